From an optimization exercise on the open Yosys and OpenROAD flow, aimed at small area, a short achievable clock period and few clock cycles; shortcuts taken in it are not production practice.
In this exercise RTL edits were held to simulation tests only and were not proved equivalent to the original.
The runs stand in the order in which they began. Some may have run side by side, so a run need not build on the results above it, and the first need not be the original design.
The series may have gaps, and a smaller design here may also do less where the tests do not look.
Power figures rest on the tool's default switching activity, not on a simulated workload.

### flow/design.v
module gfce (
    input  wire        clk,
    input  wire        rst,
    input  wire        cmd_valid,
    input  wire [63:0] cmd_data,
    output wire        cmd_rsp_valid,
    output wire [63:0] cmd_rsp_data,
    input  wire        cfg_valid,
    input  wire [63:0] cfg_data,
    output wire        cfg_rsp_valid,
    output wire [63:0] cfg_rsp_data,
    output wire        mem_rd_en,
    output wire [31:0] mem_rd_addr,
    input  wire [7:0]  mem_rd_data,
    output wire        mem_wr_en,
    output wire [31:0] mem_wr_addr,
    output wire [7:0]  mem_wr_data
);
    localparam OP_STRMCFG   = 8'h01;
    localparam OP_STRMFREE  = 8'h02;
    localparam OP_NEGOTIATE = 8'h03;
    localparam OP_PROCESS   = 8'h04;
    localparam OP_CONFIGURE = 8'h05;
    localparam OP_RBSET     = 8'h06;
    localparam OP_RBGET     = 8'h07;
    localparam OP_RBADVR    = 8'h08;
    localparam OP_RBADVW    = 8'h09;
    localparam OP_GETST     = 8'h0A;
    localparam OP_GETGAIN   = 8'h0B;
    localparam RC_OK       = 3'd0;
    localparam RC_UNSUP    = 3'd1;
    localparam RC_NOTRES   = 3'd2;
    localparam RC_BADCMD   = 3'd3;
    localparam RC_BADARG   = 3'd4;
    localparam RC_BADRING  = 3'd5;
    integer i;
    reg        rst_q;
    reg        cv, fv;
    reg [63:0] cq, fq;
    always @(posedge clk) begin
        rst_q <= rst;
        cv    <= cmd_valid & ~rst;
        fv    <= cfg_valid & ~rst;
        cq    <= cmd_data;
        fq    <= cfg_data;
    end
    reg [30:0] gain [0:7];        
    reg [30:0] act  [0:7];        
    reg        act_z;
    reg [3:0]  channels;
    reg [1:0]  src_fmt, sink_fmt;
    reg        resolved;
    reg [31:0] r_addr [0:1];
    reg [31:0] r_end  [0:1];
    reg [31:0] r_rptr [0:1];
    reg [31:0] r_wptr [0:1];
    reg        running;           
    reg        adv_busy;          
    reg        adv_up;            
    reg        adv_ring, adv_w;
    reg [32:0] adv_sum;
    reg [32:0] adv_d;
    reg [5:0]  adv_cnt;
    reg        crv, frv;
    reg [2:0]  crc;
    reg [31:0] crd;
    reg        fr3, fr4;
    reg        rd_en, wr_en;
    reg [7:0]  wr_data;
    reg        rd_act;
    reg [1:0]  rd_pos;
    reg [2:0]  rd_ch;
    reg [31:0] rd_frm;            
    reg        v1, bv;
    reg [7:0]  bq;
    reg [1:0]  mac_j;
    reg [2:0]  mac_ch;
    reg [39:0] acc;
    reg        sticky;
    reg        fin;
    reg [23:0] wr_sr;
    reg [1:0]  wr_left;
    assign mem_rd_en     = rd_en;
    assign mem_rd_addr   = r_rptr[0];
    assign mem_wr_en     = wr_en;
    assign mem_wr_addr   = r_wptr[1];
    assign mem_wr_data   = wr_data;
    assign cmd_rsp_valid = crv;
    assign cmd_rsp_data  = {24'd0, 5'd0, crc, crd};
    assign cfg_rsp_valid = frv;
    assign cfg_rsp_data  = {24'd0, 5'd0, fr4, fr3, fr3, 32'd0};
    function ring_valid;
        input [31:0] base;
        input [31:0] lim;
        input [31:0] rp;
        input [31:0] wp;
        begin
            ring_valid = (base < lim) && (rp >= base) && (rp < lim) &&
                         (wp >= base) && (wp < lim);
        end
    endfunction
    function cmd_legal;
        input [63:0] w;
        reg [7:0] op, a, b, rsv;
        reg [31:0] imm;
        begin
            op  = w[63:56];
            a   = w[55:48];
            b   = w[47:40];
            rsv = w[39:32];
            imm = w[31:0];
            if (rsv != 8'd0)
                cmd_legal = 1'b0;
            else
                case (op)
                    OP_STRMCFG:   cmd_legal = (b == 8'd0) && (imm == 32'd0);
                    OP_STRMFREE:  cmd_legal = (a == 8'd0) && (b == 8'd0) && (imm == 32'd0);
                    OP_NEGOTIATE: cmd_legal = (imm == 32'd0);
                    OP_PROCESS:   cmd_legal = (a == 8'd0) && (b == 8'd0);
                    OP_CONFIGURE: cmd_legal = (b == 8'd0);
                    OP_RBSET:     cmd_legal = 1'b1;
                    OP_RBGET:     cmd_legal = (imm == 32'd0);
                    OP_RBADVR:    cmd_legal = (b == 8'd0);
                    OP_RBADVW:    cmd_legal = (b == 8'd0);
                    OP_GETST:     cmd_legal = (a == 8'd0) && (b == 8'd0) && (imm == 32'd0);
                    OP_GETGAIN:   cmd_legal = (imm == 32'd0);
                    default:      cmd_legal = 1'b0;
                endcase
        end
    endfunction
    wire ring0_ok = ring_valid(r_addr[0], r_end[0], r_rptr[0], r_wptr[0]);
    wire ring1_ok = ring_valid(r_addr[1], r_end[1], r_rptr[1], r_wptr[1]);
    wire [7:0]  c_op  = cq[63:56];
    wire [7:0]  c_a   = cq[55:48];
    wire [7:0]  c_b   = cq[47:40];
    wire [31:0] c_imm = cq[31:0];
    wire        c_go  = cv & ~running & ~adv_busy;
    wire        c_legal = cmd_legal(cq);
    wire        c_ok  = c_go & c_legal;
    wire is_strmcfg = c_op == OP_STRMCFG;
    wire is_free    = c_op == OP_STRMFREE;
    wire is_neg     = c_op == OP_NEGOTIATE;
    wire is_proc    = c_op == OP_PROCESS;
    wire is_conf    = c_op == OP_CONFIGURE;
    wire is_rbset   = c_op == OP_RBSET;
    wire is_rbget   = c_op == OP_RBGET;
    wire is_adv     = (c_op == OP_RBADVR) || (c_op == OP_RBADVW);
    wire is_getst   = c_op == OP_GETST;
    wire is_getgain = c_op == OP_GETGAIN;
    wire a_ring_bad  = c_a > 8'd1;
    wire b_field_bad = c_b > 8'd3;
    wire a_ch_bad    = c_a > 8'd7;
    wire c_ring_ok  = c_a[0] ? ring1_ok : ring0_ok;
    wire do_strmcfg = c_ok & is_strmcfg & (c_a <= 8'd8);
    wire do_free    = c_ok & is_free;
    wire do_neg     = c_ok & is_neg & (c_a <= 8'd2) & (c_b <= 8'd2);
    wire do_proc    = c_ok & is_proc & resolved & ring0_ok & ring1_ok;
    wire proc_run   = (c_imm != 32'd0) && (channels != 4'd0);
    wire do_conf    = c_ok & is_conf & ~a_ch_bad;
    wire do_rbset   = c_ok & is_rbset & ~a_ring_bad & ~b_field_bad;
    wire do_adv     = c_ok & is_adv & ~a_ring_bad & c_ring_ok;
    reg [2:0]  dec_code;
    reg [31:0] dec_data;
    reg [31:0] ring_field;
    reg [30:0] gain_field;
    always @(*) begin
        case (c_b[1:0])
            2'd0:    ring_field = r_addr[c_a[0]];
            2'd1:    ring_field = r_end[c_a[0]];
            2'd2:    ring_field = r_rptr[c_a[0]];
            default: ring_field = r_wptr[c_a[0]];
        endcase
        if (c_b[1])
            gain_field = act_z ? 31'd0 : act[c_a[2:0]];
        else
            gain_field = gain[c_a[2:0]];
        dec_code = RC_OK;
        dec_data = 32'd0;
        if (!c_legal) begin
            dec_code = RC_BADCMD;
        end else if (is_strmcfg) begin
            if (c_a > 8'd8) dec_code = RC_BADARG;
        end else if (is_neg) begin
            if (c_a > 8'd2 || c_b > 8'd2) dec_code = RC_UNSUP;
        end else if (is_proc) begin
            if (!resolved) dec_code = RC_NOTRES;
            else if (!(ring0_ok && ring1_ok)) dec_code = RC_BADRING;
        end else if (is_conf) begin
            if (a_ch_bad) dec_code = RC_BADARG;
        end else if (is_rbset) begin
            if (a_ring_bad || b_field_bad) dec_code = RC_BADARG;
        end else if (is_rbget) begin
            if (a_ring_bad || b_field_bad) dec_code = RC_BADARG;
            else dec_data = ring_field;
        end else if (is_adv) begin
            if (a_ring_bad) dec_code = RC_BADARG;
            else if (!c_ring_ok) dec_code = RC_BADRING;
        end else if (is_getst) begin
            dec_data = {8'd0, 4'd0, channels, 6'd0, sink_fmt, 2'd0, src_fmt, 3'd0, resolved};
        end else if (is_getgain) begin
            if (a_ch_bad || c_b > 8'd2) dec_code = RC_BADARG;
            else dec_data = {1'b0, gain_field};
        end
    end
    wire c_later = do_adv | (do_proc & proc_run);
    wire f_legal = cmd_legal(fq) && (fq[63:56] == OP_CONFIGURE);
    wire f_a_bad = fq[55:48] > 8'd7;
    wire do_fconf = fv & f_legal & ~f_a_bad;
    wire [30:0] c_gain = c_imm[30:0] | {31{c_imm[31]}};
    wire [30:0] f_gain = fq[30:0] | {31{fq[31]}};
    wire [30:0] gbus   = (do_fconf ? f_gain : c_gain) & {31{~rst_q}};
    wire [2:0]  gsel   = do_fconf ? fq[50:48] : c_a[2:0];
    wire        gwr    = do_fconf | do_conf;
    always @(posedge clk) begin
        for (i = 0; i < 8; i = i + 1) begin
            if (rst_q || (gwr && gsel == i[2:0]))
                gain[i] <= gbus;
            if (do_proc)
                act[i] <= gain[i];
        end
        if (rst_q)
            act_z <= 1'b1;
        else if (do_proc)
            act_z <= 1'b0;
    end
    always @(posedge clk) begin
        if (rst_q) begin
            channels <= 4'd0;
            src_fmt  <= 2'd0;
            sink_fmt <= 2'd0;
            resolved <= 1'b0;
        end else begin
            if (do_strmcfg) begin
                channels <= c_a[3:0];
                resolved <= 1'b0;
            end
            if (do_free) begin
                channels <= 4'd0;
                resolved <= 1'b0;
            end
            if (do_neg) begin
                src_fmt  <= c_a[1:0];
                sink_fmt <= c_b[1:0];
                resolved <= 1'b1;
            end
        end
    end
    wire src16  = src_fmt == 2'd0;
    wire src24  = src_fmt == 2'd1;
    wire sink16 = sink_fmt == 2'd0;
    wire sink24 = sink_fmt == 2'd1;
    wire [3:0] routine = {2'd0, src_fmt} * 4'd3 + {2'd0, sink_fmt};
    wire [1:0] slot_last = (src16 && sink16) ? 2'd1 : 2'd3;
    wire [1:0] rd_lastb  = src16 ? 2'd1 : 2'd3;      
    wire [1:0] mac_lastb = src16 ? 2'd1 : (src24 ? 2'd2 : 2'd3);
    wire [31:0] adv_base  = r_addr[adv_ring];
    wire [33:0] adv_d2    = {adv_d, 1'b0};
    wire        adv_dbl   = adv_up && (adv_d2 <= {1'b0, adv_sum});
    wire [33:0] adv_diff  = {1'b0, adv_sum} - {1'b0, adv_d};
    wire        adv_ge    = ~adv_diff[33];
    wire [32:0] adv_rem   = adv_ge ? adv_diff[32:0] : adv_sum;
    wire        adv_last  = adv_busy && !adv_dbl && (adv_cnt == 6'd0);
    wire [31:0] adv_res   = adv_base + adv_rem[31:0];
    wire [31:0] dec_ptr   = c_op[0] ? r_wptr[c_a[0]] : r_rptr[c_a[0]];
    wire [31:0] dec_base  = r_addr[c_a[0]];
    always @(posedge clk) begin
        if (rst) begin
            adv_busy <= 1'b0;
        end else if (do_adv) begin
            adv_busy <= 1'b1;
        end else if (adv_last) begin
            adv_busy <= 1'b0;
        end
        if (do_adv) begin
            adv_ring <= c_a[0];
            adv_w    <= c_op[0];
            adv_up   <= 1'b1;
            adv_sum  <= {1'b0, dec_ptr - dec_base} + {1'b0, c_imm};
            adv_d    <= {1'b0, r_end[c_a[0]] - dec_base};
            adv_cnt  <= 6'd0;
        end else if (adv_busy) begin
            if (adv_dbl) begin
                adv_d   <= adv_d2[32:0];
                adv_cnt <= adv_cnt + 6'd1;
            end else begin
                adv_up  <= 1'b0;
                adv_sum <= adv_rem;
                adv_d   <= {1'b0, adv_d[32:1]};
                adv_cnt <= adv_cnt - 6'd1;
            end
        end
    end
    wire rd_slot_end = rd_pos == slot_last;
    wire rd_ch_end   = rd_ch == channels - 4'd1;
    wire rd_frm_end  = rd_frm == 32'd1;
    wire rd_all_end  = rd_slot_end & rd_ch_end & rd_frm_end;
    reg        rd_act_n;
    reg [1:0]  rd_pos_n;
    always @(*) begin
        rd_act_n = rd_act;
        rd_pos_n = rd_pos + 2'd1;
        if (rd_slot_end) rd_pos_n = 2'd0;
        if (rd_act && rd_all_end) rd_act_n = 1'b0;
        if (do_proc && proc_run) begin
            rd_act_n = 1'b1;
            rd_pos_n = 2'd0;
        end
    end
    always @(posedge clk) begin
        if (rst) begin
            rd_act <= 1'b0;
            rd_en  <= 1'b0;
        end else begin
            rd_act <= rd_act_n;
            rd_en  <= rd_act_n && (rd_pos_n <= rd_lastb);
        end
        rd_pos <= rd_pos_n;
        if (do_proc) begin
            rd_ch  <= 3'd0;
            rd_frm <= c_imm;
        end else if (rd_act && rd_slot_end) begin
            if (rd_ch_end) begin
                rd_ch  <= 3'd0;
                rd_frm <= rd_frm - 32'd1;
            end else begin
                rd_ch  <= rd_ch + 3'd1;
            end
        end
    end
    wire        mac_first = mac_j == 2'd0;
    wire        mac_last  = mac_j == mac_lastb;
    wire        mac_use   = bv && (mac_j <= mac_lastb);
    wire [30:0] mac_m     = act[mac_ch];
    wire signed [8:0]  mac_b = {mac_last & bq[7], bq};
    wire signed [40:0] mac_p = mac_b * $signed({1'b0, mac_m});
    wire [39:0] mac_base  = mac_first ? 40'd0 : {8'd0, acc[39:8]};
    wire [39:0] mac_sum   = mac_base + mac_p[39:0];
    wire [1:0]  mac_jlast = rd_lastb;
    always @(posedge clk) begin
        if (rst) begin
            v1  <= 1'b0;
            bv  <= 1'b0;
            fin <= 1'b0;
        end else begin
            v1  <= rd_en;
            bv  <= v1;
            fin <= mac_use && mac_last;
        end
        bq <= mem_rd_data;
        if (do_proc) begin
            mac_j  <= 2'd0;
            mac_ch <= 3'd0;
        end else if (bv) begin
            mac_j <= (mac_j == mac_jlast) ? 2'd0 : mac_j + 2'd1;
            if (mac_use && mac_last)
                mac_ch <= (mac_ch == channels - 4'd1) ? 3'd0 : mac_ch + 3'd1;
        end
        if (mac_use) begin
            acc    <= mac_sum;
            sticky <= mac_first ? 1'b0 : (sticky | (acc[7:0] != 8'd0));
        end
    end
    reg [32:0] cv_q;
    reg        cv_rb, cv_below;
    reg [32:0] cv_r, cv_y;
    reg        cv_over, cv_under;
    reg [31:0] cv_v;
    wire       cv_neg = acc[39];
    always @(*) begin
        case (routine)
            4'd7, 4'd8: begin
                cv_q = acc[39:7];
                cv_rb = acc[6];
                cv_below = sticky | (acc[5:0] != 6'd0);
            end
            4'd4, 4'd5: begin
                cv_q = {{8{acc[39]}}, acc[39:15]};
                cv_rb = acc[14];
                cv_below = sticky | (acc[13:0] != 14'd0);
            end
            default: begin
                cv_q = {{16{acc[39]}}, acc[39:23]};
                cv_rb = acc[22];
                cv_below = sticky | (acc[21:0] != 22'd0);
            end
        endcase
        cv_r = cv_q + {32'd0, cv_rb & (~cv_neg | cv_below)};
        if (routine == 4'd7)
            cv_y = {{8{cv_r[32]}}, cv_r[32:8]} +
                   {32'd0, cv_r[7] & (~cv_r[32] | (cv_r[6:0] != 7'd0))};
        else
            cv_y = cv_r;
        case (routine)
            4'd8: begin
                cv_over  = 1'b0;
                cv_under = 1'b0;
            end
            4'd4, 4'd5, 4'd7: begin
                cv_over  = ~cv_y[32] & (cv_y[31:23] != 9'h000);
                cv_under =  cv_y[32] & (cv_y[31:23] != 9'h1FF);
            end
            default: begin
                cv_over  = ~cv_y[32] & (cv_y[31:15] != 17'h00000);
                cv_under =  cv_y[32] & (cv_y[31:15] != 17'h1FFFF);
            end
        endcase
        if (cv_over)
            cv_v = sink16 ? 32'h0000_7FFF : (sink24 ? 32'h007F_FFFF : 32'h7FFF_FFFF);
        else if (cv_under)
            cv_v = sink16 ? 32'hFFFF_8000 : (sink24 ? 32'hFF80_0000 : 32'h8000_0000);
        else if (routine == 4'd2)
            cv_v = {cv_y[15:0], 16'd0};
        else if (routine == 4'd1 || routine == 4'd5)
            cv_v = {cv_y[23:0], 8'd0};
        else
            cv_v = cv_y[31:0];
    end
    wire pipe_idle = ~rd_act & ~rd_en & ~v1 & ~bv & ~fin;
    wire proc_done = running & pipe_idle & (wr_left == 2'd1);
    always @(posedge clk) begin
        if (rst) begin
            wr_en   <= 1'b0;
            wr_left <= 2'd0;
        end else if (fin) begin
            wr_en   <= 1'b1;
            wr_left <= sink16 ? 2'd1 : 2'd3;
        end else if (wr_left != 2'd0) begin
            wr_en   <= 1'b1;
            wr_left <= wr_left - 2'd1;
        end else begin
            wr_en   <= 1'b0;
        end
        if (fin) begin
            wr_data <= cv_v[7:0];
            wr_sr   <= cv_v[31:8];
        end else begin
            wr_data <= wr_sr[7:0];
            wr_sr   <= {8'd0, wr_sr[23:8]};
        end
    end
    always @(posedge clk) begin
        if (rst)
            running <= 1'b0;
        else if (do_proc && proc_run)
            running <= 1'b1;
        else if (proc_done)
            running <= 1'b0;
    end
    wire [31:0] wbus = (adv_busy ? adv_res : c_imm) & {32{~rst_q}};
    wire [31:0] rp0_inc = r_rptr[0] + 32'd1;
    wire [31:0] rp0_nxt = (rp0_inc == r_end[0]) ? r_addr[0] : rp0_inc;
    wire [31:0] wp1_inc = r_wptr[1] + 32'd1;
    wire [31:0] wp1_nxt = (wp1_inc == r_end[1]) ? r_addr[1] : wp1_inc;
    always @(posedge clk) begin
        for (i = 0; i < 2; i = i + 1) begin
            if (rst_q || (do_rbset && c_a[0] == i[0] && c_b[1:0] == 2'd0))
                r_addr[i] <= wbus;
            if (rst_q || (do_rbset && c_a[0] == i[0] && c_b[1:0] == 2'd1))
                r_end[i] <= wbus;
        end
        if (rd_en)
            r_rptr[0] <= rp0_nxt;
        else if (rst_q || (do_rbset && !c_a[0] && c_b[1:0] == 2'd2) ||
                 (adv_last && !adv_ring && !adv_w))
            r_rptr[0] <= wbus;
        if (rst_q || (do_rbset && c_a[0] && c_b[1:0] == 2'd2) ||
            (adv_last && adv_ring && !adv_w))
            r_rptr[1] <= wbus;
        if (rst_q || (do_rbset && !c_a[0] && c_b[1:0] == 2'd3) ||
            (adv_last && !adv_ring && adv_w))
            r_wptr[0] <= wbus;
        if (wr_en)
            r_wptr[1] <= wp1_nxt;
        else if (rst_q || (do_rbset && c_a[0] && c_b[1:0] == 2'd3) ||
                 (adv_last && adv_ring && adv_w))
            r_wptr[1] <= wbus;
    end
    always @(posedge clk) begin
        if (rst) begin
            crv <= 1'b0;
            frv <= 1'b0;
        end else begin
            crv <= (c_go & ~c_later) | adv_last | proc_done;
            frv <= fv;
        end
        crc <= c_go ? dec_code : RC_OK;
        crd <= c_go ? dec_data : 32'd0;
        fr3 <= ~f_legal;
        fr4 <= f_legal & f_a_bad;
    end
endmodule
### flow/config.mk
export PLATFORM = sky130hd
export DESIGN_NAME = gfce
export DESIGN_NICKNAME = gfce
export VERILOG_FILES = /design/flow/design.v
export SDC_FILE = /design/flow/constraint.sdc
export NUM_CORES = 4
export LEC_CHECK = 0
export CAP_MARGIN = 20
export CORE_MARGIN = 2
export CORE_UTILIZATION = 40
export SLEW_MARGIN = 20
### flow/run.sh
#!/bin/bash
# synth_recipe.tcl (not shown) runs the flow's synth.tcl, then flattens the netlist and writes it again
# the make line also repeats each setting of config.mk as NAME=value (left out here)
make -C /OpenROAD-flow-scripts/flow DESIGN_CONFIG=/design/flow/config.mk WORK_HOME=/design/flow/orfs CLKGATE_MAP_FILE= SYNTH_SCRIPT=/design/flow/synth_recipe.tcl finish
### flow/constraint.sdc
create_clock -name core_clock -period 30.0 [get_ports {clk}]
set_input_delay 6.0000 -clock core_clock [delete_from_list [all_inputs] [get_ports {clk}]]
set_output_delay 6.0000 -clock core_clock [all_outputs]
set_load 0.01 [all_outputs]
==> results of run 1 <==
[per-stage QoR]
step                power [W]  setup slack (ns)  hold slack [ns]   util
floorplan             0.00285             19.18            0.419      -
global route          0.00514             18.78            0.442  0.452
CTS                   0.00494             19.46            0.429  0.452
detailed placement    0.00334             19.46            0.429  0.430
finish                0.00494             19.33            0.426  0.452
global placement      0.00331             19.62            0.424  0.430
[how the worst max path moves through the flow]
| stage | endpoint |
|---|---|
| floorplan | rd_frm[0] |
| global placement | wr_sr[21] |
| detailed placement | wr_sr[21] |
| CTS | wr_sr[17] |
| global route | wr_sr[17] |
| finish | wr_sr[17] |
[power by group]
group / internal, W / switching [W]
clock network: 0.000907 / 0.000702
registers: 0.00182 / 0.0000993
logic: 0.000570 / 0.000839
[placed cells by master (no fill, tap or decap), types with 92 or more instances in the layout]
master             n
edfxtp_1         892
a21oi_1          388
dfxtp_1          234
fa_1             241
a21o_1           167
nor3_1           113
and2_1           123
nor2_1           501
xor2_1            98
ha_1             638
o21ai_0          442
nor2b_1           92
inv_1            514
mux2i_1          125
buf_4            161
nand2_1          664
xnor2_1          280
nand2b_1          95
nand3_1          118
clkbuf_16        137
clkdlybuf4s50_1  253
[cells in the mapped netlist, types with 40 or more instances]
cell type / instances / area share
edfxtp_1: 892 / 0.34
nand2_1: 665 / 0.032
ha_1: 639 / 0.10
inv_1: 516 / 0.025
nor2_1: 508 / 0.024
o21ai_0: 448 / 0.029
a21oi_1: 388 / 0.025
xnor2_1: 280 / 0.031
clkbuf_1: 278 / 0.013
dfxtp_1: 248 / 0.064
fa_1: 241 / 0.062
a21o_1: 176 / 0.017
mux2i_1: 125 / 0.016
and2_1: 123 / 0.0098
nand3_1: 119 / 0.0076
nor3_1: 116 / 0.0074
xor2_1: 98 / 0.011
nand2b_1: 96 / 0.0077
buf_4: 95 / 0.0091
nor2b_1: 93 / 0.0074
mux4_2: 86 / 0.025
nand4_1: 86 / 0.0069
o21a_1: 80 / 0.0077
a22oi_1: 72 / 0.0069
o211ai_1: 71 / 0.0068
mux2_2: 66 / 0.0095
nor4_1: 62 / 0.0050
a211oi_1: 61 / 0.0059
a221oi_1: 57 / 0.0064
o22ai_1: 50 / 0.0040
a31oi_1: 46 / 0.0037
a222oi_1: 44 / 0.0056
a22o_1: 40 / 0.0045
[kinds of logic after synthesis]
group | share of synthesized area
buffers and inverters | 0.0506
other | 0.0000480
adders and majority gates | 0.164
and+or+nand+nor | 0.128
xor gates and xnor gates | 0.0431
DFF | 0.406
muxes | 0.0503
AOI/OAI and AO/OA | 0.158
[area by class of cell]
cell class | count | area share
multi-input cells | 5545 | 0.489
flip-flops and latches | 1140 | 0.361
repair buffers | 417 | 0.0430
clock buffers | 167 | 0.0408
well taps | 2542 | 0.0362
inverters | 519 | 0.0222
clock inverters | 70 | 0.00727
diodes | 7 | 0.000199
[registers in the layout, summed over array words and instances, names as in the netlist, 6 cells and up]
name,cells
crd,32
rd_frm,32
act,248
gain,248
r_addr,64
fq,64
r_wptr,64
adv_sum,33
adv_d,33
r_rptr,64
wr_sr,24
cq,64
adv_cnt,6
wr_data,8
acc,40
bq,8
r_end,64
[worst max-delay path: cells and delay by family (launching register included)]
family	cells	cell delay, ns
and+or+nand+nor	16	5.34
AOI/OAI and AO/OA	8	2.64
adders and majority gates	6	2.08
DFF	1	0.51
[routing by layer]
| layer | GRT usage | routed length (µm) |
|---|---|---|
| met5 | 0 | 28 |
| met4 | 0.232 | 27900 |
| met3 | 0.0434 | 21800 |
| met2 | 0.472 | 137000 |
| met1 | 0.351 | 111000 |
==> impl_results.md, run 1 <==
- Syn-to-layout area delta: 12.5%
- Via count: 62692
- Maxcap violations: 0
- Crit Path Max Fanout: 29
- Area of the multi-input gates: 43000 µm²
- Critical R2R Capture: wr_sr[17]
- Drt first pass iters: 6
- Avg Cell Area, Syn: just over 10 µm²
- Top cell by count, worst path: ha_1
- Tot GR Track Use: 0.293
- Via density: 6.02
- Post-Layout Inst Area: just under 90000 µm²
- H-tree level count: 4
- Worst Skew: 0.0460 ns
- Synth Flop Type: edfxtp_1
- Cell count after synthesis: about 7500
- TNS Setup: 0 ns
- Final Setup Violations: 0
- CTS tree: built
- Initial antenna violation count: 7
- Layout Cells excl Fill: 10407
- Post-CTS Hold Fix Bufs: 0
- Final Critical Period: approximately 11 ns
- Synth unique cells: roughly 110
- R2R Setup Slk: between 15 and 20 ns
- Post-synth EDFFs: 892
- Worst Hold Endpoint: act[2][11]
- Slew Limit Fails: 0
- Row count: around 160
- Tcrit/Tclk final: 0.356
- # IOs: around 340
- FMAX: around 0.094 GHz
- Worst Hold Class: reg2reg
- Yosys warning count: 7
- Final hold violation count: 0
- Crit path from: sink_fmt[1]
- Worst-Skew Late Latency: ~0.8 ns
- DRC: 0
- Post-Syn Area: 78100 µm²
- Hold path cells: 0
- Max rail drop VDD: approximately 0.000061 V
- Post-synthesis sequential area ratio: 0.406
- Leakage power: 34.7 nW
- Worst path max stage delay: around 0.84 ns
- Antenna-violating nets left: 0
- RePlAce Congestion: 0.985
- Starting Density: 0.402
- Fraction of layout cells with a size suffix above 1: 0.0844
- Core ar.: 195000 µm²
- Min-delay src: gain[2][11]
- Run status: finished clean
- CTS resizes: 0
- Worst setup path category: reg2reg
- Die Ht: roughly 450 µm
- Die ar.: between 150000 and 200000 µm²
- Slew margin rel.: 0.157
- RSZ-0062 raised after global routing: false
- CTS clk-pin slew, worst paths: around 0.060 ns
- Max clock buf depth: 3
- CP arrival: 11.34 ns
- Startpoint types: register
- Worst Reg-to-Reg Cells: 30
- Gr ovfl total: 0
- Drt wl/cell: approximately 29 µm
- Worst-margin pin slew: between 1 and 1.5 ns
- Yosys reg bits: around 1100
- R2R Path Start: sink_fmt[1]
- Post-CTS Setup Bufs: 0
- IO buf count: 253
- Initial DRC count: 6996
- CP required: 30.67 ns
- FF/Latch Area: 31800 µm²
- CTS Buf Count: 133
- Fillers: 18184
- Clock sinks: between 1000 and 1500
- Worst setup EP type: register
- Largest net degree at the start of global routing: a little over 90
- Vias in the first global route: 61288
- Placed inst area: about 84000 µm²
- First-pass GRT wire length: 426000 µm
- WL final: 297000 µm
- Die W: approximately 450 µm
- Asr flop ratio synth: 0
- Pwr Density: 56.2 nW/µm²
- Post-layout nets: just under 9000
- Root Driver: clkbuf_16
- Placed instance count: slightly above 10000
- DP HPWL: between 200000 and 250000 µm
- Critical Path Slowest Stage Cell: a31oi_4
Testbench counts, summed over its fixed seeds: cycles 133,174.
==> inputs of run 2 (changes only) <==
--- a/flow/design.v
+++ b/flow/design.v
@@ -58,3 +58,4 @@
     reg        adv_busy;          
-    reg        adv_up;            
+    reg [1:0]  adv_st;            
+    reg        adv_fin;           
     reg        adv_ring, adv_w;
@@ -91,12 +92,2 @@
     assign cfg_rsp_data  = {24'd0, 5'd0, fr4, fr3, fr3, 32'd0};
-    function ring_valid;
-        input [31:0] base;
-        input [31:0] lim;
-        input [31:0] rp;
-        input [31:0] wp;
-        begin
-            ring_valid = (base < lim) && (rp >= base) && (rp < lim) &&
-                         (wp >= base) && (wp < lim);
-        end
-    endfunction
     function cmd_legal;
@@ -130,4 +121,7 @@
     endfunction
-    wire ring0_ok = ring_valid(r_addr[0], r_end[0], r_rptr[0], r_wptr[0]);
-    wire ring1_ok = ring_valid(r_addr[1], r_end[1], r_rptr[1], r_wptr[1]);
+    reg [1:0]  ring_ok;
+    wire ring0_ok = ring_ok[0];
+    wire ring1_ok = ring_ok[1];
+    reg        chk_busy, chk_ring, chk_acc;
+    reg [2:0]  chk_step;
     wire [7:0]  c_op  = cq[63:56];
@@ -136,3 +130,3 @@
     wire [31:0] c_imm = cq[31:0];
-    wire        c_go  = cv & ~running & ~adv_busy;
+    wire        c_go  = cv & ~running & ~adv_busy & ~chk_busy;
     wire        c_legal = cmd_legal(cq);
@@ -163,15 +157,31 @@
     reg [31:0] dec_data;
+    reg        fs_ring;
+    reg [1:0]  fs_field;
     reg [31:0] ring_field;
-    reg [30:0] gain_field;
     always @(*) begin
-        case (c_b[1:0])
-            2'd0:    ring_field = r_addr[c_a[0]];
-            2'd1:    ring_field = r_end[c_a[0]];
-            2'd2:    ring_field = r_rptr[c_a[0]];
-            default: ring_field = r_wptr[c_a[0]];
+        if (chk_busy) begin
+            fs_ring  = chk_ring;
+            fs_field = (chk_step == 3'd0) ? 2'd0 : ((chk_step[2] | chk_step[1] & chk_step[0]) ? 2'd3 : 2'd2);
+        end else if (adv_busy) begin
+            fs_ring  = adv_ring;
+            fs_field = 2'd1;
+        end else if (is_adv) begin
+            fs_ring  = c_a[0];
+            fs_field = {1'b1, c_op[0]};
+        end else begin
+            fs_ring  = c_a[0];
+            fs_field = c_b[1:0];
+        end
+        case (fs_field)
+            2'd0:    ring_field = r_addr[fs_ring];
+            2'd1:    ring_field = r_end[fs_ring];
+            2'd2:    ring_field = r_rptr[fs_ring];
+            default: ring_field = r_wptr[fs_ring];
         endcase
-        if (c_b[1])
-            gain_field = act_z ? 31'd0 : act[c_a[2:0]];
-        else
-            gain_field = gain[c_a[2:0]];
+    end
+    wire [2:0]  mac_ch_nxt = (mac_ch == channels - 4'd1) ? 3'd0 : mac_ch + 3'd1;
+    wire [3:0]  g_sel = running ? {1'b1, mac_ch_nxt} : {c_b[1], c_a[2:0]};
+    wire [30:0] g_rd  = g_sel[3] ? act[g_sel[2:0]] : gain[g_sel[2:0]];
+    wire [30:0] gain_field = (c_b[1] & act_z) ? 31'd0 : g_rd;
+    always @(*) begin
         dec_code = RC_OK;
@@ -204,3 +214,3 @@
     end
-    wire c_later = do_adv | (do_proc & proc_run);
+    wire c_later = do_adv | (do_proc & proc_run) | do_rbset;
     wire f_legal = cmd_legal(fq) && (fq[63:56] == OP_CONFIGURE);
@@ -249,5 +259,12 @@
     wire src24  = src_fmt == 2'd1;
+    wire src32  = src_fmt[1];
     wire sink16 = sink_fmt == 2'd0;
     wire sink24 = sink_fmt == 2'd1;
-    wire [3:0] routine = {2'd0, src_fmt} * 4'd3 + {2'd0, sink_fmt};
+    wire sink32 = sink_fmt[1];
+    wire rt8    = src32 & sink32;                   
+    wire rt7    = src32 & sink24;                   
+    wire rt45   = src24 & ~sink16;                  
+    wire lim24  = rt45 | rt7;                       
+    wire post8  = (src16 & sink24) | (src24 & sink32);
+    wire post16 = src16 & sink32;
     wire [1:0] slot_last = (src16 && sink16) ? 2'd1 : 2'd3;
@@ -255,12 +272,27 @@
     wire [1:0] mac_lastb = src16 ? 2'd1 : (src24 ? 2'd2 : 2'd3);
-    wire [31:0] adv_base  = r_addr[adv_ring];
-    wire [33:0] adv_d2    = {adv_d, 1'b0};
-    wire        adv_dbl   = adv_up && (adv_d2 <= {1'b0, adv_sum});
-    wire [33:0] adv_diff  = {1'b0, adv_sum} - {1'b0, adv_d};
-    wire        adv_ge    = ~adv_diff[33];
-    wire [32:0] adv_rem   = adv_ge ? adv_diff[32:0] : adv_sum;
-    wire        adv_last  = adv_busy && !adv_dbl && (adv_cnt == 6'd0);
-    wire [31:0] adv_res   = adv_base + adv_rem[31:0];
-    wire [31:0] dec_ptr   = c_op[0] ? r_wptr[c_a[0]] : r_rptr[c_a[0]];
-    wire [31:0] dec_base  = r_addr[c_a[0]];
+    wire [31:0] addr_r = r_addr[chk_busy ? chk_ring : adv_ring];
+    reg  [32:0] au_x, au_y;
+    reg         au_sub;
+    always @(*) begin
+        au_x   = adv_sum;
+        au_y   = {1'b0, addr_r};
+        au_sub = 1'b1;
+        if (!adv_busy) begin
+            au_x   = {1'b0, ring_field};
+            au_y   = {1'b0, c_imm};
+            au_sub = 1'b0;
+        end else if (adv_fin) begin
+            au_sub = 1'b0;
+        end else if (adv_st == 2'd1) begin
+            au_x   = {1'b0, ring_field};
+        end else if (adv_st == 2'd2) begin
+            au_y   = {adv_d[31:0], 1'b0};
+        end else if (adv_st == 2'd3) begin
+            au_y   = adv_d;
+        end
+    end
+    wire [33:0] au_out  = {1'b0, au_x} + {1'b0, au_y ^ {33{au_sub}}} + {33'd0, au_sub};
+    wire        au_ge   = au_out[33];           
+    wire        adv_last = adv_busy & adv_fin;
+    wire [31:0] adv_res  = au_out[31:0];
     always @(posedge clk) begin
@@ -276,16 +308,33 @@
             adv_w    <= c_op[0];
-            adv_up   <= 1'b1;
-            adv_sum  <= {1'b0, dec_ptr - dec_base} + {1'b0, c_imm};
-            adv_d    <= {1'b0, r_end[c_a[0]] - dec_base};
+            adv_st   <= 2'd0;
+            adv_fin  <= 1'b0;
+            adv_sum  <= au_out[32:0];
             adv_cnt  <= 6'd0;
         end else if (adv_busy) begin
-            if (adv_dbl) begin
-                adv_d   <= adv_d2[32:0];
-                adv_cnt <= adv_cnt + 6'd1;
-            end else begin
-                adv_up  <= 1'b0;
-                adv_sum <= adv_rem;
+            case (adv_st)
+            2'd0: begin
+                adv_sum <= au_out[32:0];
+                adv_st  <= 2'd1;
+            end
+            2'd1: begin
+                adv_d   <= au_out[32:0];
+                adv_st  <= 2'd2;
+            end
+            2'd2: begin
+                if (au_ge && !adv_d[32]) begin
+                    adv_d   <= {adv_d[31:0], 1'b0};
+                    adv_cnt <= adv_cnt + 6'd1;
+                end else begin
+                    adv_st  <= 2'd3;
+                end
+            end
+            default: begin
+                if (au_ge)
+                    adv_sum <= au_out[32:0];
                 adv_d   <= {1'b0, adv_d[32:1]};
                 adv_cnt <= adv_cnt - 6'd1;
+                if (adv_cnt == 6'd0)
+                    adv_fin <= 1'b1;
             end
+            endcase
         end
@@ -332,3 +381,3 @@
     wire        mac_use   = bv && (mac_j <= mac_lastb);
-    wire [30:0] mac_m     = act[mac_ch];
+    reg  [30:0] mac_m;
     wire signed [8:0]  mac_b = {mac_last & bq[7], bq};
@@ -352,6 +401,9 @@
             mac_ch <= 3'd0;
+            mac_m  <= g_rd;
         end else if (bv) begin
             mac_j <= (mac_j == mac_jlast) ? 2'd0 : mac_j + 2'd1;
-            if (mac_use && mac_last)
-                mac_ch <= (mac_ch == channels - 4'd1) ? 3'd0 : mac_ch + 3'd1;
+            if (mac_use && mac_last) begin
+                mac_ch <= mac_ch_nxt;
+                mac_m  <= g_rd;
+            end
         end
@@ -362,46 +414,35 @@
     end
-    reg [32:0] cv_q;
-    reg        cv_rb, cv_below;
-    reg [32:0] cv_r, cv_y;
-    reg        cv_over, cv_under;
-    reg [31:0] cv_v;
-    wire       cv_neg = acc[39];
+    wire        cv_neg = acc[39];
+    wire        cv_in1 = acc[6] & (~cv_neg | sticky | (acc[5:0] != 6'd0));
+    wire [8:0]  cv_t   = {1'b0, acc[14:7]} + {8'd0, cv_in1};
+    reg  [32:0] cv_q;
+    reg         cv_inc;
+    reg  [32:0] cv_y;
+    reg         cv_over, cv_under;
+    reg  [31:0] cv_v;
     always @(*) begin
-        case (routine)
-            4'd7, 4'd8: begin
-                cv_q = acc[39:7];
-                cv_rb = acc[6];
-                cv_below = sticky | (acc[5:0] != 6'd0);
-            end
-            4'd4, 4'd5: begin
-                cv_q = {{8{acc[39]}}, acc[39:15]};
-                cv_rb = acc[14];
-                cv_below = sticky | (acc[13:0] != 14'd0);
-            end
-            default: begin
-                cv_q = {{16{acc[39]}}, acc[39:23]};
-                cv_rb = acc[22];
-                cv_below = sticky | (acc[21:0] != 22'd0);
-            end
-        endcase
-        cv_r = cv_q + {32'd0, cv_rb & (~cv_neg | cv_below)};
-        if (routine == 4'd7)
-            cv_y = {{8{cv_r[32]}}, cv_r[32:8]} +
-                   {32'd0, cv_r[7] & (~cv_r[32] | (cv_r[6:0] != 7'd0))};
-        else
-            cv_y = cv_r;
-        case (routine)
-            4'd8: begin
-                cv_over  = 1'b0;
-                cv_under = 1'b0;
-            end
-            4'd4, 4'd5, 4'd7: begin
-                cv_over  = ~cv_y[32] & (cv_y[31:23] != 9'h000);
-                cv_under =  cv_y[32] & (cv_y[31:23] != 9'h1FF);
-            end
-            default: begin
-                cv_over  = ~cv_y[32] & (cv_y[31:15] != 17'h00000);
-                cv_under =  cv_y[32] & (cv_y[31:15] != 17'h1FFFF);
-            end
-        endcase
+        if (rt8) begin
+            cv_q   = acc[39:7];
+            cv_inc = cv_in1;
+        end else if (rt7) begin
+            cv_q   = {{8{acc[39]}}, acc[39:15]};
+            cv_inc = cv_t[8] | (cv_t[7] & (~cv_neg | (cv_t[6:0] != 7'd0)));
+        end else if (rt45) begin
+            cv_q   = {{8{acc[39]}}, acc[39:15]};
+            cv_inc = acc[14] & (~cv_neg | sticky | (acc[13:0] != 14'd0));
+        end else begin
+            cv_q   = {{16{acc[39]}}, acc[39:23]};
+            cv_inc = acc[22] & (~cv_neg | sticky | (acc[21:0] != 22'd0));
+        end
+        cv_y = cv_q + {32'd0, cv_inc};
+        if (rt8) begin
+            cv_over  = 1'b0;
+            cv_under = 1'b0;
+        end else if (lim24) begin
+            cv_over  = ~cv_y[32] & (cv_y[31:23] != 9'h000);
+            cv_under =  cv_y[32] & (cv_y[31:23] != 9'h1FF);
+        end else begin
+            cv_over  = ~cv_y[32] & (cv_y[31:15] != 17'h00000);
+            cv_under =  cv_y[32] & (cv_y[31:15] != 17'h1FFFF);
+        end
         if (cv_over)
@@ -410,5 +451,5 @@
             cv_v = sink16 ? 32'hFFFF_8000 : (sink24 ? 32'hFF80_0000 : 32'h8000_0000);
-        else if (routine == 4'd2)
+        else if (post16)
             cv_v = {cv_y[15:0], 16'd0};
-        else if (routine == 4'd1 || routine == 4'd5)
+        else if (post8)
             cv_v = {cv_y[23:0], 8'd0};
@@ -477,2 +518,26 @@
     end
+    wire [31:0] chk_b   = chk_step[0] ? addr_r : r_end[chk_ring];
+    wire        chk_lt  = ring_field < chk_b;
+    wire        chk_ok  = chk_step[0] ? ~chk_lt : chk_lt;
+    wire        chk_end = chk_busy && chk_step == 3'd4;
+    always @(posedge clk) begin
+        if (rst)
+            chk_busy <= 1'b0;
+        else if (do_rbset)
+            chk_busy <= 1'b1;
+        else if (chk_end)
+            chk_busy <= 1'b0;
+        if (do_rbset) begin
+            chk_ring <= c_a[0];
+            chk_step <= 3'd0;
+            chk_acc  <= 1'b1;
+        end else begin
+            chk_step <= chk_step + 3'd1;
+            chk_acc  <= chk_acc & chk_ok;
+        end
+        if (rst_q)
+            ring_ok <= 2'b00;
+        else if (chk_end)
+            ring_ok[chk_ring] <= chk_acc & chk_ok;
+    end
     always @(posedge clk) begin
@@ -482,3 +547,3 @@
         end else begin
-            crv <= (c_go & ~c_later) | adv_last | proc_done;
+            crv <= (c_go & ~c_later) | adv_last | proc_done | chk_end;
             frv <= fv;
==> run 2 against run 1 <==
Effect of this change:
- still clean
- utilization is 0.54 points higher
- combinational power is 26% lower
- setup slack better by 2.3 ns
- critical endpoint is now mem_rd_en
==> impl_results.md, run 2 <==
- Worst Skew: between 0.02 and 0.03 ns
- Via count: about 52000
- Vias in the first global route: 50141
- Row count: 150
- CTS resizes: 0
- Slew Limit Fails: 0
- Syn-to-layout area delta: 13.6%
- # IOs: approximately 340
- Worst setup path category: reg2out
- Worst path max stage delay: 0.67 ns
- CP required: about 24 ns
- Max clock buf depth: 3
- Maxcap violations: 0
- Initial antenna violation count: 12
- Commonest non-fill, non-tap cell in the layout: edfxtp_1
- Worst Hold Class: reg2reg
- CTS clk-pin slew, worst paths: 0.05 ns
- Avg Cell Area, Syn: between 10 and 15 µm²
- Startpoint types: register
- Worst-Skew Late Latency: roughly 0.8 ns
- Root Driver: clkbuf_16
- Die ar.: 172000 µm²
- Die W: approximately 410 µm
- Yosys warning count: 7
- Final hold slack: around 0.44 ns
- RePlAce Congestion: ~0.91
- Synth Flop Type: edfxtp_1
- Run status: finished clean
- Number of cells on the critical path: 2
- Via density: 5.83
- Cell count after synthesis: roughly 6400
- Hold path cells: 0
- Most frequent cells in the layout: edfxtp_1 (925), nand2_1 (738), nor2_1 (490)
- Clock sinks: 1181
- Initial DRC count: 5165
- Core ar.: 167000 µm²
- TNS Setup: 0 ns
- Drt wl/cell: about 25 µm
- Final Setup Violations: 0
- Post-layout nets: slightly above 7000
- Worst Reg-to-Reg Cells: 23
- Post-synth EDFFs: a little over 900
- FMAX: approximately 0.12 GHz
- First-pass GRT wire length: about 330000 µm
- Gr ovfl total: 0
- Crit path cell chain: buf_4 > clkdlybuf4s50_1
- Asr flop ratio synth: 0
- Worst setup EP type: primary output
- Design Power: roughly 0.0046 W
- CTS Buf Count: ~140
- Yosys reg bits: roughly 1200
- RSZ-0062 raised after global routing: false
- Max rail drop VDD: 0.0000444 V
- Fin util: 0.457
- Tcrit/Tclk final: 0.279
- H-tree level count: 4
- Most frequent cell after synthesis: edfxtp_1
- Slew margin rel.: 0.266
- Post-synthesis sequential area ratio: 0.489
- Post-CTS Hold Fix Bufs: 0
- Tot GR Track Use: 0.254
- Buf+Inv Stages, Crit Path: 2
- Biggest area consumer among synthesized cells: edfxtp_1
- Post-synth top cells: edfxtp_1 (925), nand2_1 (739), nor2_1 (498)
- Final Critical Period: around 8.4 ns
- Drt first pass iters: 6
- Worst-margin pin slew: 1.09 ns
- Final hold violation count: 0
- Starting Density: 0.403
- Synth top area cells: edfxtp_1 (41%), dfxtp_1 (7.6%), fa_1 (7.0%)
- Antenna-violating nets left: 0
- Die Ht: between 400 and 500 µm
- CTS tree: built
- Post-Syn Area: 67300 µm²
- Leakage power: 28.8 nW
- IO buf count: 253
- DRC: 0
- Top flop regs: act: 248 flops, gain: 248 flops
- Synth unique cells: 114
- Largest net degree at the start of global routing: roughly 150
- Top delay family on crit path: buffers and inverters
- Post-CTS Setup Bufs: 0
- DP HPWL: about 160000 µm
- Fraction of layout cells with a size suffix above 1: 0.0791
- CP arrival: around 2.4 ns
- Critical Path Slowest Stage Cell: clkdlybuf4s50_1
- WL final: between 200000 and 250000 µm
- Post-synth top area share: 0.412
- Crit Path Max Fanout: 32
- Pwr Density: roughly 61 nW/µm²
## run 2: final timing paths
| kind | startpoint | end | slack (ns) |
|---|---|---|---|
| setup / recovery | rd_en | mem_rd_en | 21.64 |
| hold / removal | gain[1][22] | act[1][22] | 0.44 |
| setup reg to reg | cq[61] | adv_sum[22] | 22.09 |
| hold reg to reg | gain[1][22] | act[1][22] | 0.44 |
## run 2: logic make-up (layout without fill, tap and decap cells)
kind of cell,Yosys count,after routing,synth area share
flops,1181,1181,0.489
mux,231,231,0.0383
buf+inv,859,1032,0.0548
simple gates,2033,2033,0.142
other cells,1,94,0.0000557
compound gates,1350,1350,0.133
fa+ha+maj,431,431,0.106
xor+xnor,280,280,0.0366
## run 2: per-layer routing
layer | vias to the layer above | routed length, µm | track usage
li1 | 22931 | - | -
met1 | 25683 | 86600 | 0.318
met2 | 2389 | 107000 | 0.419
met3 | 522 | 17100 | 0.0448
met4 | 8 | 12700 | 0.136
met5 | - | 55 | 0
## run 2: power breakdown
| part | switching, W | internal, W | total [W] | leakage (nW) |
|---|---|---|---|---|
| Combinational | 0.000621 | 0.000421 | 0.00104 | 15.6 |
| Sequential | 0.0000779 | 0.00189 | 0.00197 | 11.0 |
| Clock | 0.000704 | 0.000933 | 0.00164 | 2.16 |
| Total | 0.00140 | 0.00325 | 0.00465 | 28.8 |
## run 2: stage by stage
stage	cell area (µm²)	worst slack (ns)	std cells
finish	76500	21.64	8836
global route	76500	21.59	8833
CTS	76400	21.62	8830
detailed placement	72000	22.24	8582
global placement	72000	22.44	8581
floorplan	67700	19.77	6455
## run 2: layout make-up
class | count | area, µm²
antenna | 4 | 10.0
clock buffer | 174 | 3700
clock inverter | 74 | 668
fill | 15476 | 90700
inverter | 411 | 1550
multi-input combinational | 4415 | 31400
sequential | 1181 | 32900
tap | 2204 | 2760
timing repair buffer | 373 | 3510
Testbench counts for the RTL of run 2, summed over its fixed seeds: cycles 135,742.
==> inputs of run 3 (changes only) <==
--- a/flow/design.v
+++ b/flow/design.v
@@ -38,3 +38,6 @@
     reg        cv, fv;
-    reg [63:0] cq, fq;
+    reg [63:0] cq;
+    reg        f_legal, f_a_bad;
+    reg [2:0]  f_ch;
+    reg [30:0] f_gain;
     always @(posedge clk) begin
@@ -44,3 +47,6 @@
         cq    <= cmd_data;
-        fq    <= cfg_data;
+        f_legal <= (cfg_data[63:56] == OP_CONFIGURE) && (cfg_data[47:32] == 16'd0);
+        f_a_bad <= cfg_data[55:51] != 5'd0;
+        f_ch    <= cfg_data[50:48];
+        f_gain  <= cfg_data[30:0] | {31{cfg_data[31]}};
     end
@@ -61,4 +67,4 @@
     reg        adv_ring, adv_w;
-    reg [32:0] adv_sum;
-    reg [32:0] adv_d;
+    wire [32:0] adv_sum;          
+    reg [32:0] adv_d;             
     reg [5:0]  adv_cnt;
@@ -73,3 +79,3 @@
     reg [2:0]  rd_ch;
-    reg [31:0] rd_frm;            
+    wire [31:0] rd_frm = adv_d[31:0];    
     reg        v1, bv;
@@ -79,2 +85,3 @@
     reg [39:0] acc;
+    assign adv_sum = acc[32:0];
     reg        sticky;
@@ -92,2 +99,26 @@
     assign cfg_rsp_data  = {24'd0, 5'd0, fr4, fr3, fr3, 32'd0};
+    function [31:0] dec32;           
+        input [31:0] a;
+        reg          k;
+        integer      n;
+        begin
+            k = 1'b1;
+            for (n = 0; n < 32; n = n + 1) begin
+                dec32[n] = a[n] ^ k;
+                k = k & ~a[n];
+            end
+        end
+    endfunction
+    function lt32;                   
+        input [31:0] a;
+        input [31:0] b;
+        reg          k;
+        integer      n;
+        begin
+            k = 1'b0;
+            for (n = 0; n < 32; n = n + 1)
+                k = (~a[n] & b[n]) | (~(a[n] ^ b[n]) & k);
+            lt32 = k;
+        end
+    endfunction
     function cmd_legal;
@@ -167,8 +198,5 @@
             fs_field = 2'd1;
-        end else if (is_adv) begin
-            fs_ring  = c_a[0];
-            fs_field = {1'b1, c_op[0]};
         end else begin
             fs_ring  = c_a[0];
-            fs_field = c_b[1:0];
+            fs_field = c_op[3] ? {1'b1, c_op[0]} : c_b[1:0];
         end
@@ -215,9 +243,6 @@
     wire c_later = do_adv | (do_proc & proc_run) | do_rbset;
-    wire f_legal = cmd_legal(fq) && (fq[63:56] == OP_CONFIGURE);
-    wire f_a_bad = fq[55:48] > 8'd7;
     wire do_fconf = fv & f_legal & ~f_a_bad;
     wire [30:0] c_gain = c_imm[30:0] | {31{c_imm[31]}};
-    wire [30:0] f_gain = fq[30:0] | {31{fq[31]}};
     wire [30:0] gbus   = (do_fconf ? f_gain : c_gain) & {31{~rst_q}};
-    wire [2:0]  gsel   = do_fconf ? fq[50:48] : c_a[2:0];
+    wire [2:0]  gsel   = do_fconf ? f_ch : c_a[2:0];
     wire        gwr    = do_fconf | do_conf;
@@ -296,2 +321,3 @@
     wire        adv_last = adv_busy & adv_fin;
+    wire        adv_swe  = do_adv | (adv_busy & ((adv_st == 2'd0) | ((adv_st == 2'd3) & au_ge)));
     wire [31:0] adv_res  = au_out[31:0];
@@ -310,3 +336,2 @@
             adv_fin  <= 1'b0;
-            adv_sum  <= au_out[32:0];
             adv_cnt  <= 6'd0;
@@ -315,3 +340,2 @@
             2'd0: begin
-                adv_sum <= au_out[32:0];
                 adv_st  <= 2'd1;
@@ -319,3 +343,2 @@
             2'd1: begin
-                adv_d   <= au_out[32:0];
                 adv_st  <= 2'd2;
@@ -324,3 +347,2 @@
                 if (au_ge && !adv_d[32]) begin
-                    adv_d   <= {adv_d[31:0], 1'b0};
                     adv_cnt <= adv_cnt + 6'd1;
@@ -331,5 +353,2 @@
             default: begin
-                if (au_ge)
-                    adv_sum <= au_out[32:0];
-                adv_d   <= {1'b0, adv_d[32:1]};
                 adv_cnt <= adv_cnt - 6'd1;
@@ -368,3 +387,2 @@
             rd_ch  <= 3'd0;
-            rd_frm <= c_imm;
         end else if (rd_act && rd_slot_end) begin
@@ -372,3 +390,2 @@
                 rd_ch  <= 3'd0;
-                rd_frm <= rd_frm - 32'd1;
             end else begin
@@ -378,2 +395,14 @@
     end
+    always @(posedge clk) begin
+        if (do_proc)
+            adv_d <= {1'b0, c_imm};
+        else if (rd_act && rd_slot_end && rd_ch_end)
+            adv_d <= {1'b0, dec32(rd_frm)};
+        else if (adv_busy && adv_st == 2'd1)
+            adv_d <= au_out[32:0];
+        else if (adv_busy && adv_st == 2'd2 && au_ge && !adv_d[32])
+            adv_d <= {adv_d[31:0], 1'b0};
+        else if (adv_busy && adv_st == 2'd3)
+            adv_d <= {1'b0, adv_d[32:1]};
+    end
     wire        mac_first = mac_j == 2'd0;
@@ -412,2 +441,4 @@
             sticky <= mac_first ? 1'b0 : (sticky | (acc[7:0] != 8'd0));
+        end else if (adv_swe) begin
+            acc    <= {7'd0, au_out[32:0]};
         end
@@ -490,6 +521,10 @@
     wire [31:0] wbus = (adv_busy ? adv_res : c_imm) & {32{~rst_q}};
-    wire [31:0] rp0_inc = r_rptr[0] + 32'd1;
-    wire [31:0] rp0_nxt = (rp0_inc == r_end[0]) ? r_addr[0] : rp0_inc;
-    wire [31:0] wp1_inc = r_wptr[1] + 32'd1;
-    wire [31:0] wp1_nxt = (wp1_inc == r_end[1]) ? r_addr[1] : wp1_inc;
+    wire [31:0] rp0_inc = r_rptr[0] + {31'd0, rd_en};
+    wire [31:0] rp0_nxt = (rd_en && rp0_inc == r_end[0]) ? r_addr[0] : rp0_inc;
+    wire [31:0] wp1_inc = r_wptr[1] + {31'd0, wr_en};
+    wire [31:0] wp1_nxt = (wr_en && wp1_inc == r_end[1]) ? r_addr[1] : wp1_inc;
+    wire rp0_set = rst_q || (do_rbset && !c_a[0] && c_b[1:0] == 2'd2) ||
+                   (adv_last && !adv_ring && !adv_w);
+    wire wp1_set = rst_q || (do_rbset && c_a[0] && c_b[1:0] == 2'd3) ||
+                   (adv_last && adv_ring && adv_w);
     always @(posedge clk) begin
@@ -501,7 +536,3 @@
         end
-        if (rd_en)
-            r_rptr[0] <= rp0_nxt;
-        else if (rst_q || (do_rbset && !c_a[0] && c_b[1:0] == 2'd2) ||
-                 (adv_last && !adv_ring && !adv_w))
-            r_rptr[0] <= wbus;
+        r_rptr[0] <= rp0_set ? wbus : rp0_nxt;
         if (rst_q || (do_rbset && c_a[0] && c_b[1:0] == 2'd2) ||
@@ -512,10 +543,6 @@
             r_wptr[0] <= wbus;
-        if (wr_en)
-            r_wptr[1] <= wp1_nxt;
-        else if (rst_q || (do_rbset && c_a[0] && c_b[1:0] == 2'd3) ||
-                 (adv_last && adv_ring && adv_w))
-            r_wptr[1] <= wbus;
+        r_wptr[1] <= wp1_set ? wbus : wp1_nxt;
     end
     wire [31:0] chk_b   = chk_step[0] ? addr_r : r_end[chk_ring];
-    wire        chk_lt  = ring_field < chk_b;
+    wire        chk_lt  = lt32(ring_field, chk_b);
     wire        chk_ok  = chk_step[0] ? ~chk_lt : chk_lt;
==> flow/flow/run.sh (new file) <==
#!/bin/bash
# Layout: the standard flow (standard.sh, with its unchanged standard
# synthesis) with two layout choices:
#  - the port buffers are sky130_fd_sc_hd__buf_2 instead of the default pick
#    (a slow delay buffer);
set -euo pipefail
bash standard.sh \
  "BUFFER_PORTS_ARGS=-buffer_cell sky130_fd_sc_hd__buf_2" \
  "SETUP_SLACK_MARGIN=23.0" \
  finish > standard.log 2>&1
==> flow/standard.sh (new file) <==
#!/bin/bash
# synth_recipe.tcl (not shown) runs the flow's synth.tcl, then flattens the netlist and writes it again
# the make line also repeats each setting of config.mk as NAME=value (left out here)
make -C /OpenROAD-flow-scripts/flow DESIGN_CONFIG=/design/flow/config.mk WORK_HOME=/design/flow/orfs CLKGATE_MAP_FILE= SYNTH_SCRIPT=/design/flow/synth_recipe.tcl "${@:-finish}"
--- a/flow/config.mk
+++ b/flow/config.mk
@@ -9,3 +9,7 @@
 export CORE_MARGIN = 2
-export CORE_UTILIZATION = 40
+export CORE_UTILIZATION = 55
+export CTS_BUF_LIST = sky130_fd_sc_hd__clkbuf_16 sky130_fd_sc_hd__clkbuf_8
+export CTS_CLUSTER_DIAMETER = 80
+export CTS_CLUSTER_SIZE = 30
+export PLACE_DENSITY = 0.7
 export SLEW_MARGIN = 20
removed: flow/run.sh
==> run 3 against run 2 <==
Effect of this change:
- still clean
- total power decreased by 21%
- global-route usage increased by 11 points
- first-iteration DRC count grew 39%
- clock-buffer cell count decreased by 115
- maximum frequency up 15%
- flip-flop and latch count down 93
- non-clock buffer count grew 105
- clock power down 42%
- via count shrank 0.17%
- utilization increased by 16 points
- register-to-register slack gained 1.1 ns
- critical path type unchanged
==> impl_results.md, run 3 <==
- Tot GR Track Use: 0.368
- Final Setup Violations: 0
- Post-synth EDFFs: 795
- Antenna-violating nets left: 0
- Critical Path Slowest Stage Cell: dfxtp_4
- Layout Cells excl Fill: 7881
- Top flop regs: act: 248 flops, gain: 248 flops
- Fillers: 9346
- CP required: about 24 ns
- Post-CTS Hold Fix Bufs: 0
- Leakage power: roughly 27 nW
- Max rail drop VDD: 0.0000570 V
- # IOs: about 340
- Post-synthesis sequential area ratio: 0.468
- Yosys warning count: 7
- Slew Limit Fails: 0
- Initial antenna violation count: 10
- Commonest non-fill, non-tap cell in the layout: edfxtp_1
- Worst-Skew Late Latency: slightly below 0.8 ns
- Gr ovfl total: 0
- Met2 usage: 0.552
- Clock sinks: 1088
- GRT met1 Usage: 0.505
- Post-layout nets: 6914
- Yosys reg bits: between 1000 and 1500
- Final hold violation count: 0
- Slew margin rel.: 0.214
- Row count: ~120
- Placed instance count: 7679
- Via density: around 6.5
- First-pass GRT wire length: 321000 µm
- DRC: 0
- DP HPWL: ~160000 µm
- Crit path cell chain: buf_6
- Area of the multi-input gates: about 31000 µm²
- Biggest area consumer among synthesized cells: edfxtp_1
- GR Util met3: 0.0870
- Asr flop ratio synth: 0
- Max clock buf depth: 3
- CTS tree: built
- WL final: between 200000 and 250000 µm
- Worst Skew: between 0.1 and 0.15 ns
- Via count: between 50000 and 60000
- Pwr Density: approximately 52 nW/µm²
- Root Driver: clkbuf_16
- Design Power: 0.00367 W
- Avg Cell Area, Syn: just over 10 µm²
- FMAX: between 0.1 and 0.15 GHz
- Synth Flop Type: edfxtp_1
- Starting Density: 0.555
- CTS clk-pin slew, worst paths: about 0.11 ns
- Worst setup path category: reg2out
- Most frequent cells in the layout: edfxtp_1 (795), nand2_1 (752), a21oi_1 (381)
- Fraction of layout cells with a size suffix above 1: 0.152
- Buf+Inv Stages, Crit Path: 1
- Crit Path Max Fanout: 2
- Global route hottest layer: met2
- Post-synth top cells: edfxtp_1 (795), nand2_1 (754), a21oi_1 (388)
- Synth top area cells: edfxtp_1 (38%), dfxtp_1 (9.2%), fa_1 (7.4%)
- Synth unique cells: ~90
- Drt wl/cell: between 20 and 30 µm
- Vias in the first global route: slightly below 50000
- Run status: finished clean
- IO buf count: about 250
- Core ar.: 114000 µm²
- Post-Syn Area: 63500 µm²
- Cell count after synthesis: roughly 6200
- Post-synth top area share: 0.376
- Largest net degree at the start of global routing: 61
- Worst-margin pin slew: about 1.2 ns
- RSZ-0062 raised after global routing: true
- CP arrival: 1.28 ns
- Maxcap violations: 0
- Worst setup EP type: primary output
- Die W: around 340 µm
- Tcrit/Tclk final: 0.243
- CTS Buf Count: 54
- Startpoint types: register
- Top delay family on crit path: flip-flops
- Die Ht: 344 µm
- Drt first pass iters: 8
- RePlAce Congestion: 0.993
- Worst Hold Class: reg2reg
- Final Critical Period: around 7.3 ns
- FF/Latch Area: 30000 µm²
- Die ar.: between 100000 and 150000 µm²
- Worst path max stage delay: between 0.4 and 0.5 ns
- Final hold slack: between 0.4 and 0.5 ns
- TNS Setup: 0 ns
- H-tree level count: 2
- Most frequent cell after synthesis: edfxtp_1
- Initial DRC count: between 7000 and 8000
- Syn-to-layout area delta: 10.5%
[run 3: final cells by class]
cell class,count,share of cell area
well taps,1512,0.0270
inverters,314,0.0168
flip-flops and latches,1088,0.428
clock buffers,59,0.0207
repair buffers,478,0.0516
clock inverters,43,0.00783
multi-input cells,4376,0.447
diodes,11,0.000393
[run 3: final timing paths]
kind / start / endpoint / slack, ns / cells after the start
worst max-delay path: rd_en / mem_rd_en / 22.72 / 1
worst min-delay path: f_legal / fr3 / 0.40 / 1
worst max register to register: adv_d[0] / adv_d[31] / 23.18 / 35
worst min register to register: f_legal / fr3 / 0.40 / 1
[run 3: logic make-up (layout without fill, tap and decap cells)]
| family | Yosys count | in the layout | share of synthesized area |
|---|---|---|---|
| other | 1 | 101 | 0.0000591 |
| AOI/OAI and AO/OA | 1373 | 1373 | 0.136 |
| adders and majority gates | 462 | 462 | 0.119 |
| xor gates and xnor gates | 269 | 269 | 0.0375 |
| and+or+nand+nor | 1954 | 1955 | 0.143 |
| buffers and inverters | 790 | 894 | 0.0526 |
| muxes | 227 | 227 | 0.0435 |
| DFF | 1088 | 1088 | 0.468 |
[run 3: through the flow]
stage | worst slack (ns) | util | area [µm²]
floorplan | 23.04 | - | 63800
global placement | 22.30 | 0.579 | 66200
detailed placement | 22.17 | 0.579 | 66200
CTS | 22.70 | 0.608 | 69600
global route | 22.71 | 0.613 | 70100
finish | 22.72 | 0.613 | 70100
[run 3: per-layer routing]
metal  routed length, µm  up-vias  part of all wire
li1                    -    22138                 -
met1               85100    25236              0.38
met2               96700     3428              0.44
met3               27200      633              0.12
met4               12600        9             0.057
met5                 222        -            0.0010
[run 3: power breakdown]
group | internal [W] | total (W) | switching, W | leakage (nW)
sequential | 0.00169 | 0.00174 | 0.0000495 | 10.1
clock | 0.000388 | 0.000948 | 0.000560 | 1.02
combinational | 0.000370 | 0.000985 | 0.000614 | 16.2
[run 3: timing repair]
item | in CTS | in global routing
gates resized for setup | 258 | 98
setup buffers | 70 | 17
pin swaps | 4 | 13
cloned | 1 | 1
setup endpoints to repair | 329 | 360
hold endpoints to repair | 0 | 0
Testbench counts for the RTL of run 3, summed over its fixed seeds: cycles 135,742.
==> inputs of run 4 (changes only) <==
--- a/flow/config.mk
+++ b/flow/config.mk
@@ -10,5 +10,2 @@
 export CORE_UTILIZATION = 55
-export CTS_BUF_LIST = sky130_fd_sc_hd__clkbuf_16 sky130_fd_sc_hd__clkbuf_8
-export CTS_CLUSTER_DIAMETER = 80
-export CTS_CLUSTER_SIZE = 30
 export PLACE_DENSITY = 0.7
==> run 4 against run 3 <==
Effect of this change:
- still clean on timing, DRC and antenna
- via count rose by 0.61%
- cell count up 1.4%
- combinational power increased by 0.7%
- hold slack got worse by 0.011 ns
- clock skew down 0.024 ns
- register-to-register slack got worse by 0.06 ns
- synthesized cell count unchanged
- largest power group unchanged
==> impl_results.md, run 4 <==
- Run status: finished clean
- Syn-to-layout area delta: 13.3%
- Tcrit/Tclk final: 0.242
- Final Setup Violations: 0
- Worst setup path category: reg2out
- Top delay family on crit path: flip-flops
- CTS clk-pin slew, worst paths: roughly 0.06 ns
- Slew margin rel.: 0.219
- GR Util met3: 0.104
- Synth top area cells: edfxtp_1 (38%), dfxtp_1 (9.2%), fa_1 (7.4%)
- Die Ht: approximately 340 µm
- Cell count after synthesis: around 6200
- Leakage power: approximately 28 nW
- Startpoint types: register
- Slew Limit Fails: 0
- Via density: about 6.5
- CP required: about 24 ns
- Most frequent cells in the layout: edfxtp_1 (795), nand2_1 (752), a21oi_1 (381)
- Initial DRC count: 7512
- # IOs: between 300 and 400
- Worst Skew: between 0.08 and 0.09 ns
- WL final: 224000 µm
- Largest net degree at the start of global routing: 61
- Synth Flop Type: edfxtp_1
- Core ar.: 114000 µm²
- TNS Setup: 0 ns
- DP HPWL: about 160000 µm
- Tot GR Track Use: 0.372
- Antenna-violating nets left: 0
- Pwr Density: about 58 nW/µm²
- Row count: approximately 120
- Commonest non-fill, non-tap cell in the layout: edfxtp_1
- Post-Syn Area: about 63000 µm²
- Asr flop ratio synth: 0
- Drt first pass iters: 8
- Worst-Skew Late Latency: roughly 0.76 ns
- Via count: approximately 52000
- Gr ovfl total: 0
- Critical Path Slowest Stage Cell: dfxtp_4
- Worst-margin pin slew: between 1 and 1.5 ns
- Maxcap violations: 0
- Global route hottest layer: met2
- Die ar.: 118000 µm²
- Fraction of layout cells with a size suffix above 1: 0.164
- Most frequent cell after synthesis: edfxtp_1
- Biggest area consumer among synthesized cells: edfxtp_1
- Avg Cell Area, Syn: 10.3 µm²
- Final hold violation count: 0
- RSZ-0062 raised after global routing: true
- Post-synth top cells: edfxtp_1 (795), nand2_1 (754), a21oi_1 (388)
- Layout Cells excl Fill: between 7000 and 8000
- Clock sinks: between 1000 and 1500
- H-tree level count: 3
- Yosys warning count: 7
- Yosys reg bits: about 1100
- Top flop regs: act: 248 flops, gain: 248 flops
- Post-CTS Hold Fix Bufs: 0
- Post-synthesis sequential area ratio: 0.468
- GRT met1 Usage: 0.499
- Vias in the first global route: slightly below 50000
- Final Critical Period: 7.26 ns
- Placed instance count: between 7000 and 8000
- DRC: 0
- Starting Density: 0.555
- Die W: ~340 µm
- FMAX: 0.138 GHz
- Initial antenna violation count: 9
- Drt wl/cell: approximately 28 µm
- Worst Hold Class: reg2reg
- CP arrival: 1.26 ns
- First-pass GRT wire length: 324000 µm
- Root Driver: clkbuf_16
- Met2 usage: 0.552
- Max clock buf depth: 3
- Buf+Inv Stages, Crit Path: 1
- CTS tree: built
- IO buf count: 253
- Worst path max stage delay: between 0.4 and 0.5 ns
- Synth unique cells: 89
- Crit path cell chain: buf_6
- RePlAce Congestion: slightly below 1
- Post-layout nets: 6975
- Post-synth top area share: 0.376
- Max rail drop VDD: slightly below 0.00006 V
- Post-synth EDFFs: ~800
- CTS Buf Count: roughly 110
- Worst setup EP type: primary output
- Crit Path Max Fanout: 4
==> run 4: cell counts after synthesis <==
Identical to the previous run, type by type.
==> run 4: worst paths after layout <==
kind | slack [ns] | depth (start not counted) | from | end
worst max-delay path | 22.74 | 1 | r_rptr[0][20] | mem_rd_addr[20]
worst min-delay path | 0.39 | 1 | f_legal | fr3
worst max register to register | 23.12 | 18 | rd_en | r_rptr[0][9]
worst min register to register | 0.39 | 1 | f_legal | fr3
==> run 4: layout make-up <==
cell class,instances,area [µm²]
fillers,9143,42400
multi-input cells,4376,31400
flip-flops and latches,1088,30000
repair buffers,481,3630
clock buffers,134,2980
well taps,1512,1890
inverters,314,1180
clock inverters,73,783
diodes,12,30.0
==> run 4: metal layers <==
layer / vias to the layer above / wire length, µm
li1: 22315 / -
met4: 11 / 13400
met1: 25168 / 83800
met3: 666 / 29200
met5: - / 330
met2: 3599 / 96900
==> run 4: where the power goes <==
group / switching, W / internal (W)
Clock: 0.000642 / 0.000795
Sequential: 0.0000498 / 0.00169
Combinational: 0.000617 / 0.000374
==> run 4: stage by stage <==
stage	hold WS, ns	utilization	setup slack, ns	cell area [µm²]	total power (W)
5_1_grt	0.408	0.629	22.73	71900	0.00432
4_1_cts	0.395	0.624	22.72	71300	0.00412
3_5_place_dp	0.386	0.579	22.17	66200	0.00267
2_1_floorplan	0.361	-	23.04	63800	0.00237
6_report	0.391	0.629	22.74	71900	0.00417
3_3_place_gp	0.370	0.579	22.30	66200	0.00266
==> run 4: timing repair <==
action                     in CTS  in global routing
setup endpoints to repair     347                376
resized for setup             256                 99
gates cloned                    1                  1
pin swaps                       3                 15
setup buffers                  68                 21
==> run 4: logic make-up (layout without fill, tap and decap cells) <==
group,after synthesis,count (layout),share of synthesized area
AO/OA/AOI/OAI,1373,1373,0.136
XOR/XNOR,269,269,0.0375
adder cells (fa/ha/maj),462,462,0.119
buffers and inverters,790,1002,0.0526
flip-flops,1088,1088,0.468
multiplexers,227,227,0.0435
other,1,102,0.0000591
AND/OR/NAND/NOR,1954,1955,0.143
==> inputs of run 5 (changes only) <==
--- a/flow/design.v
+++ b/flow/design.v
@@ -38,3 +38,6 @@
     reg        cv, fv;
-    reg [63:0] cq;
+    reg [7:0]  cq_op;
+    reg        cq_ahi, cq_bhi, cq_rsv;
+    reg [3:0]  cq_a, cq_b;
+    reg [31:0] cq_imm;
     reg        f_legal, f_a_bad;
@@ -46,3 +49,9 @@
         fv    <= cfg_valid & ~rst;
-        cq    <= cmd_data;
+        cq_op  <= cmd_data[63:56];
+        cq_ahi <= cmd_data[55:52] != 4'd0;
+        cq_a   <= cmd_data[51:48];
+        cq_bhi <= cmd_data[47:44] != 4'd0;
+        cq_b   <= cmd_data[43:40];
+        cq_rsv <= cmd_data[39:32] != 8'd0;
+        cq_imm <= cmd_data[31:0];
         f_legal <= (cfg_data[63:56] == OP_CONFIGURE) && (cfg_data[47:32] == 16'd0);
@@ -157,6 +166,7 @@
     reg [2:0]  chk_step;
-    wire [7:0]  c_op  = cq[63:56];
-    wire [7:0]  c_a   = cq[55:48];
-    wire [7:0]  c_b   = cq[47:40];
-    wire [31:0] c_imm = cq[31:0];
+    wire [7:0]  c_op  = cq_op;
+    wire [7:0]  c_a   = {cq_ahi, 3'd0, cq_a};
+    wire [7:0]  c_b   = {cq_bhi, 3'd0, cq_b};
+    wire [31:0] c_imm = cq_imm;
+    wire [63:0] cq    = {c_op, c_a, c_b, 7'd0, cq_rsv, c_imm};
     wire        c_go  = cv & ~running & ~adv_busy & ~chk_busy;
--- a/flow/config.mk
+++ b/flow/config.mk
@@ -10,2 +10,5 @@
 export CORE_UTILIZATION = 55
+export CTS_BUF_LIST = sky130_fd_sc_hd__clkbuf_16 sky130_fd_sc_hd__clkbuf_8
+export CTS_CLUSTER_DIAMETER = 70
+export CTS_CLUSTER_SIZE = 25
 export PLACE_DENSITY = 0.7
==> run 5 against run 4 <==
Effect of this change:
- clock power fell by 21%
- largest cell class unchanged
- synthesized cell count increased by 1.6%
- highest routed layer unchanged
- sequential share of layout area rose by 0.36 points
- cell count barely moved
- largest power group unchanged
- register-to-register slack is essentially flat
- still clean
- hold slack better by 0.0072 ns
- first-iteration DRC count decreased by 3.9%
==> impl_results.md, run 5 <==
- Buf+Inv Stages, Crit Path: 2
- Starting Density: 0.554
- Initial antenna violation count: 17
- Die W: ~340 µm
- Design Power: slightly below 0.004 W
- TNS Setup: 0 ns
- Post-Layout Inst Area: 70600 µm²
- First-pass GRT wire length: between 300000 and 400000 µm
- H-tree level count: 3
- Crit path cell chain: buf_12 > buf_6
- Slew margin rel.: 0.190
- Worst-margin pin slew: ~1.2 ns
- Tot GR Track Use: 0.354
- Initial DRC count: a little over 7000
- Final Critical Period: roughly 7.3 ns
- Top flop regs: act: 248 flops, gain: 248 flops
- Cell count after synthesis: 6263
- Leakage power: 27.6 nW
- Post-Syn Area: 63300 µm²
- DP HPWL: 147000 µm
- Root Driver: clkbuf_16
- Critical Path Slowest Stage Cell: dfxtp_2
- Critical R2R Capture: acc[39]
- # IOs: approximately 340
- CP required: around 24 ns
- Crit path from: rd_en
- Most frequent cells in the layout: nand2_1 (845), edfxtp_1 (795), nor2_1 (429)
- Worst setup EP type: primary output
- Run status: finished clean
- Biggest area consumer among synthesized cells: edfxtp_1
- Final Setup Violations: 0
- Worst setup path category: reg2out
- Slew Limit Fails: 0
- CTS Buf Count: 75
- WL final: about 210000 µm
- Most frequent cell after synthesis: nand2_1
- Avg Cell Area, Syn: around 10 µm²
- Via count: about 52000
- Gr ovfl total: 0
- Fraction of layout cells with a size suffix above 1: 0.143
- R2R Path Start: src_fmt[0]
- Placed inst area: around 66000 µm²
- Top delay family on crit path: flip-flops
- Drt wl/cell: between 20 and 30 µm
- Clock sinks: approximately 1100
- Core ar.: 114000 µm²
- IO buf count: approximately 250
- Max rail drop VDD: ~0.00005 V
- Largest net degree at the start of global routing: 134
- Worst-Skew Late Latency: about 0.73 ns
- Worst Reg-to-Reg Cells: 28
- End of the critical path: mem_rd_en
- Post-synth EDFFs: 795
- Commonest non-fill, non-tap cell in the layout: nand2_1
- Final hold slack: ~0.40 ns
- Asr flop ratio synth: 0
- Max clock buf depth: 3
- Tcrit/Tclk final: 0.245
- Worst path max stage delay: around 0.37 ns
- Maxcap violations: 0
- CTS clk-pin slew, worst paths: ~0.09 ns
- RePlAce Congestion: about 1
- Crit Path Max Fanout: 4
- Worst Skew: roughly 0.086 ns
- Worst Hold Class: reg2reg
- Antenna-violating nets left: 0
- Syn-to-layout area delta: 11.6%
- Synth top area cells: edfxtp_1 (38%), dfxtp_1 (8.9%), fa_1 (7.4%)
- Synth unique cells: between 90 and 100
- Synth Flop Type: edfxtp_1
- Yosys reg bits: around 1100
- Die ar.: approximately 120000 µm²
- Drt first pass iters: 8
- Final hold violation count: 0
- Row count: 124
- CP arrival: between 1 and 1.5 ns
- CTS tree: built
- Die Ht: 343 µm
- Post-synth top area share: 0.377
- DRC: 0
- Via density: 6.50
- Startpoint types: register
- Post-synthesis sequential area ratio: 0.466
- RSZ-0062 raised after global routing: true
- Min-delay src: f_legal
- Pwr Density: 55.1 nW/µm²
- Yosys warning count: 7
- Number of cells on the critical path: 2
- R2R Setup Slk: ~23 ns
- Vias in the first global route: roughly 50000
- Post-synth top cells: nand2_1 (851), edfxtp_1 (795), nor2_1 (439)
- FMAX: ~0.14 GHz
- Post-layout nets: between 7000 and 8000
-- run 5: cell types whose count changed after synthesis, moves of 18 or more --
| cell | delta |
|---|---|
| o22ai_1 | +61 |
| o22a_1 | -18 |
| mux4_2 | -30 |
| nand3_1 | -23 |
| nor2_1 | +59 |
| nand2_1 | +97 |
| a211oi_1 | -29 |
| a31oi_1 | +36 |
| a21oi_1 | -58 |
| mux2i_1 | +39 |
| a31o_2 | -18 |
| nor3_1 | -28 |
-- run 5: timing repair --
action / 4_1_cts / 5_1_grt
setup buffers: 75 / 20
resized for setup: 287 / 67
hold endpoints to repair: 0 / 0
setup endpoints to repair: 303 / 269
cloned: 4 / 1
hold buffers: 0 / 0
pin swaps: 10 / 27
-- run 5: worst min-delay path by stage --
stage / endpoint / slack (ns) / cells past startpoint
2_1_floorplan: fr3 / 0.36 / 1
3_3_place_gp: fr3 / 0.38 / 1
3_5_place_dp: fr3 / 0.38 / 1
4_1_cts: fr3 / 0.40 / 1
5_1_grt: act[3][15] / 0.42 / 0
6_report: fr3 / 0.40 / 1
-- run 5: final cells by class --
class,count,area (µm²)
Clock inverter,62,746
Sequential cell,1075,29800
Fill cell,9196,43500
Clock buffer,78,1940
Tap cell,1512,1890
Multi-Input combinational cell,4491,31500
Timing Repair Buffer,467,3670
Inverter,294,1110
Antenna cell,15,37.5
-- run 5: cells by family (layout without fill, tap and decap cells) --
family,count (synthesis),after routing,synth area share
xor+xnor,263,263,0.0364
flops,1075,1075,0.466
simple gates,2065,2066,0.150
mux,233,233,0.0385
fa+ha+maj,462,462,0.119
compound gates,1377,1377,0.137
buf+inv,787,901,0.0533
other cells,1,105,0.0000592
-- run 5: routing by layer --
layer,routed length [µm],share of wire,track usage
met2,94900,0.44,0.543
met5,174,0.00081,0
met1,79300,0.37,0.467
met4,12700,0.060,0.182
met3,26400,0.12,0.0902
-- run 5: per-stage QoR --
step | setup WS, ns | util | std cells
after floorplan | 23.00 | - | 6352
after global placement | 22.35 | 0.576 | 7738
after detailed placement | 22.24 | 0.576 | 7739
after CTS | 22.64 | 0.614 | 7958
after global routing | 22.66 | 0.618 | 7980
final | 22.66 | 0.619 | 7994
-- run 5: worst register-to-register path: cells and delay by family (launching register included) --
kind                       cells  cell delay (ns)
AOI/OAI and AO/OA             11             1.96
xor gates and xnor gates       1             0.14
adders and majority gates      7             2.95
buffers and inverters          4             0.46
DFF                            1             0.40
and+or+nand+nor                5             0.63
-- run 5: power by group --
group	total (W)	switching, W	leakage (nW)	internal (W)
Sequential	0.00172	0.0000467	9.93	0.00167
Combinational	0.00104	0.000632	16.4	0.000405
Clock	0.00114	0.000608	1.36	0.000528
Total	0.00389	0.00129	27.6	0.00260
Testbench counts for the RTL of run 5, summed over its fixed seeds: cycles 135,742.
==> inputs of run 6 (changes only) <==
--- a/flow/flow/run.sh
+++ b/flow/flow/run.sh
@@ -8,3 +8,3 @@
   "BUFFER_PORTS_ARGS=-buffer_cell sky130_fd_sc_hd__buf_2" \
-  "SETUP_SLACK_MARGIN=23.0" \
+  "SETUP_SLACK_MARGIN=22.6" \
   finish > standard.log 2>&1
==> run 6 against run 5 <==
Effect of this change:
- still clean on timing, DRC and antenna
- total power is 1.6% lower
- synthesized cell count did not move
- maximum frequency fell by 0.40%
- flip-flop and latch count unchanged
- via count fell by 1.0%
- critical path depth shrank 1
- sequential share of layout area increased by 0.64 points
- setup slack got worse by 0.029 ns
- clock skew decreased by 0.035 ns
- sequential power is essentially flat
- cell count fell by 0.88%
- critical endpoint is now mem_rd_addr[9]
==> impl_results.md, run 6 <==
- Run status: finished clean
- RePlAce Congestion: 1.02
- Post-synthesis sequential area ratio: 0.466
- Clock sinks: between 1000 and 1500
- Critical R2R Capture: acc[39]
- Startpoint types: register
- Layout Cells excl Fill: ~7900
- CTS Buf Count: 77
- CTS clk-pin slew, worst paths: roughly 0.10 ns
- Drt wl/cell: around 27 µm
- Most frequent cells in the layout: nand2_1 (848), edfxtp_1 (795), nor2_1 (430)
- Crit Path Max Fanout: 6
- Post-CTS Hold Fix Bufs: 0
- # IOs: roughly 340
- Row count: 124
- Top flop regs: act: 248 flops, gain: 248 flops
- Vias in the first global route: between 40000 and 50000
- Syn-to-layout area delta: 9.05%
- Buf+Inv Stages, Crit Path: 1
- Worst Skew: 0.0508 ns
- Biggest area consumer among synthesized cells: edfxtp_1
- Initial DRC count: 6815
- Max clock buf depth: 3
- Antenna-violating nets left: 0
- Most frequent cell after synthesis: nand2_1
- H-tree level count: 3
- Worst-margin pin slew: 1.22 ns
- Worst Reg-to-Reg Cells: 27
- Cell count after synthesis: 6263
- Placed instance count: roughly 7800
- DP HPWL: about 150000 µm
- Min-delay src: f_legal
- Root Driver: clkbuf_16
- Top delay family on crit path: flip-flops
- Synth top area cells: edfxtp_1 (38%), dfxtp_1 (8.9%), fa_1 (7.4%)
- IO buf count: 253
- Synth unique cells: between 90 and 100
- TNS Setup: 0 ns
- Largest net degree at the start of global routing: ~120
- Design Power: 0.00383 W
- R2R Path Start: src_fmt[1]
- Worst-Skew Late Latency: between 0.7 and 0.8 ns
- Starting Density: 0.554
- Fraction of layout cells with a size suffix above 1: 0.118
- DRC: 0
- Critical Path Slowest Stage Cell: dfxtp_1
- Final Setup Violations: 0
- Worst Hold Class: reg2reg
- Commonest non-fill, non-tap cell in the layout: nand2_1
- Leakage power: between 20 and 30 nW
- Worst setup path category: reg2out
- Pwr Density: roughly 55 nW/µm²
- Crit path cell chain: buf_2
- Drt first pass iters: 6
- First-pass GRT wire length: 309000 µm
- Post-synth top cells: nand2_1 (851), edfxtp_1 (795), nor2_1 (439)
- Max rail drop VDD: 0.0000465 V
- Gr ovfl total: 0
- Die Ht: roughly 340 µm
- FMAX: roughly 0.14 GHz
- Worst setup EP type: primary output
- Final Critical Period: 7.37 ns
- Die ar.: between 100000 and 150000 µm²
- Fillers: 9538
- R2R Setup Slk: ~23 ns
- Slew margin rel.: 0.182
- Core ar.: between 100000 and 150000 µm²
- CTS tree: built
- Via count: 51448
- Via density: about 6.5
- Tot GR Track Use: 0.351
- Asr flop ratio synth: 0
- Synth Flop Type: edfxtp_1
- Post-synth EDFFs: between 700 and 800
- Hold path cells: 1
- CP required: roughly 24 ns
- RSZ-0062 raised after global routing: false
- Worst path max stage delay: 0.48 ns
- Worst Hold Endpoint: fr3
- Avg Cell Area, Syn: 10.1 µm²
- Maxcap violations: 0
- Post-Syn Area: between 60000 and 70000 µm²
- WL final: approximately 210000 µm
- Post-layout nets: roughly 6900
- Initial antenna violation count: 16
- Slew Limit Fails: 0
- Fin util: 0.605
- CP arrival: around 1.4 ns
- Final hold violation count: 0
- Die W: ~340 µm
- Yosys warning count: 7
- Tcrit/Tclk final: 0.246
- Yosys reg bits: 1075
- Post-synth top area share: 0.377
[run 6: cell counts after synthesis]
No cell type changed its count.
[run 6: metrics by stage]
step	hold WS [ns]	worst slack, ns	instance area, µm²
final	0.402	22.63	69000
after floorplan	0.361	22.92	63700
after global routing	0.441	22.59	69000
after global placement	0.381	21.69	65900
after detailed placement	0.380	21.51	65900
after CTS	0.402	22.52	68800
[run 6: per-layer routing]
layer  part of all wire  GRT usage  wire length (µm)  vias to the layer above
met1               0.39      0.482             81400                    25232
met2               0.44      0.528             92800                     3276
met3               0.12     0.0787             25400                      569
met5            0.00020          0                42                        -
li1                   -          -                 -                    22365
met4              0.055      0.170             11600                        6
[run 6: power by group]
part | internal (W) | total (W) | switching (W) | leakage, nW
Clock | 0.000544 | 0.00116 | 0.000616 | 1.39
Sequential | 0.00167 | 0.00172 | 0.0000505 | 9.88
Combinational | 0.000358 | 0.000947 | 0.000589 | 15.8
Total | 0.00257 | 0.00383 | 0.00126 | 27.0
[run 6: timing repair]
item	4_1_cts	5_1_grt
gates resized for setup	33	36
pin swaps	0	7
hold endpoints to repair	0	0
endpoints found under the setup margin	170	196
gates cloned	0	3
setup buffers	0	6
[run 6: area by class of cell]
class                   count  area, µm²  area share
multi-input cells        4491      31300       0.453
flip-flops and latches   1075      29500       0.428
repair buffers            393       2420      0.0350
clock buffers              85       2080      0.0302
well taps                1512       1890      0.0274
inverters                 294       1110      0.0161
clock inverters            59        693      0.0100
diodes                     15       37.5    0.000544
[run 6: how the worst max path moves through the flow]
stage,startpoint,to,slack [ns],cells past startpoint
finish,r_rptr[0][9],mem_rd_addr[9],22.63,1
floorplan,src_fmt[1],acc[39],22.92,31
detailed placement,src_fmt[1],acc[39],21.51,27
global placement,src_fmt[1],acc[39],21.69,27
global route,src_fmt[1],acc[39],22.59,27
CTS,src_fmt[1],acc[39],22.52,27
[run 6: worst reg2reg max path, cell delays in order, from the launching register on]
cell	delay, ns
dfxtp_4	0.40
buf_12	0.16
nor2_4	0.06
ha_1	0.32
and2_4	0.21
nand2_8	0.10
or2_4	0.28
fa_1	0.45
fa_1	0.49
inv_1	0.05
fa_1	0.47
inv_1	0.05
fa_1	0.49
inv_1	0.05
fa_1	0.46
ha_1	0.23
or3_4	0.41
o311a_4	0.41
o2111ai_2	0.24
o21a_1	0.21
o21ai_1	0.15
a211oi_2	0.25
o21ba_2	0.19
o21bai_1	0.12
a211oi_2	0.29
a21oi_1	0.12
xnor2_1	0.19
nor2_1	0.05
[run 6: logic make-up after synthesis]
| group | after synthesis | synth area share |
|---|---|---|
| AOI/OAI and AO/OA | 1377 | 0.137 |
| buffers and inverters | 787 | 0.0533 |
| and+or+nand+nor | 2065 | 0.150 |
| muxes | 233 | 0.0385 |
| DFF | 1075 | 0.466 |
| other | 1 | 0.0000592 |
| adders and majority gates | 462 | 0.119 |
| xor gates and xnor gates | 263 | 0.0364 |
==> inputs of run 7 (changes only) <==
--- a/flow/design.v
+++ b/flow/design.v
@@ -92,2 +92,3 @@
     reg [1:0]  mac_j;
+    reg        mac_lastq;         
     reg [2:0]  mac_ch;
@@ -418,3 +419,3 @@
     wire        mac_first = mac_j == 2'd0;
-    wire        mac_last  = mac_j == mac_lastb;
+    wire        mac_last  = mac_lastq;
     wire        mac_use   = bv && (mac_j <= mac_lastb);
@@ -426,2 +427,3 @@
     wire [1:0]  mac_jlast = rd_lastb;
+    wire [1:0]  mac_j_nxt = (mac_j == mac_jlast) ? 2'd0 : mac_j + 2'd1;
     always @(posedge clk) begin
@@ -439,2 +441,3 @@
             mac_j  <= 2'd0;
+            mac_lastq <= 1'b0;
             mac_ch <= 3'd0;
@@ -442,3 +445,4 @@
         end else if (bv) begin
-            mac_j <= (mac_j == mac_jlast) ? 2'd0 : mac_j + 2'd1;
+            mac_j <= mac_j_nxt;
+            mac_lastq <= mac_j_nxt == mac_lastb;
             if (mac_use && mac_last) begin
--- a/flow/config.mk
+++ b/flow/config.mk
@@ -7,2 +7,3 @@
 export LEC_CHECK = 0
+export ABC_AREA = 1
 export CAP_MARGIN = 20
==> run 7 against run 6 <==
Effect of this change:
- still clean
- flip-flop and latch count rose by 1
- first-iteration DRC count rose by 5.3%
- clock-buffer cell count fell by 7
- cell count rose by 7.3%
- sequential share of layout area fell by 0.21 points
- non-clock buffer count rose by 70
- highest routed layer unchanged
==> impl_results.md, run 7 <==
- Simple-gate share of the synthesized area: 0.140
- Fin util: 0.618
- Worst setup EP type: primary output
- Most frequent cells in the layout: nand2_1 (1150), inv_1 (923), edfxtp_1 (795)
- Synth unique cells: 69
- R2R Setup Slk: ~23 ns
- Fillers: about 9400
- WL final: ~220000 µm
- Leakage power: roughly 30 nW
- Tcrit/Tclk final: 0.246
- Mux cell area share after synthesis: 0.00757
- XOR/XNOR Fraction of Synth Area: 0.0236
- CTS Buf Count: 76
- Combinational power share: 0.274
- CP arrival: 1.39 ns
- Initial antenna violation count: 5
- Clk pwr share: 0.290
- Largest net degree at the start of global routing: between 150 and 200
- IO buf count: roughly 250
- Die Ht: roughly 340 µm
- Yosys warning count: 7
- Core ar.: 112000 µm²
- DRC: 0
- Final Critical Period: approximately 7.4 ns
- Cell count after synthesis: a little under 7000
- Main combinational cell family by area after synthesis: compound AO/OA/AOI/OAI gates
- Max rail drop VDD: about 0.000075 V
- Biggest area consumer among synthesized cells: edfxtp_1
- Post-synth EDFFs: between 700 and 800
- Tot GR Track Use: 0.368
- Worst setup path category: reg2out
- Post-synthesis sequential area ratio: 0.472
- Crit Path Max Fanout: 3
- Antenna-violating nets left: 0
- Post-Syn Area: ~62000 µm²
- Min-delay src: f_legal
- Pwr Density: between 50 and 60 nW/µm²
- Global route hottest layer: met2
- Drt first pass iters: 9
- Crit path cell chain: buf_2
- Complex-gate fraction of the synthesized area: 0.144
- Sw frac: 0.338
- Final hold violation count: 0
- Commonest non-fill, non-tap cell in the layout: nand2_1
- Maxcap violations: 0
- Row count: around 120
- CTS tree: built
- Via density: just over 6
- Initial DRC count: between 7000 and 8000
- R2R Path Start: mac_m[5]
- CP required: 24.00 ns
- Clock sinks: 1076
- Post-layout nets: 7536
- DP HPWL: 155000 µm
- Design Power: 0.00396 W
- Startpoint types: register
- Vias in the first global route: 48800
- Post-synth top cells: nand2_1 (1174), inv_1 (934), edfxtp_1 (795)
- RePlAce Congestion: between 1 and 1.5
- GR Util met3: 0.0974
- FMAX: roughly 0.14 GHz
- Post-synth top area share: 0.382
- Via count: 52134
- Most frequent cell after synthesis: nand2_1
- Final Setup Violations: 0
- Yosys reg bits: ~1100
- Top flop regs: act: 248 flops, gain: 248 flops
- Worst Hold Class: reg2reg
- Fraction of layout cells with a size suffix above 1: 0.130
- H-tree level count: 3
- Synth Flop Type: edfxtp_1
- Adder-cell area share of the yosys netlist: 0.121
- First-pass GRT wire length: 317000 µm
- Asr flop ratio synth: 0
- GRT met1 Usage: 0.490
- Gr ovfl total: 0
- P_int: around 0.0026 W
- P_sw: approximately 0.0013 W
- Slew Limit Fails: 0
- Crit path from: r_rptr[0][31]
- Sequential Power Share: 0.435
- Critical Path Slowest Stage Cell: dfxtp_1
- Max clock buf depth: 3
- Worst Skew: about 0.037 ns
- Die W: 341 µm
- Syn-to-layout area delta: 11.2%
- Avg Cell Area, Syn: 9.28 µm²
- Run status: finished clean
- Met2 usage: 0.551
- Drt wl/cell: between 20 and 30 µm
- # IOs: approximately 340
- RSZ-0062 raised after global routing: true
- Slew margin rel.: 0.0986
- Root Driver: clkbuf_16
- Starting Density: 0.555
- Post-CTS Hold Fix Bufs: 0
- Worst-margin pin slew: 1.34 ns
- Worst path max stage delay: 0.50 ns
- Top delay family on crit path: flip-flops
- Die ar.: between 100000 and 150000 µm²
- Worst-Skew Late Latency: a little over 0.7 ns
- CTS clk-pin slew, worst paths: about 0.09 ns
- Synth top area cells: edfxtp_1 (38%), dfxtp_1 (9.0%), fa_1 (7.5%)
- Buf+Inv Stages, Crit Path: 1
- TNS Setup: 0 ns
run 7: changes by cell type in the layout (fill, tap and decap cells not counted), moves of 77 or more:
| cell | previous run | this run |
|---|---|---|
| o21ai_1 | 4 | 81 |
| o22ai_1 | 159 | 27 |
| and2_1 | 115 | 0 |
| a22oi_1 | 13 | 160 |
| o21ai_0 | 334 | 592 |
| nand2_1 | 848 | 1150 |
| nor2_1 | 430 | 349 |
| mux2i_1 | 182 | 34 |
| inv_1 | 303 | 923 |
| xnor2_1 | 167 | 48 |
run 7: layout make-up:
type                    count  area, µm²  area share
diodes                      3       7.51    0.000108
clock buffers              78       1940      0.0279
multi-input cells        4360      28300       0.407
clock inverters            63        791      0.0114
well taps                1500       1880      0.0270
flip-flops and latches   1076      29600       0.425
repair buffers            463       3370      0.0485
repair inverters            2       17.5    0.000252
inverters                 955       3630      0.0523
run 7: layer usage:
layer / vias to the layer above / part of all wire
met5: - / 0.00015
met4: 4 / 0.064
met3: 630 / 0.13
met2: 3528 / 0.43
met1: 24921 / 0.37
li1: 23051 / -
run 7: worst paths after layout:
kind                     endpoint  cells past startpoint
setup reg to reg          acc[30]                     35
hold reg to reg               fr3                      1
hold / removal                fr3                      1
setup / recovery  mem_rd_addr[31]                      1
run 7: kinds of logic (layout without fill, tap and decap cells):
family | Yosys count | after routing
AO/OA/AOI/OAI | 1550 | 1550
XOR/XNOR | 168 | 168
adder cells (fa/ha/maj) | 462 | 462
buffers and inverters | 1381 | 1561
flip-flops | 1076 | 1076
multiplexers | 46 | 46
other | 1 | 93
AND/OR/NAND/NOR | 2043 | 2044
run 7: per-stage QoR:
step | setup WS [ns] | hold WS [ns] | cell area (µm²) | cells
finish | 22.61 | 0.407 | 69500 | 8500
global route | 22.24 | 0.438 | 69500 | 8498
CTS | 22.59 | 0.407 | 68500 | 8436
detailed placement | 20.85 | 0.383 | 64900 | 8245
global placement | 21.00 | 0.384 | 64900 | 8245
floorplan | 17.24 | 0.366 | 62900 | 6816
run 7: power groups by stage:
stage	clock network [W]	logic, W	registers, W
2_1_floorplan	0	0.000581	0.00174
3_3_place_gp	0	0.000861	0.00175
3_5_place_dp	0	0.000872	0.00175
4_1_cts	0.00116	0.000949	0.00172
5_1_grt	0.00121	0.00117	0.00173
6_report	0.00115	0.00109	0.00172
run 7: timing repair:
action,CTS,global route
pin swaps,19,56
setup endpoints to repair,266,159
resized for setup,106,106
setup buffers,43,55
hold endpoints to repair,0,0
cloned,7,6
Testbench counts for the RTL of run 7, summed over its fixed seeds: cycles 135,742.
==> inputs of run 8 (changes only) <==
--- a/flow/config.mk
+++ b/flow/config.mk
@@ -7,3 +7,2 @@
 export LEC_CHECK = 0
-export ABC_AREA = 1
 export CAP_MARGIN = 20
==> run 8 against run 7 <==
Effect of this change:
- global-route usage barely moved
- synthesized cell count is 6.5% lower
- first-iteration DRC count rose by 6.2%
- wire length about the same
- clock-buffer cell count shrank 2
- via count rose by 0.14%
- non-clock buffer count decreased by 66
- cell count fell by 6.5%
- critical path type unchanged
==> impl_results.md, run 8 <==
- Tot GR Track Use: 0.368
- FF/Latch Area: 29500 µm²
- FMAX: approximately 0.14 GHz
- Most frequent cells in the layout: nand2_1 (899), edfxtp_1 (795), nor2_1 (370)
- Syn-to-layout area delta: 8.87%
- Fraction of layout cells with a size suffix above 1: 0.127
- Worst setup EP type: primary output
- Avg Cell Area, Syn: between 10 and 15 µm²
- Row count: ~120
- Most frequent cell after synthesis: nand2_1
- # IOs: 344
- Synth unique cells: about 100
- DRC: 0
- P_sw: approximately 0.0014 W
- Die W: between 300 and 400 µm
- Biggest area consumer among synthesized cells: edfxtp_1
- Root Driver: clkbuf_16
- Design Power: 0.00396 W
- Post-synth top area share: 0.374
- Sequential Power Share: 0.437
- P_int: roughly 0.0026 W
- Yosys warning count: 7
- H-tree level count: 3
- Largest net degree at the start of global routing: ~120
- Worst-Skew Late Latency: ~0.74 ns
- CP arrival: around 1.4 ns
- Placed instance count: ~8000
- Fillers: 9562
- Vias in the first global route: approximately 50000
- Cell count after synthesis: roughly 6300
- Tcrit/Tclk final: 0.246
- Drt wl/cell: 27.8 µm
- Final Critical Period: between 7 and 8 ns
- RePlAce Congestion: roughly 1.0
- Worst-margin pin slew: approximately 1.3 ns
- Via count: around 52000
- DP HPWL: between 150000 and 200000 µm
- Post-Syn Area: between 60000 and 70000 µm²
- Buf+Inv Stages, Crit Path: 1
- Startpoint types: register
- Initial DRC count: ~7600
- Gr ovfl total: 0
- Top flop regs: act: 248 flops, gain: 248 flops
- Worst path max stage delay: around 0.46 ns
- Leakage power: between 20 and 30 nW
- Area of the multi-input gates: between 30000 and 40000 µm²
- IO buf count: 253
- Synth top area cells: edfxtp_1 (37%), dfxtp_1 (8.8%), fa_1 (7.4%)
- Asr flop ratio synth: 0
- Worst Hold Class: reg2reg
- Via density: around 6.6
- Fin util: 0.605
- Critical Path Slowest Stage Cell: dfxtp_2
- First-pass GRT wire length: around 320000 µm
- Slew Limit Fails: 0
- Post-CTS Hold Fix Bufs: 0
- Max rail drop VDD: 0.0000517 V
- Post-synth top cells: nand2_1 (900), edfxtp_1 (795), nor2_1 (382)
- Worst Skew: roughly 0.084 ns
- Drt first pass iters: 7
- CTS tree: built
- Yosys reg bits: approximately 1100
- Crit Path Max Fanout: 6
- Worst setup path category: reg2out
- Slew margin rel.: 0.116
- Crit path cell chain: buf_2
- Final Setup Violations: 0
- Post-layout nets: 6970
- Post-synth EDFFs: between 700 and 800
- Die ar.: ~120000 µm²
- Combinational power share: 0.280
- Sw frac: 0.348
- Synth Flop Type: edfxtp_1
- Clock sinks: roughly 1100
- CTS Buf Count: 74
- Maxcap violations: 0
- Max clock buf depth: 3
- Final hold violation count: 0
- RSZ-0062 raised after global routing: true
- CTS clk-pin slew, worst paths: approximately 0.10 ns
- Initial antenna violation count: 21
- Post-synthesis sequential area ratio: 0.463
- Pwr Density: between 50 and 60 nW/µm²
- CP required: ~24 ns
- Antenna-violating nets left: 0
- Top delay family on crit path: flip-flops
- Layout Cells excl Fill: approximately 7900
- Commonest non-fill, non-tap cell in the layout: nand2_1
- Core ar.: about 110000 µm²
- WL final: 221000 µm
- TNS Setup: 0 ns
- Die Ht: between 300 and 400 µm
- Run status: finished clean
- Clk pwr share: 0.283
- Starting Density: 0.556
[run 8: changes by cell type after synthesis, moves of 89 or more]
cell	delta
mux2i_1	+119
xnor2_1	+124
o21ai_0	-315
and2_1	+111
a22oi_1	-123
inv_1	-614
o22ai_1	+89
nand2_1	-274
nor3_1	+94
[run 8: per-stage QoR]
step                setup WS [ns]  hold slack [ns]  area (µm²)
floorplan                   22.78            0.361       64100
global placement            22.09            0.422       66400
detailed placement          22.06            0.419       66500
CTS                         22.60            0.444       69200
global route                22.51            0.454       69400
finish                      22.62            0.435       69400
[run 8: kinds of logic after synthesis]
kind of cell,Yosys count,share of synthesized area
DFF,1076,0.463
AOI/OAI and AO/OA,1425,0.146
and+or+nand+nor,2046,0.148
other,1,0.0000588
muxes,211,0.0346
buffers and inverters,808,0.0542
xor gates and xnor gates,263,0.0361
adders and majority gates,462,0.118
[run 8: final cells by class]
cell class / count / share of cell area
timing repair buffer: 397 / 0.0345
sequential: 1076 / 0.426
antenna: 10 / 0.000360
tap: 1512 / 0.0273
inverter: 322 / 0.0175
clock buffer: 76 / 0.0272
multi-input combinational: 4497 / 0.457
clock inverter: 58 / 0.0105
[run 8: layer usage]
layer	vias up	global-route usage	wire length (µm)
met5	-	0	257
met4	24	0.174	11500
met3	651	0.102	29000
met2	3651	0.545	96000
met1	25374	0.501	84100
li1	22507	-	-
[run 8: path summary, 6_finish.rpt]
path	slack (ns)	start	cells past startpoint	to
worst min-delay path	0.43	f_legal	1	fr3
worst max-delay path	22.62	r_rptr[0][27]	1	mem_rd_addr[27]
worst min register to register	0.43	f_legal	1	fr3
worst max register to register	22.71	chk_busy	19	r_end[0][11]
[run 8: timing repair]
| action | in CTS | in global routing |
|---|---|---|
| endpoints found under the setup margin | 116 | 286 |
| cloned | 0 | 1 |
| endpoints found under the hold margin | 0 | 0 |
| resized for setup | 37 | 28 |
| setup buffers | 1 | 4 |
| pin swaps | 1 | 3 |
[run 8: power by group through the flow]
stage               logic, W  registers [W]  clock network [W]
detailed placement   0.00104        0.00176                  0
finish               0.00111        0.00173            0.00112
CTS                  0.00106        0.00173            0.00112
global route         0.00119        0.00174            0.00117
floorplan           0.000693        0.00174                  0
global placement     0.00103        0.00176                  0
[run 8: worst reg2reg max path, delay by kind of cell, from the launching register on]
family                     cells  cell delay [ns]
xor gates and xnor gates       1             0.87
and+or+nand+nor                4             1.09
AOI/OAI and AO/OA             11             3.24
DFF                            1             0.83
adders and majority gates      1             0.22
buffers and inverters          2             0.82
==> inputs of run 9 (changes only) <==
--- a/flow/design.v
+++ b/flow/design.v
@@ -75,2 +75,3 @@
     reg        adv_fin;           
+    reg        adv_wb;            
     reg        adv_ring, adv_w;
@@ -331,5 +332,6 @@
     wire        au_ge   = au_out[33];           
-    wire        adv_last = adv_busy & adv_fin;
-    wire        adv_swe  = do_adv | (adv_busy & ((adv_st == 2'd0) | ((adv_st == 2'd3) & au_ge)));
-    wire [31:0] adv_res  = au_out[31:0];
+    wire        adv_last = adv_busy & adv_wb;
+    wire        adv_swe  = do_adv | (adv_busy & ~adv_fin & ((adv_st == 2'd0) | ((adv_st == 2'd3) & au_ge))) |
+                           (adv_busy & adv_fin & ~adv_wb);
+    wire [31:0] adv_res  = adv_sum[31:0];
     always @(posedge clk) begin
@@ -347,2 +349,3 @@
             adv_fin  <= 1'b0;
+            adv_wb   <= 1'b0;
             adv_cnt  <= 6'd0;
@@ -367,2 +370,4 @@
                     adv_fin <= 1'b1;
+                if (adv_fin)
+                    adv_wb  <= 1'b1;
             end
==> run 9 against run 8 <==
Effect of this change:
- maximum frequency fell by 0.39%
- first-iteration DRC count shrank 0.24%
- flip-flop and latch count up 1
- synthesized cell count increased by 0.79%
- utilization fell by 0.39 points
- global-route usage increased by 0.31 points
- sequential share of layout area down 0.14 points
- clock skew decreased by 0.025 ns
- hold slack lost 0.021 ns
- area after synthesis increased by 0.62%
- register-to-register slack better by 0.02 ns
- critical endpoint is now mem_rd_en
- largest cell class unchanged
==> impl_results.md, run 9 <==
- Run status: finished clean
- IO buf count: between 200 and 300
- R2R Path Start: chk_step[0]
- Commonest non-fill, non-tap cell in the layout: nand2_1
- CP required: roughly 24 ns
- Pre-CTS setup slack: ~22 ns
- Worst-margin pin slew: roughly 1.2 ns
- R2R Setup Slk: 22.73 ns
- CP arrival: 1.40 ns
- Buf+Inv Stages, Crit Path: 1
- Die ar.: around 120000 µm²
- Clock sinks: approximately 1100
- Initial DRC count: around 7600
- Avg Cell Area, Syn: ~10 µm²
- Via count: about 52000
- Root Driver: clkbuf_16
- Worst Skew: a little under 0.06 ns
- Maxcap violations: 0
- Sequential Power Share: 0.447
- Worst Hold Endpoint: fr3
- Asr flop ratio synth: 0
- Top delay family on crit path: flip-flops
- Post-synth top cells: nand2_1 (843), edfxtp_1 (795), nor2_1 (522)
- Final Setup Violations: 0
- Crit path from: rd_en
- First-pass GRT wire length: around 330000 µm
- WL final: about 230000 µm
- Core ar.: roughly 120000 µm²
- TNS Setup: 0 ns
- Startpoint types: register
- Worst setup EP type: primary output
- Combinational power share: 0.255
- DRC: 0
- Pwr Density: 55.5 nW/µm²
- Synth top area cells: edfxtp_1 (37%), dfxtp_1 (8.8%), fa_1 (7.3%)
- Vias in the first global route: slightly below 50000
- Synth Flop Type: edfxtp_1
- Sw frac: 0.336
- Post-synthesis sequential area ratio: 0.460
- Crit path cell chain: buf_4
- Crit Path Max Fanout: 5
- CTS tree: built
- Drt first pass iters: 8
- Post-synth EDFFs: ~800
- Final hold violation count: 0
- Post-synth top area share: 0.372
- Leakage power: between 20 and 30 nW
- DP HPWL: 160000 µm
- RePlAce Congestion: slightly above 1
- Worst Hold Class: reg2reg
- Hold path cells: 1
- P_sw: between 0.001 and 0.0015 W
- Worst-Skew Late Latency: 0.73 ns
- Layout Cells excl Fill: 8010
- Top flop regs: act: 248 flops, gain: 248 flops
- Post-layout nets: between 7000 and 8000
- Slew Limit Fails: 0
- # IOs: 344
- Clk pwr share: 0.298
- Max clock buf depth: 3
- Slew margin rel.: 0.171
- Row count: about 130
- Antenna-violating nets left: 0
- Worst setup margin: ~23 ns
- Largest net degree at the start of global routing: 110
- Gr ovfl total: 0
- Cell count after synthesis: approximately 6300
- Biggest area consumer among synthesized cells: edfxtp_1
- Worst Reg-to-Reg Cells: 25
- P_int: 0.00257 W
- Critical Path Slowest Stage Cell: dfxtp_2
- Drt wl/cell: approximately 28 µm
- FMAX: approximately 0.14 GHz
- Placed instance count: approximately 7900
- Starting Density: 0.554
- Max rail drop VDD: 0.0000463 V
- Worst setup path category: reg2out
- Final Critical Period: between 7 and 8 ns
- Synth unique cells: roughly 100
- Most frequent cell after synthesis: nand2_1
- Yosys reg bits: about 1100
- Post-CTS Hold Fix Bufs: 0
- Worst path max stage delay: roughly 0.47 ns
- Most frequent cells in the layout: nand2_1 (831), edfxtp_1 (795), nor2_1 (518)
- Min-delay src: f_legal
- Via density: roughly 6.5
- Yosys warning count: 7
- CTS Buf Count: 77
- Die Ht: 346 µm
- Fraction of layout cells with a size suffix above 1: 0.124
- Tcrit/Tclk final: 0.247
- Syn-to-layout area delta: 8.66%
- Initial antenna violation count: 8
- H-tree level count: 3
- RSZ-0062 raised after global routing: false
- Design Power: ~0.0039 W
- Tot GR Track Use: 0.371
- Critical R2R Capture: acc[32]
- Post-Syn Area: ~64000 µm²
- CTS clk-pin slew, worst paths: roughly 0.09 ns
- Die W: 346 µm
-- run 9: per-layer routing --
| layer | share of wire | routed length, µm | GRT usage |
|---|---|---|---|
| met4 | 0.057 | 13000 | 0.178 |
| met1 | 0.38 | 86600 | 0.511 |
| met2 | 0.43 | 96300 | 0.544 |
| met5 | 0.00011 | 25 | 0 |
| met3 | 0.13 | 30300 | 0.0996 |
-- run 9: layout make-up --
cell class                      count  area, µm²
Antenna cell                        7       17.5
Fill cell                        9628      46200
Clock buffer                       81       2000
Inverter                          307       1160
Clock inverter                     61        779
Timing Repair Buffer              392       2330
Tap cell                         1524       1910
Sequential cell                  1077      29600
Multi-Input combinational cell   4561      31900
-- run 9: worst max path at each step --
stage,end,slack [ns],cells after the start
6_report,mem_rd_en,22.60,1
5_1_grt,mem_rd_en,22.59,1
2_1_floorplan,adv_d[0],23.26,13
3_3_place_gp,acc[11],22.28,27
3_5_place_dp,acc[11],22.29,27
4_1_cts,mem_rd_addr[6],22.60,1
-- run 9: timing repair --
action                                  in CTS  in global routing
gates resized for setup                     41                 25
gates cloned                                 5                  1
endpoints found under the setup margin     127                141
pin swaps                                    3                  2
setup buffers                                0                  1
-- run 9: cells by family (layout without fill, tap and decap cells) --
family	count (synthesis)	after routing	share of synthesized area
fa+ha+maj	462	462	0.118
buf+inv	799	841	0.0531
compound gates	1305	1311	0.132
other cells	1	97	0.0000584
xor+xnor	274	274	0.0374
flops	1077	1077	0.460
mux	283	283	0.0468
simple gates	2141	2141	0.153
-- run 9: worst reg2reg max path, delay by kind of cell, from the launching register on --
kind                     cells  cell delay [ns]
adder cells (fa/ha/maj)      3             0.75
AND/OR/NAND/NOR              4             1.01
multiplexers                 2             0.38
XOR/XNOR                     1             0.37
AO/OA/AOI/OAI               11             2.80
flip-flops                   1             0.42
buffers and inverters        4             1.25
-- run 9: metrics by stage --
step	area [µm²]	hold slack (ns)	util
floorplan	64500	0.361	-
global placement	66700	0.392	0.576
global route	69700	0.434	0.601
detailed placement	66700	0.395	0.576
CTS	69600	0.418	0.601
finish	69700	0.414	0.602
-- run 9: power groups by stage --
stage	logic, W	clock network [W]	registers (W)
after floorplan	0.000644	0	0.00174
after global placement	0.000947	0	0.00176
after detailed placement	0.000952	0	0.00176
after CTS	0.000964	0.00116	0.00172
after global routing	0.00107	0.00121	0.00173
final	0.000986	0.00115	0.00173
Testbench counts for the RTL of run 9, summed over its fixed seeds: cycles 136,304.
==> inputs of run 10 (changes only) <==
--- a/flow/flow/run.sh
+++ b/flow/flow/run.sh
@@ -8,3 +8,3 @@
   "BUFFER_PORTS_ARGS=-buffer_cell sky130_fd_sc_hd__buf_2" \
-  "SETUP_SLACK_MARGIN=22.6" \
+  "SETUP_SLACK_MARGIN=22.4" \
   finish > standard.log 2>&1
==> run 10 against run 9 <==
Effect of this change:
- sequential share of layout area barely moved
- via count fell by 0.18%
- total power barely moved
- setup slack got worse by 0.22 ns
- hold slack barely moved
- first-iteration DRC count rose by 4.5%
- cell count barely moved
- maximum frequency fell by 2.8%
- flip-flop and latch count did not move
- area after synthesis did not move
- final area fell by 0.17%
- sequential power barely moved
- critical path type unchanged
- critical endpoint unchanged
- highest routed layer unchanged
==> impl_results.md, run 10 <==
- Top flop regs: act: 248 flops, gain: 248 flops
- R2R Path Start: chk_step[0]
- Fraction of layout cells with a size suffix above 1: 0.117
- FF/Latch Area: a little under 30000 µm²
- Initial antenna violation count: 12
- Starting Density: 0.554
- Slew Limit Fails: 0
- P_int: ~0.0026 W
- Most frequent cells in the layout: nand2_1 (831), edfxtp_1 (795), nor2_1 (518)
- Hold path cells: 1
- Vias in the first global route: roughly 49000
- Maxcap violations: 0
- Gr ovfl total: 0
- H-tree level count: 3
- Buf+Inv Stages, Crit Path: 1
- Main combinational cell family by area after synthesis: simple AND/OR/NAND/NOR gates
- CP arrival: between 1.5 and 2 ns
- Worst path max stage delay: just under 0.6 ns
- Fillers: 9648
- Top delay family on crit path: flip-flops
- Critical Path Slowest Stage Cell: dfxtp_1
- Initial DRC count: roughly 7900
- Post-synthesis sequential area ratio: 0.460
- Final Setup Violations: 0
- Syn-to-layout area delta: 8.48%
- RSZ-0062 raised after global routing: false
- Row count: 125
- Synth top area cells: edfxtp_1 (37%), dfxtp_1 (8.8%), fa_1 (7.3%)
- Sequential Power Share: 0.447
- Post-Layout Inst Area: about 70000 µm²
- Startpoint types: register
- Max clock buf depth: 3
- Worst-Skew Late Latency: 0.73 ns
- TNS Setup: 0 ns
- Clock sinks: between 1000 and 1500
- Complex-gate fraction of the synthesized area: 0.132
- Leakage power: 27.1 nW
- R2R Setup Slk: 22.63 ns
- Root Driver: clkbuf_16
- Worst Reg-to-Reg Cells: 27
- Combinational power share: 0.254
- Yosys warning count: 7
- Yosys reg bits: about 1100
- Worst-margin pin slew: 1.21 ns
- Drt first pass iters: 8
- Mux cell area share after synthesis: 0.0468
- Worst Hold Endpoint: fr3
- Antenna-violating nets left: 0
- Simple-gate share of the synthesized area: 0.153
- DP HPWL: roughly 160000 µm
- DRC: 0
- Avg Cell Area, Syn: 10.1 µm²
- First-pass GRT wire length: roughly 330000 µm
- Synth unique cells: between 100 and 150
- Placed inst area: roughly 67000 µm²
- Slew margin rel.: 0.193
- Commonest non-fill, non-tap cell in the layout: nand2_1
- CTS clk-pin slew, worst paths: 0.09 ns
- Area of the multi-input gates: 31900 µm²
- XOR/XNOR Fraction of Synth Area: 0.0374
- Die W: 346 µm
- Worst Hold Class: reg2reg
- Max rail drop VDD: 0.0000467 V
- Die Ht: between 300 and 400 µm
- Via density: approximately 6.5
- Final Critical Period: 7.62 ns
- Fin util: 0.601
- Worst setup path category: reg2out
- Pwr Density: ~56 nW/µm²
- Critical R2R Capture: acc[35]
- CP required: around 24 ns
- Post-synth top cells: nand2_1 (843), edfxtp_1 (795), nor2_1 (522)
- CTS tree: built
- Biggest area consumer among synthesized cells: edfxtp_1
- Clk pwr share: 0.299
- Synth Flop Type: edfxtp_1
- Post-Syn Area: around 64000 µm²
- Post-synth top area share: 0.372
- Adder-cell area share of the yosys netlist: 0.118
- Most frequent cell after synthesis: nand2_1
- Drt wl/cell: 28.2 µm
- Post-synth EDFFs: around 800
- WL final: ~230000 µm
- Post-layout nets: around 7000
- Run status: finished clean
- Via count: between 50000 and 60000
- Tcrit/Tclk final: 0.254
- Final hold slack: 0.414 ns
- FMAX: ~0.13 GHz
- Tot GR Track Use: 0.369
- CTS Buf Count: 77
- P_sw: 0.00130 W
- # IOs: ~340
- Cell count after synthesis: roughly 6300
- IO buf count: about 250
- Crit path cell chain: buf_2
- Sw frac: 0.336
- Min-delay src: f_legal
- Post-CTS Setup Bufs: 0
- Die ar.: between 100000 and 150000 µm²
- Worst Skew: ~0.063 ns
- RePlAce Congestion: 1.03
- Asr flop ratio synth: 0
- Final hold violation count: 0
- Worst setup EP type: primary output
- Core ar.: 116000 µm²
- Crit Path Max Fanout: 5
- Largest net degree at the start of global routing: 110
- Design Power: 0.00387 W
run 10: cell counts after synthesis:
No cell type changed its count.
run 10: cell families after synthesis:
group           after synthesis
fa+ha+maj                   462
xor+xnor                    274
compound gates             1305
mux                         283
flops                      1077
other cells                   1
buf+inv                     799
simple gates               2141
run 10: stage by stage:
stage,cells,worst slack [ns]
finish,8002,22.38
global route,8001,22.40
CTS,7997,22.42
detailed placement,7854,22.29
global placement,7854,22.28
floorplan,6431,23.26
run 10: area by class of cell:
| type | instances | area share |
|---|---|---|
| flip-flops and latches | 1077 | 0.424 |
| clock inverters | 61 | 0.0112 |
| diodes | 1 | 0.0000360 |
| clock buffers | 81 | 0.0288 |
| multi-input cells | 4560 | 0.458 |
| inverters | 307 | 0.0167 |
| well taps | 1524 | 0.0274 |
| repair buffers | 391 | 0.0333 |
run 10: power by group through the flow:
stage / combinational [W] / clock (W) / sequential (W)
after CTS: 0.000964 / 0.00116 / 0.00172
final: 0.000983 / 0.00116 / 0.00173
after floorplan: 0.000644 / 0 / 0.00174
after global placement: 0.000947 / 0 / 0.00176
after detailed placement: 0.000952 / 0 / 0.00176
after global routing: 0.00107 / 0.00121 / 0.00173
run 10: worst max-delay path by stage:
stage                           start  slack [ns]  cells after the start        end
after floorplan              cq_op[7]       23.26                     13   adv_d[0]
after global placement    chk_step[0]       22.28                     27    acc[11]
after detailed placement  chk_step[0]       22.29                     27    acc[11]
after CTS                 chk_step[0]       22.42                     28   adv_d[4]
after global routing            bq[7]       22.40                     23    acc[39]
final                           rd_en       22.38                      1  mem_rd_en
run 10: layer usage:
layer / GRT usage / up-vias / share of wire
met3: 0.0934 / 590 / 0.14
met4: 0.169 / 12 / 0.056
li1: - / 22569 / -
met1: 0.514 / 25341 / 0.38
met5: 0 / - / 0.00035
met2: 0.544 / 3636 / 0.43
run 10: timing repair:
action,in CTS,in global routing
hold buffers,0,0
gates resized for setup,3,18
setup endpoints to repair,47,112
pin swaps,0,3
cloned,1,4

[afterwards: timing with drivers on the ports]
Ports are ideal in the flow. The routed layouts listed here were re-timed in OpenROAD. Step 1 sets driving cells, clkbuf_16 on the clock port and buf_2 on the other inputs (assumed; they add their load-dependent delay and slew). Step 2 times the ports against the registers' clock, not the clock port: input delays grow and output delays shrink by t, the midpoint of the rising clock arrivals with the driver on. a / b / c = ideal ports / drivers / drivers and shift; a / b = the first two.
run | t (ns) | slack for setup (ns) | worst setup path at the end | clock arrival spread, ns | worst register clock-pin slew, ns
run 1 | 0.871 | 19.333 / 19.333 / 19.333 | register to register | 0.046 / 0.046 | 0.07 / 0.07
run 2 | 0.874 | 21.636 / 21.549 / 22.093 | register to register | 0.029 / 0.028 | 0.07 / 0.07
run 3 | 0.807 | 22.718 / 22.642 / 22.809 | input to register | 0.108 / 0.107 | 0.12 / 0.12
run 4 | 0.804 | 22.739 / 22.656 / 22.705 | input to register | 0.083 / 0.082 | 0.07 / 0.07
run 5 | 0.768 | 22.656 / 22.575 / 23.097 | input to register | 0.088 / 0.087 | 0.10 / 0.10
run 6 | 0.773 | 22.627 / 22.544 / 22.724 | input to register | 0.053 / 0.054 | 0.10 / 0.10
run 7 | 0.764 | 22.610 / 22.533 / 22.650 | register to register | 0.039 / 0.040 | 0.10 / 0.10
run 8 | 0.774 | 22.624 / 22.547 / 22.710 | register to register | 0.091 / 0.091 | 0.10 / 0.10
run 9 | 0.780 | 22.595 / 22.512 / 22.650 | input to register | 0.058 / 0.059 | 0.10 / 0.10
run 10 | 0.776 | 22.379 / 22.297 / 22.630 | register to register | 0.064 / 0.064 | 0.10 / 0.10
After both steps setup and hold are still met in every run listed. For run 4, which loses most, drivers alone change the setup slack by -0.083 ns; drivers and shift together by -0.034 ns.
